This is an optimization exercise on Yosys and OpenROAD, whose aim is small area, not a production implementation. Where RTL was checked, it was by simulation tests only, not by an equivalence proof against the original. Runs are listed by start time; runs that overlapped did not see each other's results, and the first one shown may already differ from the original design. The series may have gaps, and a smaller design here may also do less where the tests do not look. No functional check of the RTL was part of run 6. Power is estimated from default activity; no workload was simulated.

==> flow/design.v <==
module ccsds_rx (
    input  wire        clk,
    input  wire        rst,             
    input  wire        in_valid,
    input  wire [7:0]  in_byte,
    input  wire        in_kind,         
    input  wire [8:0]  in_blen,         
    output reg         out_valid,
    output reg  [7:0]  out_byte,
    output reg         out_vc,          
    output reg         done,
    output reg  [1:0]  status,          
    output reg         frame_kind,
    output reg  [8:0]  frame_len,
    output reg  [7:0]  data_len,
    output reg  [15:0] ecf,
    output wire        bp_type,
    output wire [6:0]  bp_apid,
    output wire        bp_ecf_flag,
    output wire [3:0]  tf_tfvn,
    output wire [15:0] tf_scid,
    output wire        tf_sdid,
    output wire [5:0]  tf_vcid,
    output wire [3:0]  tf_mapid,
    output wire        tf_end_flag,
    output wire        tf_bypass,
    output wire        tf_command,
    output wire        tf_ocf,
    output wire [2:0]  tf_vc_length,
    output wire [2:0]  tf_constr_rule,
    output wire [4:0]  tf_protocol_id
);
    localparam [1:0] ST_OK = 2'd0, ST_LEN = 2'd1, ST_CRC = 2'd2;
    function [15:0] crc_step;
        input [15:0] reg_in;
        input [7:0]  b;
        integer k;
        reg [15:0] r;
        begin
            r = reg_in ^ {b, 8'h00};
            for (k = 0; k < 8; k = k + 1) begin
                if (r[15])
                    r = {r[14:0], 1'b0} ^ 16'h1021;
                else
                    r = {r[14:0], 1'b0};
            end
            crc_step = r;
        end
    endfunction
    reg  [1:0]  sync_cnt;       
    reg         in_frame;
    reg         kind;
    reg  [8:0]  blen;
    reg  [8:0]  idx;            
    reg  [8:0]  flen;           
    reg         lenerr;
    reg  [15:0] crc;
    reg  [7:0]  trl_a;          
    reg  [7:0]  trl_b;          
    reg  [7:0]  hdr0, hdr1, hdr2, hdr3, hdr4, hdr5, hdr6, hdr_df;
    wire byte_in = in_valid && in_frame;
    reg [7:0] marker_byte;
    always @(*) begin
        case (sync_cnt)
            2'd0: marker_byte = 8'h1A;
            2'd1: marker_byte = 8'hCF;
            2'd2: marker_byte = 8'hFC;
            default: marker_byte = 8'h1D;
        endcase
    end
    reg [2:0] sync_next;        
    always @(*) begin
        if (in_byte == marker_byte)
            sync_next = {1'b0, sync_cnt} + 3'd1;
        else if (in_byte == 8'h1A)
            sync_next = 3'd1;
        else
            sync_next = 3'd0;
    end
    wire        cur_kind  = (idx == 9'd0) ? in_kind : kind;
    wire [8:0]  cur_blen  = (idx == 9'd0) ? in_blen : blen;
    wire        end_flag  = hdr3[0];
    wire [2:0]  vlen      = hdr6[2:0];
    wire        bp_e      = in_byte[7];
    wire [6:0]  bp_l      = in_byte[6:0];
    wire [7:0]  bp_ovh    = bp_e ? 8'd4 : 8'd2;
    wire [15:0] tf_l      = {hdr4, hdr5};
    wire [16:0] tf_min    = 17'd10 + {14'd0, in_byte[2:0]};
    reg         last;
    reg         lenerr_now;
    reg         flen_set;
    reg  [8:0]  flen_new;
    reg  [7:0]  dlen_new;
    always @(*) begin
        last       = 1'b0;
        lenerr_now = 1'b0;
        flen_set   = 1'b0;
        flen_new   = 9'd0;
        dlen_new   = 8'd0;
        if (cur_kind == 1'b0) begin
            if (idx == 9'd1) begin
                if ({1'b0, bp_l} < bp_ovh) begin
                    lenerr_now = 1'b1;
                    last       = 1'b1;
                end else begin
                    flen_set = 1'b1;
                    flen_new = {2'b00, bp_l};
                    dlen_new = {1'b0, bp_l} - bp_ovh;
                    if (bp_l == 7'd2)
                        last = 1'b1;
                end
            end else if (idx >= 9'd2 && idx == flen - 9'd1) begin
                last = 1'b1;
            end
        end else begin
            if (idx == cur_blen - 9'd1)
                last = 1'b1;
            if (idx == 9'd0 && in_blen < 9'd4)
                lenerr_now = 1'b1;
            if (idx == 9'd3) begin
                if (in_byte[0]) begin
                    if (blen < 9'd7 || blen > 9'd256) begin
                        lenerr_now = 1'b1;
                    end else begin
                        flen_set = 1'b1;
                        flen_new = blen;
                        dlen_new = blen[7:0] - 8'd7;
                    end
                end else begin
                    if (blen < 9'd7)
                        lenerr_now = 1'b1;
                end
            end
            if (idx == 9'd6 && !end_flag) begin
                if ({1'b0, tf_l} < tf_min || tf_l > 16'd256 || tf_l > {7'd0, blen}) begin
                    lenerr_now = 1'b1;
                end else begin
                    flen_set = 1'b1;
                    flen_new = tf_l[8:0];
                    dlen_new = tf_l[7:0] - 8'd10 - {5'd0, in_byte[2:0]};
                end
            end
        end
    end
    wire [9:0] idx_p1 = {1'b0, idx} + 10'd1;
    wire [9:0] idx_p2 = {1'b0, idx} + 10'd2;
    wire [9:0] flen_w = {1'b0, flen};
    reg in_crc, is_trl_a, is_trl_b, is_vc, is_data;
    always @(*) begin
        in_crc   = 1'b0;
        is_trl_a = 1'b0;
        is_trl_b = 1'b0;
        is_vc    = 1'b0;
        is_data  = 1'b0;
        if (kind == 1'b0) begin
            if (hdr1[7]) begin
                if (idx_p2 < flen_w) in_crc = 1'b1;
                if (idx_p2 == flen_w) is_trl_a = 1'b1;
                if (idx_p1 == flen_w) is_trl_b = 1'b1;
                if (idx >= 9'd2 && idx_p2 < flen_w) is_data = 1'b1;
            end else begin
                if (idx >= 9'd2 && idx < flen) is_data = 1'b1;
            end
        end else if (!lenerr) begin
            if (idx_p2 < flen_w) in_crc = 1'b1;
            if (idx_p2 == flen_w) is_trl_a = 1'b1;
            if (idx_p1 == flen_w) is_trl_b = 1'b1;
            if (end_flag) begin
                if (idx >= 9'd5 && idx_p2 < flen_w) is_data = 1'b1;
            end else begin
                if (idx >= 9'd7 && idx < 9'd7 + {6'd0, vlen}) is_vc = 1'b1;
                if (idx >= 9'd8 + {6'd0, vlen} && idx_p2 < flen_w) is_data = 1'b1;
            end
        end
    end
    wire hdr_zone  = cur_kind ? (idx < 9'd5 || (idx < 9'd8 && !end_flag))
                              : (idx < 9'd2);
    wire crc_en    = hdr_zone || in_crc;
    wire df_here   = cur_kind && (idx >= 9'd4) &&
                     (end_flag ? (idx == 9'd4) : (idx == 9'd7 + {6'd0, vlen}));
    wire [15:0] crc_next = crc_step(crc, in_byte);
    wire [7:0]  ta = is_trl_a ? in_byte : trl_a;
    wire [7:0]  tb = is_trl_b ? in_byte : trl_b;
    wire        check_crc = cur_kind ? 1'b1 : ((idx == 9'd1) ? in_byte[7] : hdr1[7]);
    wire [15:0] trailer   = (cur_kind && end_flag) ? {tb, ta} : {ta, tb};
    wire        lenerr_all = lenerr || lenerr_now;
    always @(posedge clk) begin
        if (rst) begin
            sync_cnt  <= 2'd0;
            in_frame  <= 1'b0;
            out_valid <= 1'b0;
            done      <= 1'b0;
        end else begin
            out_valid <= 1'b0;
            done      <= 1'b0;
            if (in_valid && !in_frame) begin
                if (sync_next == 3'd4) begin
                    in_frame <= 1'b1;
                    sync_cnt <= 2'd0;
                    idx      <= 9'd0;
                    lenerr   <= 1'b0;
                    crc      <= 16'h0000;
                end else begin
                    sync_cnt <= sync_next[1:0];
                end
            end
            if (byte_in) begin
                idx <= idx + 9'd1;
                if (idx == 9'd0) begin
                    kind <= in_kind;
                    blen <= in_blen;
                    hdr0 <= in_byte;
                end
                if (idx == 9'd1) hdr1 <= in_byte;
                if (idx == 9'd2) hdr2 <= in_byte;
                if (idx == 9'd3) hdr3 <= in_byte;
                if (idx == 9'd4) hdr4 <= in_byte;
                if (idx == 9'd5) hdr5 <= in_byte;
                if (idx == 9'd6) hdr6 <= in_byte;
                if (df_here)     hdr_df <= in_byte;
                if (crc_en)      crc <= crc_next;
                if (lenerr_now)  lenerr <= 1'b1;
                if (flen_set)    flen <= flen_new;
                if (flen_set)    data_len <= dlen_new;
                if (is_trl_a && idx >= 9'd2) trl_a <= in_byte;
                if (is_trl_b && idx >= 9'd2) trl_b <= in_byte;
                if (!lenerr_all && idx >= 9'd2 && (is_vc || is_data)) begin
                    out_valid <= 1'b1;
                    out_byte  <= in_byte;
                    out_vc    <= is_vc;
                end
                if (last) begin
                    in_frame   <= 1'b0;
                    done       <= 1'b1;
                    frame_kind <= cur_kind;
                    frame_len  <= flen_set ? flen_new : flen;
                    ecf        <= trailer;
                    if (lenerr_all)
                        status <= ST_LEN;
                    else if (check_crc && trailer != crc)
                        status <= ST_CRC;
                    else
                        status <= ST_OK;
                end
            end
        end
    end
    assign bp_type        = hdr0[7];
    assign bp_apid        = hdr0[6:0];
    assign bp_ecf_flag    = hdr1[7];
    assign tf_tfvn        = hdr0[7:4];
    assign tf_scid        = {hdr0[3:0], hdr1, hdr2[7:4]};
    assign tf_sdid        = hdr2[3];
    assign tf_vcid        = {hdr2[2:0], hdr3[7:5]};
    assign tf_mapid       = hdr3[4:1];
    assign tf_end_flag    = hdr3[0];
    assign tf_bypass      = hdr6[7];
    assign tf_command     = hdr6[6];
    assign tf_ocf         = hdr6[3];
    assign tf_vc_length   = hdr6[2:0];
    assign tf_constr_rule = hdr_df[7:5];
    assign tf_protocol_id = hdr_df[4:0];
endmodule
==> flow/run.sh <==
#!/bin/bash
# synth_recipe.tcl (not shown) runs the flow's synth.tcl, then flattens the netlist and writes it again
# the make line also repeats each setting of config.mk as NAME=value (left out here)
make -C /OpenROAD-flow-scripts/flow DESIGN_CONFIG=/design/flow/config.mk WORK_HOME=/design/flow/orfs CLKGATE_MAP_FILE= SYNTH_SCRIPT=/design/flow/synth_recipe.tcl finish
==> flow/config.mk <==
export PLATFORM = sky130hd
export DESIGN_NAME = ccsds_rx
export DESIGN_NICKNAME = ccsds_rx
export VERILOG_FILES = /design/flow/design.v
export SDC_FILE = /design/flow/constraint.sdc
export NUM_CORES = 4
export LEC_CHECK = 0
export CAP_MARGIN = 20
export CORE_MARGIN = 2
export CORE_UTILIZATION = 40
export SLEW_MARGIN = 20
==> flow/constraint.sdc <==
create_clock -name core_clock -period 6.0 [get_ports {clk}]
set_input_delay 1.2000 -clock core_clock [delete_from_list [all_inputs] [get_ports {clk}]]
set_output_delay 1.2000 -clock core_clock [all_outputs]
set_load 0.01 [all_outputs]
==> results of run 1 <==
[per-stage QoR]
stage	instance area (µm²)	worst slack, ns	hold WS, ns	power [mW]
2_1_floorplan	10500	1.05	0.482	1.46
3_5_place_dp	12100	1.12	0.574	1.52
3_3_place_gp	12100	1.11	0.570	1.52
4_1_cts	12700	1.16	0.586	2.65
6_report	12700	1.13	0.591	2.64
5_1_grt	12700	0.809	0.617	2.72
[power breakdown]
part           switching (mW)  internal, mW  leakage, nW  total [mW]
clock                   0.547         0.597        0.293        1.14
sequential            0.00977          1.33         1.60        1.33
combinational           0.100        0.0653         2.82       0.166
[sequential cells by signal (all words and copies together) (netlist names), 2 cells and up]
name	cells
sync_cnt	2
status	2
hdr6	6
trl_a	8
blen	9
data_len	8
crc	16
hdr1	8
frame_len	9
hdr4	8
hdr5	8
ecf	16
hdr3	8
out_byte	8
flen	9
hdr_df	8
hdr2	8
trl_b	8
idx	9
hdr0	8
[worst max-delay path, stage by stage (launching register included)]
cell,delay [ns]
edfxtp_1,0.64
buf_4,0.31
and4_1,0.44
nand4_1,0.16
xnor2_1,0.15
ha_1,0.31
nand2_1,0.07
nor3_1,0.30
nand3_1,0.50
mux2i_1,0.51
a21oi_1,0.13
a221o_2,0.36
xnor2_1,0.14
nand4_1,0.17
a2111oi_2,0.27
a21oi_1,0.16
[cells in the mapped netlist, types with 5 or more instances]
master and n:
dfxtp_1 5, nand2_1 72, nor2b_1 11, o22ai_1 12, nand2b_1 8, a2111oi_0 5, a221o_2 6, a21oi_1 52
nand3_1 26, a221o_1 7, o211ai_1 6, inv_1 72, nor2_1 70, ha_1 67, nand4_1 13, nor3_1 33
o21ai_0 43, a21o_1 9, buf_6 7, buf_4 11, xnor2_1 70, a31oi_1 9, clkbuf_1 25, nor4_1 10
edfxtp_1 168, xor2_1 24, o21a_1 5, mux2i_1 22, buf_2 8
[logic make-up (layout without fill, tap and decap cells)]
group | Yosys count | in the layout | synth area share, %
adders and majority gates | 70 | 70 | 8.53
muxes | 23 | 23 | 2.20
xor gates and xnor gates | 97 | 97 | 8.40
buffers and inverters | 126 | 252 | 5.48
DFF | 173 | 173 | 48.8
AOI/OAI and AO/OA | 209 | 209 | 13.5
and+or+nand+nor | 274 | 274 | 13.1
[cell type report]
cell class | count | area, µm²
fillers | 2377 | 13300
flip-flops and latches | 173 | 5140
multi-input cells | 673 | 4830
repair buffers | 147 | 1410
clock buffers | 17 | 425
well taps | 335 | 419
inverters | 73 | 274
clock inverters | 15 | 178
[worst paths after layout]
path / startpoint / end / cells past startpoint
max: idx[2]$_SDFFCE_PN0P_ / status[1]$_SDFFCE_PP0P_ / 15
max reg2reg: idx[2]$_SDFFCE_PN0P_ / status[1]$_SDFFCE_PP0P_ / 15
min: sync_cnt[1]$_SDFFE_PP0P_ / sync_cnt[1]$_SDFFE_PP0P_ / 2
min reg2reg: sync_cnt[1]$_SDFFE_PP0P_ / sync_cnt[1]$_SDFFE_PP0P_ / 2
[layer usage]
metal  wire (µm)  track usage (%)  vias to the layer above
li1            -                -                     3794
met1       14200             32.6                     4030
met2       14500             35.9                      403
met3        2010             2.91                       62
met4         985             8.96                        0
met5           0                0                        -
==> results.json, run 1 <==
{
  "drive_gt1_share_pct": 7.74,
  "layout.nets": 1176,
  "avgSynthCellArea_um2": 10.8,
  "relSlewSlack_pct": 29.8,
  "numCtsBuffers": 17,
  "fin_crit_sh_pct": 81.2,
  "ys_seq_elements": 173,
  "io_buffers": 122,
  "routed_wl_um": 31700,
  "post_drt_via_cell_ratio": 5.78,
  "synth-edff-count": 168,
  "cts_setup_buffers": 0,
  "drcViolationCount": 0,
  "worstMarginPinSlew_ns": 1.04,
  "yosys.area.top_type_share_pct": 47.9,
  "gp_congestion": 0.934,
  "cp-end-kind": "register",
  "netlist_instances": 972,
  "worstSetupStartpointType": "register",
  "cts.sink_count": 173,
  "dp.cells": 1401,
  "grt_max_degree": 29,
  "root_buffer": "clkbuf_16",
  "required_ns": 6.16,
  "synth_area_mm2": 0.0105,
  "fin_util_pct": 48.8,
  "peakVddDrop_mv": 0.140,
  "arrival_ns": 5.04,
  "die_w_um": 166,
  "hold_violations": 0,
  "syn_to_final_growth_pct": 20.3,
  "syn_nets": 1063,
  "cap_violations": 0,
  "vias": 8289,
  "ctsHoldBuffers": 0,
  "max-clock-path-buffers": 2,
  "grt_pass1_vias": 8126,
  "yosysSeqAreaShare_pct": 48.8,
  "num_rows": 59,
  "drt-pass1-iter-count": 6,
  "overflow": 0,
  "antenna_found_initial": 0,
  "setup_tns_ns": 0,
  "cts_tree": "built",
  "min_path_type": "reg -> reg",
  "critical_path_class": "reg -> reg",
  "io_pins": 123,
  "clock_latency_ns": 0.44,
  "mostFrequentLayoutCells": "168 x edfxtp_1, 122 x clkdlybuf4s50_1, 72 x inv_1, 72 x nand2_1, 70 x xnor2_1",
  "cts_resized": 0,
  "rsz0062_at_grt": "no",
  "status": "timing/DRC/antenna clean",
  "htree_levels": 4,
  "routedWlPerCell_um": 22.1,
  "grt_pass1_wl_um": 49100,
  "chipHeight_um": 166,
  "die_area_mm2": 0.0276,
  "hpwl_um": 22700,
  "path_clk_slew_ns": 0.07,
  "skew_ns": 0.0200,
  "synth_top_flop_cell": "edfxtp_1",
  "ys_types": 80,
  "first_iter_violations": 997,
  "leakagePower_nw": 4.71,
  "grtUsageTotal_pct": 22.9,
  "synth_top_area_cell": "edfxtp_1",
  "synth_warnings": 1,
  "final_common_cell": "edfxtp_1",
  "stdcell_count": 1433,
  "ant_nets": 0,
  "async_flop_share_pct": 0,
  "antennaDiodeCount": 0,
  "min_period_ns": 4.87,
  "r2r_slack_ns": 1.13,
  "start_util_pct": 40.5,
  "powerDensity_mw_per_mm2": 209,
  "finalSetupViolCount": 0,
  "core_area_mm2": 0.0260,
  "fmax_ghz": 0.205,
  "maxSlewViolCount": 0,
  "crit_fanout": 13,
  "ys_top_cells_by_area": "edfxtp_1 48%, ha_1 8.0%, xnor2_1 5.8%, inv_1 2.6%, nand2_1 2.6%"
}
==> inputs of run 2 (changes only) <==
==> flow/design.v (replaced) <==
module ccsds_rx (
    input  wire        clk,
    input  wire        rst,             
    input  wire        in_valid,
    input  wire [7:0]  in_byte,
    input  wire        in_kind,         
    input  wire [8:0]  in_blen,         
    output reg         out_valid,
    output reg  [7:0]  out_byte,
    output reg         out_vc,          
    output reg         done,
    output wire [1:0]  status,          
    output wire        frame_kind,
    output wire [8:0]  frame_len,
    output wire [7:0]  data_len,
    output wire [15:0] ecf,
    output wire        bp_type,
    output wire [6:0]  bp_apid,
    output wire        bp_ecf_flag,
    output wire [3:0]  tf_tfvn,
    output wire [15:0] tf_scid,
    output wire        tf_sdid,
    output wire [5:0]  tf_vcid,
    output wire [3:0]  tf_mapid,
    output wire        tf_end_flag,
    output wire        tf_bypass,
    output wire        tf_command,
    output wire        tf_ocf,
    output wire [2:0]  tf_vc_length,
    output wire [2:0]  tf_constr_rule,
    output wire [4:0]  tf_protocol_id
);
    reg  [1:0]  sync_cnt;       
    reg         in_frame;
    reg         kind;
    reg  [8:0]  q;              
    reg  [8:0]  flen;           
    reg  [8:0]  blen;           
    reg         lenerr;
    reg         miss;           
    reg  [1:0]  ph;             
    reg  [15:0] crc;
    reg  [7:0]  h0, h1, h2, h3; 
    reg  [5:0]  h6;             
    reg  [7:0]  hdf;            
    localparam [1:0] PH_BODY = 2'd0, PH_T2 = 2'd1, PH_AFTER = 2'd2;
    wire acc  = in_valid && in_frame;
    wire p0   = (q == 9'd1);
    wire p1   = (q == 9'd2);
    wire p3   = (q == 9'd4);
    wire p4   = (q == 9'd5);
    wire p5   = (q == 9'd6);
    wire p6   = (q == 9'd7);
    wire early = (q[8:2] == 7'd0) && q[1:0] != 2'd3;    
    wire trunc = h3[0];                       
    wire bp_e  = h3[7];                       
    wire [2:0] v = h6[2:0];
    wire [8:0]  qi   = q + 9'd1;
    wire        t1   = (qi == flen) && !early && ph == PH_BODY;    
    wire        t2   = (ph == PH_T2);                               
    wire        le   = kind && trunc;
    wire        sel_lo = le ? t1 : t2;
    wire [7:0]  d    = (sel_lo ? crc[7:0] : crc[15:8]) ^ in_byte;
    wire [7:0]  t    = {d[7:4], d[3:0] ^ d[7:4]};
    wire [15:0] crc_next = {crc[7:0], 8'h00} ^ {t[3:0], 12'h000} ^ {3'b000, t, 5'b00000} ^ {8'h00, t};
    wire [7:0] b = in_byte;
    wire [3:0] vq = 4'd8 + {1'b0, v};        
    reg last, lerr_now, pay, vc;
    always @(*) begin
        last = 1'b0; lerr_now = 1'b0; pay = 1'b0; vc = 1'b0;
        if (p0 ? !in_kind : !kind) begin
            if (p1) begin
                if (b[6:0] < {4'd0, b[7], !b[7], 1'b0} || b[6:0] == 7'd2)
                    last = 1'b1;
                if (b[6:0] < {4'd0, b[7], !b[7], 1'b0})
                    lerr_now = 1'b1;
            end
            if (t2) last = 1'b1;
            pay = !early && !(bp_e && (t1 || t2));
        end else begin
            if (p0 ? (in_blen == 9'd1) : (q == blen)) last = 1'b1;
            if (p0 && in_blen[8:2] == 7'd0) lerr_now = 1'b1;
            if (p3 && (blen[8:3] == 6'd0 && blen[2:0] != 3'd7)) lerr_now = 1'b1;
            if (p3 && b[0] && blen[8] && blen[7:0] != 8'd0) lerr_now = 1'b1;
            if (p4 && !trunc && b[7:1] != 7'd0) lerr_now = 1'b1;
            if (p5 && !trunc && flen[8] && b != 8'd0) lerr_now = 1'b1;
            if (p6 && !trunc && (flen < 9'd10 + {6'd0, b[2:0]} || flen > blen)) lerr_now = 1'b1;
            if (trunc) begin
                pay = (q[8:3] != 6'd0 || q[2:0] > 3'd5) && ph == PH_BODY && !t1;
            end else if (q[8:3] != 6'd0) begin
                vc  = q[8:4] == 5'd0 && q[3:0] < vq;
                pay = vc || ((q[8:4] != 5'd0 || q[3:0] > vq) && ph == PH_BODY && !t1);
            end
        end
    end
    wire hdr_sh = p0 || p1 || ((p0 ? in_kind : kind) && (q[8:2] == 7'd0 || p3));
    wire df_here = kind && (trunc ? p4 : (q[8:4] == 5'd0 && q[3:0] == vq && q[3]));
    always @(posedge clk) begin
        if (rst) begin
            sync_cnt  <= 2'd0;
            in_frame  <= 1'b0;
            out_valid <= 1'b0;
            done      <= 1'b0;
        end else begin
            out_valid <= acc && pay && !lenerr;
            done      <= acc && last;
            if (in_valid && !in_frame) begin
                if (b == 8'h1D && sync_cnt == 2'd3) begin
                    in_frame <= 1'b1;
                    sync_cnt <= 2'd0;
                end else if ((b == 8'hCF && sync_cnt == 2'd1) || (b == 8'hFC && sync_cnt == 2'd2))
                    sync_cnt <= sync_cnt + 2'd1;
                else if (b == 8'h1A)
                    sync_cnt <= 2'd1;
                else
                    sync_cnt <= 2'd0;
            end
            if (acc && last)
                in_frame <= 1'b0;
        end
        out_byte <= in_byte;
        out_vc   <= vc;
        if (!in_frame) begin
            q      <= 9'd1;
            lenerr <= 1'b0;
            miss   <= 1'b0;
            ph     <= PH_BODY;
            crc    <= 16'h0000;
        end else if (in_valid) begin
            q <= qi;
            if (p0) begin
                kind <= in_kind;
                blen <= in_blen;
                flen <= in_blen;
            end
            if (hdr_sh) begin
                h3 <= b; h2 <= h3; h1 <= h2; h0 <= h1;
            end
            if (p1 && !kind)
                flen <= {2'b00, b[6:0]};
            if (p4 && kind && !trunc)
                flen[8] <= b[0];
            if (p5 && kind && !trunc)
                flen[7:0] <= b;
            if (p6) h6 <= {b[7:6], b[3:0]};
            if (df_here) hdf <= b;
            if (lerr_now) lenerr <= 1'b1;
            if (ph == PH_BODY && !t1)
                crc <= crc_next;
            if ((t1 || t2) && d != 8'h00)
                miss <= 1'b1;
            if (t1 || (p1 && !kind && b[6:0] == 7'd3))
                ph <= PH_T2;
            if (t2)
                ph <= PH_AFTER;
        end
    end
    wire check = kind || bp_e;
    assign status     = {!lenerr && check && miss, lenerr};
    assign frame_kind = kind;
    assign frame_len  = flen;
    assign ecf        = crc;
    wire [7:0] dsub   = !kind ? {5'd0, bp_e, !bp_e, 1'b0} : trunc ? 8'd7 : 8'd10 + {5'd0, v};
    assign data_len   = flen[7:0] - dsub;
    assign bp_type        = h2[7];
    assign bp_apid        = h2[6:0];
    assign bp_ecf_flag    = h3[7];
    assign tf_tfvn        = h0[7:4];
    assign tf_scid        = {h0[3:0], h1, h2[7:4]};
    assign tf_sdid        = h2[3];
    assign tf_vcid        = {h2[2:0], h3[7:5]};
    assign tf_mapid       = h3[4:1];
    assign tf_end_flag    = h3[0];
    assign tf_bypass      = h6[5];
    assign tf_command     = h6[4];
    assign tf_ocf         = h6[3];
    assign tf_vc_length   = h6[2:0];
    assign tf_constr_rule = hdf[7:5];
    assign tf_protocol_id = hdf[4:0];
endmodule
==> results.json, run 2 <==
{
  "drcViolationCount": 0,
  "numCtsBuffers": 9,
  "routedWlPerCell_um": 19.6,
  "fin_crit_sh_pct": 82.5,
  "async_flop_share_pct": 0,
  "final_common_cell": "clkdlybuf4s50_1",
  "synth_compound_area_share_pct": 16.3,
  "hold_violations": 0,
  "htree_levels": 3,
  "largest_reg_flops": 16,
  "ys_seq_elements": 108,
  "synth-edff-count": 65,
  "first_iter_violations": 441,
  "synthAdderAreaFrac_pct": 6.91,
  "cp-end-kind": "output port",
  "overflow": 0,
  "io_buffers": 122,
  "die_area_mm2": 0.0162,
  "min_path_type": "reg -> reg",
  "die_w_um": 127,
  "pwr-share-clk_pct": 40.2,
  "ys_top_cells_by_area": "edfxtp_1 32%, dfxtp_1 14%, ha_1 6.6%, xnor2_1 3.2%, nand2_1 3.1%",
  "grt_pass1_wl_um": 28000,
  "relSlewSlack_pct": 36.8,
  "io_pins": 123,
  "skew_ns": 0.0109,
  "root_buffer": "clkbuf_16",
  "crit_fanout": 19,
  "antennaDiodeCount": 0,
  "ctsHoldBuffers": 0,
  "post_drt_via_cell_ratio": 5.83,
  "pwr-share-seq_pct": 54.1,
  "peakVddDrop_mv": 0.121,
  "hpwl_um": 13000,
  "synth_area_mm2": 0.00608,
  "r2r_end": "miss$_SDFFE_PN0P_",
  "synth_warnings": 1,
  "synth-simple-area-share_pct": 17.6,
  "netSwitchingFraction_pct": 23.4,
  "status": "timing/DRC/antenna clean",
  "min_period_ns": 4.95,
  "fmax_ghz": 0.202,
  "ys_types": 63,
  "cap_violations": 0,
  "setup_tns_ns": 0,
  "netlist_instances": 612,
  "yosysSeqAreaShare_pct": 46.3,
  "num_rows": 45,
  "max-clock-path-buffers": 2,
  "mostFrequentLayoutCells": "122 x clkdlybuf4s50_1, 65 x edfxtp_1, 51 x nand2_1",
  "chipHeight_um": 127,
  "min_to": "h2[2]$_DFFE_PP_",
  "worstRegToRegCells": 11,
  "arrival_ns": 3.75,
  "rsz0062_at_grt": "no",
  "yosysMostFrequentCell": "edfxtp_1",
  "drt-pass1-iter-count": 6,
  "synthMuxAreaShare_pct": 1.63,
  "yosys.area.top_type_share_pct": 32.1,
  "synth_top_flop_cell": "edfxtp_1",
  "ant_nets": 0,
  "dp.cells": 890,
  "powerDensity_mw_per_mm2": 189,
  "worstMarginPinSlew_ns": 0.947,
  "critical_path_class": "reg -> out",
  "r2r_slack_ns": 2.09,
  "cts_setup_buffers": 0,
  "p_switching_uw": 338,
  "vias": 5282,
  "core_area_mm2": 0.0150,
  "synth_comb_area_leader": "simple AND/OR/NAND/NOR gates",
  "cts.sink_count": 108,
  "syn_nets": 666,
  "combPwrFrac_pct": 5.6,
  "worstSetupStartpointType": "register",
  "cts_resized": 0,
  "grt_max_degree": 33,
  "drive_gt1_share_pct": 5.29,
  "synth_common_cells": "65 x edfxtp_1, 51 x nand2_1, 44 x nor2_1",
  "antenna_found_initial": 0,
  "grtUsageTotal_pct": 22.2,
  "r2r-start": "q[0]$_SDFFE_PN1P_",
  "maxSlewViolCount": 0,
  "avgSynthCellArea_um2": 9.94,
  "synth_top_area_cell": "edfxtp_1",
  "internal_power_mw": 1.11,
  "routed_wl_um": 17800,
  "clock_latency_ns": 0.36,
  "hp-start": "h3[2]$_DFFE_PP_",
  "leakagePower_nw": 2.74,
  "required_ns": 4.80,
  "stdcell_count": 906,
  "cts_tree": "built",
  "layout.nets": 767,
  "gp_congestion": 0.929,
  "path_clk_slew_ns": 0.08,
  "synth-xor-area-share_pct": 6.21,
  "grt_pass1_vias": 5121,
  "syn_to_final_growth_pct": 26.3,
  "finalSetupViolCount": 0,
  "start_util_pct": 40.4,
  "largest_register": "crc",
  "min_path_cells": 0
}
## run 2: metal layers
metal  track usage [%]  routed length (µm)  part of all wire [%]  up-vias
met5                 0                   0                     0        -
met3              4.27                1280                   7.2       21
met4              6.53                 258                   1.4        0
met2              34.9                8130                    46      249
li1                  -                   -                     -     2466
met1              31.1                8130                    46     2546
## run 2: worst max-delay path, cell delays in order, from the launching register on
cell and delay (ns):
edfxtp_1 0.76, nor2b_1 0.38, inv_1 0.11, o22ai_1 0.23
ha_1 0.29, a21o_1 0.16, a21o_1 0.19, a21o_1 0.18
a21o_1 0.19, nor3_1 0.18, xor2_1 0.17, clkdlybuf4s50_1 0.55
## run 2: final cells by class
| cell class | count | area [µm²] |
|---|---|---|
| Fill cell | 1341 | 7350 |
| Sequential cell | 108 | 2810 |
| Tap cell | 188 | 235 |
| Inverter | 32 | 120 |
| Timing Repair Buffer | 127 | 1260 |
| Multi-Input combinational cell | 435 | 2970 |
| Clock inverter | 6 | 58.8 |
| Clock buffer | 10 | 229 |
## run 2: power by group through the flow
| stage | clock network (mW) | logic, mW | registers [mW] |
|---|---|---|---|
| after CTS | 0.596 | 0.0822 | 0.785 |
| after detailed placement | 0 | 0.0813 | 0.802 |
| after floorplan | 0 | 0.0360 | 0.803 |
| final | 0.583 | 0.0818 | 0.784 |
| after global placement | 0 | 0.0804 | 0.801 |
| after global routing | 0.625 | 0.0882 | 0.785 |
## run 2: cell families (layout without fill, tap and decap cells)
kind of cell               after synthesis  in the layout
and+or+nand+nor                        211            211
muxes                                    9              9
buffers and inverters                   69            175
xor gates and xnor gates                40             40
AOI/OAI and AO/OA                      142            142
adders and majority gates               33             33
DFF                                    108            108
## run 2: through the flow
step | power (mW) | hold slack [ns] | utilization [%] | area (µm²) | setup slack (ns)
finish | 1.45 | 0.451 | 51.1 | 7680 | 1.05
global route | 1.50 | 0.461 | 51.1 | 7680 | 0.843
floorplan | 0.839 | 0.411 | - | 6080 | 1.93
global placement | 0.882 | 0.431 | 49.2 | 7390 | 1.53
detailed placement | 0.883 | 0.437 | 49.2 | 7390 | 1.44
CTS | 1.46 | 0.454 | 51.1 | 7680 | 1.02
## run 2: how the worst max path moves through the flow
stage	slack (ns)	cells past startpoint	from	end
3_3_place_gp	1.53	11	kind$_DFFE_PP_	data_len[7]
6_report	1.05	11	kind$_DFFE_PP_	data_len[7]
3_5_place_dp	1.44	11	kind$_DFFE_PP_	data_len[7]
2_1_floorplan	1.93	2	in_valid	h0[0]$_DFFE_PP_
5_1_grt	0.84	11	kind$_DFFE_PP_	data_len[7]
4_1_cts	1.02	11	kind$_DFFE_PP_	data_len[7]
==> inputs of run 3 (changes only) <==
==> flow/flow/run.sh (new file) <==
#!/bin/bash
# Standard layout, with the port buffers made of the smallest buffer cell.
set -euo pipefail
bash standard.sh BUFFER_PORTS_ARGS="-buffer_cell sky130_fd_sc_hd__buf_1" finish > flow.log 2>&1
==> flow/standard.sh (new file) <==
#!/bin/bash
# synth_recipe.tcl (not shown) runs the flow's synth.tcl, then flattens the netlist and writes it again
# the make line also repeats each setting of config.mk as NAME=value (left out here)
make -C /OpenROAD-flow-scripts/flow DESIGN_CONFIG=/design/flow/config.mk WORK_HOME=/design/flow/orfs CLKGATE_MAP_FILE= SYNTH_SCRIPT=/design/flow/synth_recipe.tcl "${@:-finish}"
removed: flow/run.sh
==> results.json, run 3 <==
{
  "required_ns": 4.80,
  "mostFrequentLayoutCells": "122 x buf_1, 65 x edfxtp_1, 51 x nand2_1",
  "pwr-share-seq_pct": 52.4,
  "cap_violations": 0,
  "routedWlPerCell_um": 19.2,
  "yosysMostFrequentCell": "edfxtp_1",
  "startpoint": "kind$_DFFE_PP_",
  "antenna_found_initial": 0,
  "stdcell_count": 907,
  "post_drt_via_cell_ratio": 5.85,
  "ys_types": 63,
  "ant_nets": 0,
  "netlist_instances": 612,
  "synth_warnings": 1,
  "first_iter_violations": 449,
  "max-clock-path-buffers": 2,
  "num_rows": 45,
  "ctsHoldBuffers": 0,
  "avgSynthCellArea_um2": 9.94,
  "vias": 5310,
  "synth_area_mm2": 0.00608,
  "fmax_ghz": 0.222,
  "combPwrFrac_pct": 4.7,
  "synth_common_cells": "65 x edfxtp_1, 51 x nand2_1, 44 x nor2_1",
  "netSwitchingFraction_pct": 23.4,
  "pwr-share-clk_pct": 42.9,
  "io_pins": 123,
  "layout.nets": 768,
  "path_clk_slew_ns": 0.07,
  "drive_gt1_share_pct": 5.56,
  "grt_pass1_wl_um": 27200,
  "ys_top_cells_by_area": "edfxtp_1 32%, dfxtp_1 14%, ha_1 6.6%, xnor2_1 3.2%, nand2_1 3.1%",
  "r2r-start": "q[0]$_SDFFE_PN1P_",
  "synth_top_flop_cell": "edfxtp_1",
  "ys_seq_elements": 108,
  "synth_top_area_cell": "edfxtp_1",
  "peakVddDrop_mv": 0.140,
  "min_to": "h0[0]$_DFFE_PP_",
  "synth-edff-count": 65,
  "start_util_pct": 40.4,
  "syn_nets": 666,
  "min_period_ns": 4.50,
  "cts.sink_count": 108,
  "maxSlewViolCount": 0,
  "leakagePower_nw": 2.44,
  "cts_tree": "built",
  "final_common_cell": "buf_1",
  "r2r_end": "miss$_SDFFE_PN0P_",
  "skew_ns": 0.0109,
  "largest_register": "crc",
  "largest_reg_flops": 16,
  "powerDensity_mw_per_mm2": 215,
  "drcViolationCount": 0,
  "cp-end-kind": "output port",
  "yosysSeqAreaShare_pct": 46.3,
  "numCtsBuffers": 9,
  "relSlewSlack_pct": 35.5,
  "syn_to_final_growth_pct": 14.4,
  "worstMarginPinSlew_ns": 0.966,
  "fin_crit_sh_pct": 75.0,
  "internal_power_mw": 1.15,
  "drt-pass1-iter-count": 5,
  "p_switching_uw": 351,
  "dp.cells": 891,
  "min_path_cells": 0,
  "grtUsageTotal_pct": 21.5,
  "overflow": 0,
  "worstRegToRegCells": 11,
  "chipHeight_um": 127,
  "grt_pass1_vias": 5109,
  "rsz0062_at_grt": "no",
  "min_path_type": "reg -> reg",
  "die_area_mm2": 0.0162,
  "cts_resized": 0,
  "cts_setup_buffers": 0,
  "clock_latency_ns": 0.36,
  "crit_fanout": 19,
  "async_flop_share_pct": 0,
  "grt_max_degree": 33,
  "htree_levels": 3,
  "worstSetupStartpointType": "register",
  "die_w_um": 127,
  "io_buffers": 122,
  "critical_path_class": "reg -> out",
  "status": "timing/DRC/antenna clean",
  "gp_congestion": 0.912,
  "root_buffer": "clkbuf_16",
  "r2r_slack_ns": 2.18,
  "core_area_mm2": 0.0150,
  "routed_wl_um": 17400,
  "finalSetupViolCount": 0,
  "n_fill_cell": 1451,
  "yosys.area.top_type_share_pct": 32.1,
  "setup_tns_ns": 0,
  "hp-start": "h1[0]$_DFFE_PP_",
  "antennaDiodeCount": 0,
  "hold_violations": 0,
  "hpwl_um": 12700,
  "arrival_ns": 3.30
}
run 3: cell count changes in the layout (fill, tap and decap cells not counted):
cell / change
buf_4: +1
bufinv_16: +1
clkbuf_1: -1
clkinvlp_4: -1
clkdlybuf4s50_1: -122
buf_1: +122
inv_8: +3
inv_6: -2
run 3: per-layer routing:
layer  vias to the layer above  track usage, %  routed length (µm)  part of all wire (%)
met5                         -               0                   0                     0
met4                         0            8.66                 509                   2.9
met3                        43            3.98                1210                   7.0
met2                       245            34.0                7900                    45
met1                      2543            29.2                7760                    45
li1                       2479               -                   -                     -
run 3: layout make-up:
cell class	instances	area, µm²	share of cell area, %
multi-input cells	435	2970	42.6
flip-flops and latches	108	2810	40.4
repair buffers	128	503	7.23
well taps	188	235	3.38
clock buffers	9	225	3.24
inverters	32	120	1.73
clock inverters	7	97.6	1.40
run 3: worst max path at each step:
stage,end,cells past startpoint
6_report,data_len[7],11
5_1_grt,data_len[7],11
4_1_cts,data_len[7],11
3_5_place_dp,data_len[7],11
3_3_place_gp,data_len[7],11
2_1_floorplan,h0[0]$_DFFE_PP_,2
run 3: metrics by stage:
stage	utilization [%]	hold slack, ns	power, mW	area, µm²	setup slack (ns)
2_1_floorplan	-	0.411	0.839	6080	1.93
3_3_place_gp	44.1	0.431	0.870	6640	1.97
3_5_place_dp	44.1	0.435	0.871	6640	1.88
4_1_cts	46.3	0.453	1.51	6960	1.48
5_1_grt	46.3	0.467	1.54	6960	1.32
6_report	46.3	0.453	1.50	6960	1.50
run 3: kinds of logic (layout without fill, tap and decap cells):
group                    count (synthesis)  after routing  share of synthesized area, %
buffers and inverters                   69            176                          5.14
AO/OA/AOI/OAI                          142            142                          16.3
adder cells (fa/ha/maj)                 33             33                          6.91
AND/OR/NAND/NOR                        211            211                          17.6
multiplexers                             9              9                          1.63
XOR/XNOR                                40             40                          6.21
flip-flops                             108            108                          46.3
run 3: power groups by stage:
| stage | sequential, mW | combinational [mW] | clock [mW] |
|---|---|---|---|
| after floorplan | 0.803 | 0.0360 | 0 |
| after global placement | 0.801 | 0.0683 | 0 |
| after detailed placement | 0.801 | 0.0697 | 0 |
| after CTS | 0.784 | 0.0704 | 0.657 |
| after global routing | 0.785 | 0.0770 | 0.683 |
| final | 0.784 | 0.0709 | 0.642 |
run 3: critical path, stage by stage (launching register included):
cell and delay, ns:
edfxtp_1 0.73, nor2b_1 0.37, inv_1 0.10, o22ai_1 0.23, ha_1 0.29, a21o_1 0.16, a21o_1 0.19, a21o_1 0.18
a21o_1 0.19, nor3_1 0.18, xor2_1 0.16, buf_1 0.17
==> inputs of run 4 (changes only) <==
==> flow/flow/run.sh (replaced) <==
#!/bin/bash
# Standard layout with three changes: synthesis maps adders with the rest of the
# logic through an area-oriented ABC script (flow/abc.script), and the port
# buffers are made of the smallest buffer cell.
set -euo pipefail
W=$(pwd)
rm -rf "$W/scripts_abc"
cp -r "$FLOW_HOME/scripts" "$W/scripts_abc"
cp "$W/flow/abc.script" "$W/scripts_abc/abc_speed.script"
bash standard.sh SCRIPTS_DIR="$W/scripts_abc" ADDER_MAP_FILE= synth > synth.log 2>&1
bash standard.sh BUFFER_PORTS_ARGS="-buffer_cell sky130_fd_sc_hd__buf_1" finish > layout.log 2>&1
==> flow/flow/abc.script (new file) <==
strash
dch
map -a
topo
==> results.json, run 4 <==
{
  "synth_top_flop_cell": "edfxtp_1",
  "ctsHoldBuffers": 0,
  "internal_power_mw": 1.09,
  "peakVddDrop_mv": 0.113,
  "grtUsageTotal_pct": 20.2,
  "hold_violations": 0,
  "powerDensity_mw_per_mm2": 236,
  "worstMarginPinSlew_ns": 1.06,
  "largest_reg_flops": 16,
  "largest_register": "crc",
  "netSwitchingFraction_pct": 22.7,
  "fin_crit_sh_pct": 85.5,
  "crit_fanout": 12,
  "grt_pass1_wl_um": 20900,
  "min_period_ns": 5.13,
  "first_iter_violations": 296,
  "grt_max_degree": 33,
  "synth_common_cells": "73 x clkinv_1, 73 x nor2_1, 65 x edfxtp_1",
  "r2r_end": "crc[5]$_SDFFE_PN0P_",
  "yosysSeqAreaShare_pct": 55.9,
  "ys_seq_elements": 108,
  "ant_nets": 0,
  "min_path_cells": 0,
  "drcViolationCount": 0,
  "synth_comb_area_leader": "simple AND/OR/NAND/NOR gates",
  "cts.sink_count": 108,
  "path_clk_slew_ns": 0.07,
  "final_common_cell": "buf_1",
  "layout.nets": 689,
  "synth_area_mm2": 0.00503,
  "htree_levels": 3,
  "leakagePower_nw": 2.00,
  "synth_top_area_cell": "edfxtp_1",
  "cp-end-kind": "register",
  "cts_setup_buffers": 0,
  "antenna_found_initial": 0,
  "die_w_um": 116,
  "io_pins": 123,
  "worstRegToRegCells": 21,
  "overflow": 0,
  "pwr-share-clk_pct": 40.3,
  "relSlewSlack_pct": 29.0,
  "required_ns": 6.24,
  "mostFrequentLayoutCells": "122 x buf_1, 73 x clkinv_1, 73 x nor2_1",
  "num_rows": 40,
  "min_path_type": "reg -> reg",
  "max-clock-path-buffers": 2,
  "cap_violations": 0,
  "synth_compound_area_share_pct": 14.2,
  "synth_warnings": 1,
  "core_area_mm2": 0.0122,
  "grt_pass1_vias": 3993,
  "dp.cells": 824,
  "gp_congestion": 0.909,
  "hpwl_um": 10200,
  "start_util_pct": 41.4,
  "io_buffers": 122,
  "drive_gt1_share_pct": 4.46,
  "skew_ns": 0.00815,
  "p_switching_uw": 321,
  "syn_to_final_growth_pct": 18.8,
  "die_area_mm2": 0.0135,
  "routed_wl_um": 13500,
  "syn_nets": 562,
  "post_drt_via_cell_ratio": 5.19,
  "cp_top_family": "simple AND/OR/NAND/NOR gates",
  "synthMuxAreaShare_pct": 0.820,
  "routedWlPerCell_um": 16.0,
  "pwr-share-seq_pct": 55.6,
  "numCtsBuffers": 9,
  "synth-simple-area-share_pct": 15.7,
  "fmax_ghz": 0.195,
  "maxSlewViolCount": 0,
  "r2r_slack_ns": 0.87,
  "vias": 4363,
  "chipHeight_um": 116,
  "root_buffer": "clkbuf_16",
  "stdcell_count": 841,
  "antennaDiodeCount": 0,
  "power_mw": 1.41,
  "worstSetupStartpointType": "register",
  "setup_tns_ns": 0,
  "crit_slowest_cell": "a21oi_1",
  "cts_resized": 0,
  "avgSynthCellArea_um2": 9.30,
  "synth-xor-area-share_pct": 6.44,
  "cp_num_buf_inv": 5,
  "ys_types": 31,
  "crit_path_cell_trace": "clkinv_1 > nor2_1 > clkinv_1 > nor2_1 > clkinv_1 > nor2_1 > clkinv_1 > nor2_1 > clkinv_1 > nor2_1 > nand3_1 > xor2_1 > xor2_1 > nand4_1 > nor3_1 > a21oi_1 > mux2_2 > xor2_1 > xor2_1 > a21oi_1 > o221a_2",
  "rsz0062_at_grt": "no",
  "drt-pass1-iter-count": 5,
  "r2r-start": "q[0]$_SDFFE_PN1P_",
  "min_to": "h2[3]$_DFFE_PP_",
  "synthAdderAreaFrac_pct": 0,
  "cpPeakStageDelay_ns": 0.82,
  "yosys.area.top_type_share_pct": 38.8,
  "arrival_ns": 5.37,
  "hp-start": "h3[3]$_DFFE_PP_",
  "synth-edff-count": 65,
  "seq_area_mm2": 0.00281,
  "cts_tree": "built",
  "async_flop_share_pct": 0,
  "combPwrFrac_pct": 4.1,
  "status": "timing/DRC/antenna clean",
  "multi_input_area_mm2": 0.00189,
  "clock_latency_ns": 0.35,
  "critical_path_class": "reg -> reg",
  "ys_top_cells_by_area": "edfxtp_1 39%, dfxtp_1 17%, clkinv_1 5.4%, nor2_1 5.4%, xor2_1 5.4%",
  "n_fill_cell": 1192,
  "finalSetupViolCount": 0,
  "netlist_instances": 541
}
## run 4: layer usage
layer | vias up | global-route usage [%] | wire, µm
li1 | 2138 | - | -
met1 | 2038 | 28.7 | 6200
met2 | 165 | 32.5 | 6230
met3 | 22 | 2.91 | 843
met4 | 0 | 6.03 | 204
met5 | - | 0 | 0
## run 4: area by class of cell
cell class,count,area share (%)
Clock buffer,10,3.83
Clock inverter,6,0.900
Sequential cell,108,47.0
Timing Repair Buffer,126,8.50
Multi-Input combinational cell,350,31.6
Tap cell,168,3.52
Inverter,73,4.58
## run 4: worst max path at each step
stage | depth (start not counted) | slack (ns) | endpoint | from
floorplan | 21 | 1.78 | crc[5]$_SDFFE_PN0P_ | q[0]$_SDFFE_PN1P_
global placement | 21 | 1.26 | crc[5]$_SDFFE_PN0P_ | q[0]$_SDFFE_PN1P_
detailed placement | 21 | 1.01 | crc[5]$_SDFFE_PN0P_ | q[0]$_SDFFE_PN1P_
CTS | 21 | 0.95 | crc[5]$_SDFFE_PN0P_ | q[0]$_SDFFE_PN1P_
global route | 21 | 0.37 | crc[5]$_SDFFE_PN0P_ | q[0]$_SDFFE_PN1P_
finish | 21 | 0.87 | crc[5]$_SDFFE_PN0P_ | q[0]$_SDFFE_PN1P_
## run 4: worst reg2reg max path, delay by kind of cell (launching register included)
family	cells	cell delay, ns
flip-flops	1	0.46
AND/OR/NAND/NOR	8	1.30
XOR/XNOR	4	0.95
multiplexers	1	0.43
AO/OA/AOI/OAI	3	1.18
buffers and inverters	5	0.70
## run 4: stage by stage
step           worst slack, ns  utilization [%]  hold WS [ns]  instance area (µm²)
2_1_floorplan             1.78                -         0.425                 5030
3_3_place_gp              1.26             46.6         0.430                 5660
3_5_place_dp              1.01             46.6         0.433                 5660
4_1_cts                  0.951             48.9         0.453                 5950
5_1_grt                  0.369             49.2         0.468                 5980
6_report                 0.872             49.2         0.451                 5980
## run 4: logic make-up (layout without fill, tap and decap cells)
family | after synthesis | count (layout)
simple gates | 184 | 184
compound gates | 125 | 125
flops | 108 | 108
buf+inv | 83 | 215
xor+xnor | 37 | 37
mux | 4 | 4
## run 4: power groups by stage
stage               clock network (mW)  logic [mW]  registers (mW)
floorplan                            0      0.0279           0.803
global placement                     0      0.0570           0.801
detailed placement                   0      0.0580           0.801
CTS                              0.581      0.0583           0.784
global route                     0.606      0.0646           0.784
finish                           0.568      0.0582           0.784
==> inputs of run 5 (changes only) <==
--- a/flow/design.v
+++ b/flow/design.v
@@ -32,3 +32,2 @@
 );
-    reg  [1:0]  sync_cnt;       
     reg         in_frame;
@@ -67,2 +66,6 @@
     wire [3:0] vq = 4'd8 + {1'b0, v};        
+    wire [2:0] vx     = p6 ? b[2:0] : v;
+    wire [8:0] dsub   = !kind ? {6'd0, bp_e, !bp_e, 1'b0} : trunc ? 9'd7 : 9'd10 + {6'd0, vx};
+    wire [9:0] dl     = {1'b0, flen} - {1'b0, dsub};
+    wire       dl_borrow = dl[9];
     reg last, lerr_now, pay, vc;
@@ -86,3 +89,3 @@
             if (p5 && !trunc && flen[8] && b != 8'd0) lerr_now = 1'b1;
-            if (p6 && !trunc && (flen < 9'd10 + {6'd0, b[2:0]} || flen > blen)) lerr_now = 1'b1;
+            if (p6 && !trunc && (dl_borrow || flen > blen)) lerr_now = 1'b1;
             if (trunc) begin
@@ -99,3 +102,3 @@
         if (rst) begin
-            sync_cnt  <= 2'd0;
+            ph        <= 2'd0;
             in_frame  <= 1'b0;
@@ -107,14 +110,22 @@
             if (in_valid && !in_frame) begin
-                if (b == 8'h1D && sync_cnt == 2'd3) begin
+                if (b == 8'h1D && ph == 2'd3) begin
                     in_frame <= 1'b1;
-                    sync_cnt <= 2'd0;
-                end else if ((b == 8'hCF && sync_cnt == 2'd1) || (b == 8'hFC && sync_cnt == 2'd2))
-                    sync_cnt <= sync_cnt + 2'd1;
+                    ph       <= PH_BODY;
+                end else if ((b == 8'hCF && ph == 2'd1) || (b == 8'hFC && ph == 2'd2))
+                    ph <= ph + 2'd1;
                 else if (b == 8'h1A)
-                    sync_cnt <= 2'd1;
+                    ph <= 2'd1;
                 else
-                    sync_cnt <= 2'd0;
+                    ph <= 2'd0;
             end
-            if (acc && last)
-                in_frame <= 1'b0;
+            if (acc) begin
+                if (t1 || (p1 && !kind && b[6:0] == 7'd3))
+                    ph <= PH_T2;
+                if (t2)
+                    ph <= PH_AFTER;
+                if (last) begin
+                    in_frame <= 1'b0;
+                    ph       <= 2'd0;
+                end
+            end
         end
@@ -126,3 +137,2 @@
             miss   <= 1'b0;
-            ph     <= PH_BODY;
             crc    <= 16'h0000;
@@ -151,6 +161,2 @@
                 miss <= 1'b1;
-            if (t1 || (p1 && !kind && b[6:0] == 7'd3))
-                ph <= PH_T2;
-            if (t2)
-                ph <= PH_AFTER;
         end
@@ -162,4 +168,3 @@
     assign ecf        = crc;
-    wire [7:0] dsub   = !kind ? {5'd0, bp_e, !bp_e, 1'b0} : trunc ? 8'd7 : 8'd10 + {5'd0, v};
-    assign data_len   = flen[7:0] - dsub;
+    assign data_len   = dl[7:0];
     assign bp_type        = h2[7];
==> flow/flow/abc.script (replaced) <==
strash
&get -n
&deepsyn -T 30
&dch -f
&nf -R 1000
&put
topo
--- a/flow/config.mk
+++ b/flow/config.mk
@@ -10,2 +10,3 @@
 export CORE_UTILIZATION = 40
+export CTS_BUF_LIST = sky130_fd_sc_hd__clkbuf_8
 export SLEW_MARGIN = 20
==> results.json, run 5 <==
{
  "cap_violations": 0,
  "synth-edff-count": 65,
  "cts_setup_buffers": 0,
  "ys_top_cells_by_area": "edfxtp_1 40%, dfxtp_1 17%, nand2_1 5.1%, xnor2_1 3.4%, o21ai_0 3.3%",
  "crit_path_cell_trace": "nor3_1 > nand2_1 > nor2_1 > nand2_1 > o21ai_0 > nand2_1 > or2_0 > a21oi_1 > o21ai_0 > maj3_1 > nor2_1 > o21ai_0 > maj3_1 > nor3_1 > xor2_1 > buf_1",
  "root_buffer": "clkbuf_8",
  "critical_path_class": "reg -> out",
  "n_fill_cell": 1178,
  "synth_common_cells": "66 x nand2_1, 65 x edfxtp_1, 42 x nor2_1",
  "cts_resized": 0,
  "crit_slowest_cell": "maj3_1",
  "routedWlPerCell_um": 17.9,
  "yosysMostFrequentCell": "nand2_1",
  "leakagePower_nw": 1.93,
  "mostFrequentLayoutCells": "122 x buf_1, 66 x nand2_1, 65 x edfxtp_1",
  "cp_num_cells": 16,
  "syn_to_final_growth_pct": 17.1,
  "htree_levels": 3,
  "num_rows": 40,
  "cp_top_family": "simple AND/OR/NAND/NOR gates",
  "synth_warnings": 1,
  "crit_fanout": 8,
  "fmax_ghz": 0.184,
  "max-clock-path-buffers": 2,
  "start_util_pct": 40.5,
  "fin_crit_sh_pct": 90.5,
  "antennaDiodeCount": 0,
  "grt_max_degree": 33,
  "synth_top_flop_cell": "edfxtp_1",
  "worstMarginPinSlew_ns": 0.802,
  "cp_num_buf_inv": 1,
  "cp-end-kind": "output port",
  "largest_register": "crc",
  "largest_reg_flops": 16,
  "setup_tns_ns": 0,
  "dp.cells": 725,
  "final_common_cell": "buf_1",
  "drt-pass1-iter-count": 6,
  "grt_pass1_vias": 3784,
  "peakVddDrop_mv": 0.133,
  "grtUsageTotal_pct": 20.8,
  "chipHeight_um": 114,
  "cpPeakStageDelay_ns": 0.45,
  "cts.sink_count": 106,
  "yosys.area.top_type_share_pct": 40.5,
  "ys_seq_elements": 106,
  "first_iter_violations": 383,
  "ant_nets": 0,
  "yosysSeqAreaShare_pct": 57.5,
  "vias": 4029,
  "drcViolationCount": 0,
  "min_period_ns": 5.43,
  "skew_ns": 0.0119,
  "power_mw": 1.30,
  "r2r-start": "q[7]$_SDFFE_PN0P_",
  "hold_slack_ns": 0.457,
  "syn_nets": 482,
  "maxSlewViolCount": 0,
  "grt_pass1_wl_um": 20500,
  "overflow": 0,
  "critical_path.endpoint": "data_len[7]",
  "io_buffers": 122,
  "die_area_mm2": 0.0130,
  "status": "timing/DRC/antenna clean",
  "arrival_ns": 4.23,
  "hp-start": "h1[4]$_DFFE_PP_",
  "min_path_type": "reg -> reg",
  "netlist_instances": 461,
  "async_flop_share_pct": 0,
  "rsz0062_at_grt": "no",
  "finalSetupViolCount": 0,
  "avgSynthCellArea_um2": 10.5,
  "worstSetupStartpointType": "register",
  "clock_latency_ns": 0.39,
  "drive_gt1_share_pct": 3.70,
  "cts_tree": "built",
  "layout.nets": 610,
  "hpwl_um": 9700,
  "io_pins": 123,
  "relSlewSlack_pct": 46.5,
  "worstRegToRegCells": 18,
  "core_area_mm2": 0.0119,
  "powerDensity_mw_per_mm2": 229,
  "gp_congestion": 0.937,
  "startpoint": "q[7]$_SDFFE_PN0P_",
  "numCtsBuffers": 9,
  "hold_violations": 0,
  "post_drt_via_cell_ratio": 5.44,
  "r2r_slack_ns": 1.50,
  "path_clk_slew_ns": 0.11,
  "antenna_found_initial": 0,
  "synth_top_area_cell": "edfxtp_1",
  "ys_types": 49,
  "required_ns": 4.80,
  "r2r_end": "lenerr$_SDFFE_PN0P_",
  "synth_area_mm2": 0.00482,
  "ctsHoldBuffers": 0,
  "die_w_um": 114,
  "routed_wl_um": 13300,
  "stdcell_count": 741
}
==> run 5: cell types whose count changed in the layout (fill, tap and decap cells not counted), moves of 7 or more <==
cell,delta
a22oi_1,+7
clkbuf_16,-9
xor2_1,-13
nor2_1,-31
clkinv_1,-52
nand2_1,+8
o21ai_0,-15
a21oi_1,-27
clkbuf_8,+9
xnor2_1,+13
==> run 5: report_power, final <==
| part | internal, mW | total [mW] | switching [mW] |
|---|---|---|---|
| Sequential | 0.771 | 0.772 | 0.00143 |
| Combinational | 0.0151 | 0.0477 | 0.0326 |
| Clock | 0.204 | 0.476 | 0.272 |
| Total | 0.990 | 1.30 | 0.306 |
==> run 5: area by class of cell <==
type	instances	area [µm²]	area share, %
multi-input combinational	324	1900	33.7
inverter	21	78.8	1.40
clock inverter	7	91.3	1.62
sequential	106	2770	49.1
tap	147	184	3.26
timing repair buffer	127	495	8.77
clock buffer	9	124	2.19
==> run 5: worst min path at each step <==
stage | endpoint | slack, ns | cells after the start
floorplan | miss$_SDFFE_PN0P_ | 0.41 | 2
global placement | h0[5]$_DFFE_PP_ | 0.43 | 0
detailed placement | h0[4]$_DFFE_PP_ | 0.43 | 0
CTS | h0[4]$_DFFE_PP_ | 0.46 | 0
global route | h2[5]$_DFFE_PP_ | 0.47 | 0
finish | h0[4]$_DFFE_PP_ | 0.46 | 0
==> run 5: cells by family after synthesis <==
| logic type | count (synthesis) | synth area share (%) |
|---|---|---|
| simple gates | 180 | 17.5 |
| mux | 7 | 1.45 |
| compound gates | 95 | 12.6 |
| buf+inv | 31 | 3.19 |
| xor+xnor | 37 | 6.72 |
| flops | 106 | 57.5 |
| fa+ha+maj | 5 | 1.04 |
==> run 5: routing by layer <==
layer / part of all wire [%] / GRT usage [%] / vias to the layer above
li1: - / - / 1933
met1: 46 / 28.5 / 1910
met2: 46 / 33.0 / 171
met3: 6.7 / 4.99 / 15
met4: 1.4 / 6.10 / 0
met5: 0 / 0 / -
==> run 5: through the flow <==
stage	instance area [µm²]	setup slack (ns)	utilization, %
after CTS	5650	0.574	47.4
final	5650	0.570	47.4
after detailed placement	5430	0.768	45.6
after global routing	5650	0.0745	47.4
after floorplan	4820	1.35	-
after global placement	5430	0.841	45.6
==> inputs of run 6 (changes only) <==
--- a/flow/design.v
+++ b/flow/design.v
@@ -61,3 +61,3 @@
     wire        sel_lo = le ? t1 : t2;
-    wire [7:0]  d    = (sel_lo ? crc[7:0] : crc[15:8]) ^ in_byte;
+    wire [7:0]  d    = in_frame ? (sel_lo ? crc[7:0] : crc[15:8]) ^ in_byte : 8'h00;
     wire [7:0]  t    = {d[7:4], d[3:0] ^ d[7:4]};
@@ -84,4 +84,3 @@
             if (p0 ? (in_blen == 9'd1) : (q == blen)) last = 1'b1;
-            if (p0 && in_blen[8:2] == 7'd0) lerr_now = 1'b1;
-            if (p3 && (blen[8:3] == 6'd0 && blen[2:0] != 3'd7)) lerr_now = 1'b1;
+            if (p0 && in_blen[8:3] == 6'd0 && in_blen[2:0] != 3'd7) lerr_now = 1'b1;
             if (p3 && b[0] && blen[8] && blen[7:0] != 8'd0) lerr_now = 1'b1;
@@ -137,3 +136,3 @@
             miss   <= 1'b0;
-            crc    <= 16'h0000;
+            crc    <= crc_next;
         end else if (in_valid) begin
==> flow/flow/run.sh (replaced) <==
#!/bin/bash
# Standard layout with these changes: synthesis maps adders with the rest of the
# logic through an area-oriented ABC script (flow/abc.script); the port buffers
# are made of the smallest buffer cell; the clock tree uses clkbuf_8 and no
# dummy loads.
set -euo pipefail
W=$(pwd)
rm -rf "$W/scripts_abc"
cp -r "$FLOW_HOME/scripts" "$W/scripts_abc"
cp "$W/flow/abc.script" "$W/scripts_abc/abc_speed.script"
bash standard.sh SCRIPTS_DIR="$W/scripts_abc" ADDER_MAP_FILE= synth > synth.log 2>&1
bash standard.sh BUFFER_PORTS_ARGS="-buffer_cell sky130_fd_sc_hd__buf_1" \
    CTS_ARGS="-sink_clustering_enable -repair_clock_nets -buf_list sky130_fd_sc_hd__clkbuf_8 -dont_use_dummy_load" \
    finish > layout.log 2>&1
--- a/flow/config.mk
+++ b/flow/config.mk
@@ -10,3 +10,2 @@
 export CORE_UTILIZATION = 40
-export CTS_BUF_LIST = sky130_fd_sc_hd__clkbuf_8
 export SLEW_MARGIN = 20
==> results.json, run 6 <==
{
  "status": "timing/DRC/antenna clean",
  "num_rows": 40,
  "pre_cts_ws_ns": 0.875,
  "synth_warnings": 1,
  "ys_seq_elements": 106,
  "layout.nets": 570,
  "maxSlewViolCount": 0,
  "fmax_ghz": 0.182,
  "grtUsageTotal_pct": 20.2,
  "met1_usage_pct": 28.5,
  "cp_top_family": "simple AND/OR/NAND/NOR gates",
  "drt-pass1-iter-count": 5,
  "hpwl_um": 9400,
  "hold_violations": 0,
  "crit_path_cell_trace": "clkinv_1 > nor2_1 > nand2_1 > o21ai_0 > a21oi_1 > a211oi_1 > xnor2_1 > nand2_1 > nand2_1 > nand2_1 > o21ai_0 > maj3_1 > nand2_1 > nand2_1 > or3_1 > xnor2_1 > buf_1",
  "max-clock-path-buffers": 2,
  "grt_pass1_vias": 3685,
  "path_clk_slew_ns": 0.11,
  "die_area_mm2": 0.0130,
  "setup_tns_ns": 0,
  "use_met3_pct": 3.93,
  "r2r_slack_ns": 1.54,
  "drive_gt1_share_pct": 2.74,
  "fin_crit_sh_pct": 91.6,
  "relSlewSlack_pct": 41.5,
  "crit_slowest_cell": "dfxtp_1",
  "stdcell_count": 694,
  "drcViolationCount": 0,
  "antennaDiodeCount": 0,
  "worstSetupStartpointType": "register",
  "io_buffers": 122,
  "mostFrequentLayoutCells": "122 x buf_1, 81 x edfxtp_1, 42 x nand2_1",
  "routedWlPerCell_um": 18.6,
  "largest_register": "crc",
  "cts.sink_count": 106,
  "synth_common_cells": "81 x edfxtp_1, 42 x nand2_1, 34 x nor2_1",
  "grt_use_met2_pct": 30.5,
  "grt-busiest-layer": "met2",
  "powerDensity_mw_per_mm2": 211,
  "netlist_instances": 421,
  "cts_resized": 0,
  "yosysMostFrequentCell": "edfxtp_1",
  "finalSetupViolCount": 0,
  "hp-start": "h3[4]$_DFFE_PP_",
  "cts_tree": "built",
  "critical_path_class": "reg -> out",
  "cap_violations": 0,
  "ys_types": 45,
  "rsz0062_at_grt": "no",
  "start_util_pct": 40.6,
  "leakagePower_nw": 1.86,
  "power_mw": 1.18,
  "grt_max_degree": 33,
  "layout_setup_ws_ns": 0.502,
  "min_period_ns": 5.50,
  "min_path_cells": 0,
  "synth_top_area_cell": "edfxtp_1",
  "gp_congestion": 0.964,
  "die_w_um": 114,
  "min_to": "h2[4]$_DFFE_PP_",
  "arrival_ns": 4.30,
  "pwr-share-clk_pct": 29.9,
  "syn_nets": 442,
  "pwr-share-seq_pct": 66.6,
  "yosysSeqAreaShare_pct": 60.6,
  "clock_latency_ns": 0.38,
  "numCtsBuffers": 9,
  "async_flop_share_pct": 0,
  "ant_nets": 0,
  "overflow": 0,
  "io_pins": 123,
  "cp-end-kind": "output port",
  "grt_pass1_wl_um": 20000,
  "crit_fanout": 12,
  "worstMarginPinSlew_ns": 0.878,
  "min_path_type": "reg -> reg",
  "core_area_mm2": 0.0119,
  "htree_levels": 3,
  "ys_top_cells_by_area": "edfxtp_1 50%, dfxtp_1 10%, xnor2_1 4.5%, nand2_1 3.3%, xor2_1 2.7%",
  "combPwrFrac_pct": 3.5,
  "largest_reg_flops": 16,
  "synth_top_flop_cell": "edfxtp_1",
  "synth_area_mm2": 0.00484,
  "cpMostUsedCell": "nand2_1",
  "cp_num_buf_inv": 2,
  "yosys.area.top_type_share_pct": 50.3,
  "netSwitchingFraction_pct": 21.0,
  "ctsHoldBuffers": 0,
  "cpPeakStageDelay_ns": 0.61,
  "r2r_end": "lenerr$_SDFFE_PN0P_",
  "dp.cells": 685,
  "routed_wl_um": 12900,
  "final_common_cell": "buf_1",
  "post_drt_via_cell_ratio": 5.57,
  "skew_ns": 0.0276,
  "vias": 3866,
  "worstRegToRegCells": 19,
  "first_iter_violations": 434,
  "p_switching_uw": 247,
  "avgSynthCellArea_um2": 11.5,
  "synth-edff-count": 81,
  "antenna_found_initial": 0,
  "hold_slack_ns": 0.450,
  "cts_setup_buffers": 0,
  "internal_power_uw": 933,
  "peakVddDrop_mv": 0.0924,
  "syn_to_final_growth_pct": 15.4,
  "chipHeight_um": 114,
  "root_buffer": "clkbuf_8",
  "r2r-start": "q[2]$_SDFFE_PN0P_",
  "required_ns": 4.80
}
==> run 6: worst register-to-register path, delay by kind of cell (launching register included) <==
family	cells	cell delay (ns)
compound gates	7	1.34
fa+ha+maj	1	0.40
simple gates	9	1.62
xor+xnor	1	0.14
flops	1	0.61
buf+inv	1	0.32
==> run 6: kinds of logic after synthesis <==
| group | Yosys count | synth area share [%] |
|---|---|---|
| AO/OA/AOI/OAI | 89 | 12.0 |
| XOR/XNOR | 40 | 7.24 |
| AND/OR/NAND/NOR | 139 | 13.6 |
| adder cells (fa/ha/maj) | 1 | 0.207 |
| multiplexers | 14 | 3.05 |
| buffers and inverters | 32 | 3.26 |
| flip-flops | 106 | 60.6 |
==> run 6: worst max-delay path by stage <==
stage,to,cells after the start,start
after floorplan,h0[0]$_DFFE_PP_,4,in_valid
after global placement,data_len[7],17,in_byte[1]
after detailed placement,data_len[7],17,in_byte[1]
after CTS,data_len[7],17,q[2]$_SDFFE_PN0P_
after global routing,data_len[7],17,q[2]$_SDFFE_PN0P_
final,data_len[7],17,q[2]$_SDFFE_PN0P_
==> run 6: final cells by class <==
type / count / area, µm²
Sequential cell: 106 / 2930
Tap cell: 147 / 184
Multi-Input combinational cell: 283 / 1760
Fill cell: 1112 / 6330
Timing Repair Buffer: 127 / 495
Clock buffer: 9 / 124
Inverter: 22 / 82.6
==> run 6: metal layers <==
layer | wire length (µm) | up-vias
li1 | - | 1819
met1 | 5870 | 1816
met2 | 5800 | 195
met3 | 905 | 36
met4 | 357 | 0
met5 | 0 | -
==> run 6: per-stage QoR <==
stage | area, µm² | utilization, %
6_report | 5580 | 46.9
5_1_grt | 5580 | 46.9
4_1_cts | 5580 | 46.9
3_5_place_dp | 5460 | 45.8
3_3_place_gp | 5460 | 45.8
2_1_floorplan | 4840 | -
==> run 6: power groups by stage <==
stage | registers, mW | clock network [mW] | logic [mW]
global placement | 0.803 | 0 | 0.0405
global route | 0.786 | 0.387 | 0.0447
finish | 0.786 | 0.353 | 0.0411
CTS | 0.786 | 0.363 | 0.0411
floorplan | 0.804 | 0 | 0.0130
detailed placement | 0.803 | 0 | 0.0409
==> inputs of run 7 (changes only) <==
--- a/flow/design.v
+++ b/flow/design.v
@@ -61,3 +61,3 @@
     wire        sel_lo = le ? t1 : t2;
-    wire [7:0]  d    = in_frame ? (sel_lo ? crc[7:0] : crc[15:8]) ^ in_byte : 8'h00;
+    wire [7:0]  d    = (sel_lo ? crc[7:0] : crc[15:8]) ^ in_byte;
     wire [7:0]  t    = {d[7:4], d[3:0] ^ d[7:4]};
@@ -84,3 +84,4 @@
             if (p0 ? (in_blen == 9'd1) : (q == blen)) last = 1'b1;
-            if (p0 && in_blen[8:3] == 6'd0 && in_blen[2:0] != 3'd7) lerr_now = 1'b1;
+            if (p0 && in_blen[8:2] == 7'd0) lerr_now = 1'b1;
+            if (p3 && (blen[8:3] == 6'd0 && blen[2:0] != 3'd7)) lerr_now = 1'b1;
             if (p3 && b[0] && blen[8] && blen[7:0] != 8'd0) lerr_now = 1'b1;
@@ -136,3 +137,3 @@
             miss   <= 1'b0;
-            crc    <= crc_next;
+            crc    <= 16'h0000;
         end else if (in_valid) begin
==> results.json, run 7 <==
{
  "syn_to_final_growth_pct": 15.2,
  "vias": 4013,
  "drcViolationCount": 0,
  "avgSynthCellArea_um2": 10.5,
  "cts.sink_count": 106,
  "routedWlPerCell_um": 18.0,
  "async_flop_share_pct": 0,
  "core_area_mm2": 0.0119,
  "antenna_found_initial": 0,
  "drt-pass1-iter-count": 5,
  "synth_area_mm2": 0.00482,
  "cts_resized": 0,
  "netSwitchingFraction_pct": 21.6,
  "status": "timing/DRC/antenna clean",
  "place_area_mm2": 0.00543,
  "synth_common_cells": "66 x nand2_1, 65 x edfxtp_1, 42 x nor2_1",
  "skew_ns": 0.0329,
  "worstMarginPinSlew_ns": 0.796,
  "fin_util_pct": 46.7,
  "mostFrequentLayoutCells": "122 x buf_1, 66 x nand2_1, 65 x edfxtp_1",
  "num_rows": 40,
  "hold_slack_ns": 0.453,
  "clock_latency_ns": 0.39,
  "pre_cts_ws_ns": 0.768,
  "fin_crit_sh_pct": 90.5,
  "syn_nets": 482,
  "multi_input_area_mm2": 0.00190,
  "gp_congestion": 0.937,
  "combPwrFrac_pct": 4.1,
  "min_period_ns": 5.43,
  "drive_gt1_share_pct": 2.56,
  "max-clock-path-buffers": 2,
  "yosysMostFrequentCell": "nand2_1",
  "grt_pass1_vias": 3788,
  "die_w_um": 114,
  "stdcell_count": 734,
  "ys_types": 49,
  "netlist_instances": 461,
  "numCtsBuffers": 9,
  "post_drt_via_cell_ratio": 5.47,
  "p_switching_uw": 253,
  "routed_wl_um": 13200,
  "synth_top_flop_cell": "edfxtp_1",
  "seq_area_mm2": 0.00277,
  "min_path_type": "reg -> reg",
  "stdcell_area_mm2": 0.00556,
  "cap_violations": 0,
  "ys_top_cells_by_area": "edfxtp_1 40%, dfxtp_1 17%, nand2_1 5.1%, xnor2_1 3.4%, o21ai_0 3.3%",
  "yosysSeqAreaShare_pct": 57.5,
  "first_iter_violations": 402,
  "cp-end-kind": "output port",
  "power_mw": 1.17,
  "fmax_ghz": 0.184,
  "arrival_ns": 4.23,
  "rsz0062_at_grt": "no",
  "hpwl_um": 9700,
  "pwr-share-clk_pct": 30.2,
  "largest_register": "crc",
  "internal_power_uw": 921,
  "path_clk_slew_ns": 0.09,
  "maxSlewViolCount": 0,
  "finalSetupViolCount": 0,
  "setup_tns_ns": 0,
  "pwr-share-seq_pct": 65.8,
  "yosys.area.top_type_share_pct": 40.5,
  "grt_pass1_wl_um": 20400,
  "layout.nets": 610,
  "final_common_cell": "buf_1",
  "required_ns": 4.80,
  "grtUsageTotal_pct": 20.7,
  "relSlewSlack_pct": 46.9,
  "dp.cells": 725,
  "chipHeight_um": 114,
  "synth_top_area_cell": "edfxtp_1",
  "ctsHoldBuffers": 0,
  "worstSetupStartpointType": "register",
  "cts_tree": "built",
  "peakVddDrop_mv": 0.112,
  "start_util_pct": 40.5,
  "antennaDiodeCount": 0,
  "hold_violations": 0,
  "htree_levels": 3,
  "crit_fanout": 10,
  "root_buffer": "clkbuf_8",
  "r2r_slack_ns": 1.46,
  "leakagePower_nw": 1.89,
  "overflow": 0,
  "powerDensity_mw_per_mm2": 211,
  "grt_max_degree": 33,
  "n_fill_cell": 1181,
  "synth-edff-count": 65,
  "ant_nets": 0,
  "cts_setup_buffers": 0,
  "io_pins": 123,
  "critical_path_class": "reg -> out",
  "die_area_mm2": 0.0130,
  "layout_setup_ws_ns": 0.569,
  "synth_warnings": 1,
  "io_buffers": 122,
  "ys_seq_elements": 106,
  "largest_reg_flops": 16
}
run 7: cell count changes in the layout (fill, tap and decap cells not counted), moves of 5 or more:
cell / change
mux2_1: -6
nor2_1: +8
a22oi_1: +10
xnor2_1: -6
nand2_1: +24
o22ai_1: -5
dfxtp_1: +16
o21ai_0: +15
edfxtp_1: -16
run 7: routing by layer:
layer / global-route usage, % / wire, µm / part of all wire [%] / vias up
met3: 5.05 / 869 / 6.6 / 21
li1: - / - / - / 1926
met4: 6.18 / 205 / 1.6 / 0
met1: 28.3 / 6140 / 46 / 1913
met2: 32.9 / 5990 / 45 / 153
met5: 0 / 0 / 0 / -
run 7: power by group through the flow:
| stage | Combinational (mW) | Sequential [mW] | Clock [mW] |
|---|---|---|---|
| final | 0.0478 | 0.772 | 0.354 |
| after global placement | 0.0470 | 0.789 | 0 |
| after global routing | 0.0527 | 0.773 | 0.398 |
| after floorplan | 0.0185 | 0.791 | 0 |
| after CTS | 0.0479 | 0.772 | 0.364 |
| after detailed placement | 0.0477 | 0.789 | 0 |
run 7: cell families after synthesis:
group	Yosys count	synth area share (%)
and+or+nand+nor	180	17.5
adders and majority gates	5	1.04
buffers and inverters	31	3.19
DFF	106	57.5
xor gates and xnor gates	37	6.72
muxes	7	1.45
AOI/OAI and AO/OA	95	12.6
run 7: layout make-up:
class                      count  share of cell area (%)
timing repair buffer         127                    8.91
clock buffer                   9                    2.23
inverter                      21                    1.42
tap                          147                    3.31
multi-input combinational    324                    34.2
sequential                   106                    49.9
run 7: path summary, 6_finish.rpt:
check        cells past startpoint             endpoint              start
min                              0      h0[4]$_DFFE_PP_    h1[4]$_DFFE_PP_
max reg2reg                     17  lenerr$_SDFFE_PN0P_  q[2]$_SDFFE_PN0P_
min reg2reg                      0      h0[4]$_DFFE_PP_    h1[4]$_DFFE_PP_
max                             15          data_len[7]  q[2]$_SDFFE_PN0P_
run 7: worst max-delay path, cell delays in order (launching register included):
cell and delay [ns]:
dfxtp_1 0.54, clkinv_1 0.33, nor2_1 0.23, nand2_1 0.19
o21ai_0 0.20, nand2_1 0.09, or2_0 0.27, a21oi_1 0.20
o21ai_0 0.15, maj3_1 0.41, nor2_1 0.10, o21ai_0 0.12
maj3_1 0.45, nor3_1 0.24, xor2_1 0.18, buf_1 0.17
==> inputs of run 8 (changes only) <==
--- a/flow/flow/run.sh
+++ b/flow/flow/run.sh
@@ -12,3 +12,3 @@
 bash standard.sh BUFFER_PORTS_ARGS="-buffer_cell sky130_fd_sc_hd__buf_1" \
-    CTS_ARGS="-sink_clustering_enable -repair_clock_nets -buf_list sky130_fd_sc_hd__clkbuf_8 -dont_use_dummy_load" \
+    CTS_ARGS="-sink_clustering_enable -repair_clock_nets -buf_list sky130_fd_sc_hd__clkbuf_16 -sink_clustering_size 30 -dont_use_dummy_load" \
     finish > layout.log 2>&1
==> flow/flow/abc.script (replaced) <==
strash
&get -n
&deepsyn -J 100
&dch -f
&nf -R 1000
&put
topo
==> results.json, run 8 <==
{
  "synth_common_cells": "65 x edfxtp_1, 41 x dfxtp_1, 39 x nand2_1",
  "hold_slack_ns": 0.438,
  "grt_pass1_vias": 3666,
  "hold_violations": 0,
  "fin_crit_sh_pct": 92.5,
  "post_drt_via_cell_ratio": 5.55,
  "hpwl_um": 9480,
  "grt_pass1_wl_um": 19500,
  "cts.sink_count": 106,
  "pwr-share-clk_pct": 37.6,
  "crit_fanout": 12,
  "finalSetupViolCount": 0,
  "root_buffer": "clkbuf_16",
  "netlist_instances": 443,
  "yosysMostFrequentCell": "edfxtp_1",
  "cp-end-kind": "output port",
  "chipHeight_um": 114,
  "worstSetupStartpointType": "register",
  "ys_types": 49,
  "synth_warnings": 1,
  "combPwrFrac_pct": 3.8,
  "rsz0062_at_grt": "no",
  "arrival_ns": 4.35,
  "maxSlewViolCount": 0,
  "start_util_pct": 40.6,
  "crit_path_cell_trace": "and3_1 > and2_1 > nand2_1 > and2_0 > o21ai_0 > o21ai_0 > xnor2_1 > nor2_1 > o21bai_1 > maj3_1 > xnor2_1 > nand2b_1 > nand2_1 > nand2_1 > o21ai_0 > or3_1 > xnor2_1 > buf_1",
  "numCtsBuffers": 9,
  "async_flop_share_pct": 0,
  "path_clk_slew_ns": 0.08,
  "yosysSeqAreaShare_pct": 57.4,
  "drcViolationCount": 0,
  "yosys.area.top_type_share_pct": 40.4,
  "htree_levels": 3,
  "drive_gt1_share_pct": 3.50,
  "netSwitchingFraction_pct": 20.2,
  "ctsHoldBuffers": 0,
  "vias": 3988,
  "leakagePower_nw": 1.92,
  "max-clock-path-buffers": 2,
  "p_switching_uw": 266,
  "syn_nets": 464,
  "synth_top_flop_cell": "edfxtp_1",
  "synth_area_mm2": 0.00483,
  "peakVddDrop_mv": 0.133,
  "grt_max_degree": 33,
  "min_period_ns": 5.55,
  "core_area_mm2": 0.0119,
  "crit_slowest_cell": "dfxtp_1",
  "ys_seq_elements": 106,
  "worstMarginPinSlew_ns": 0.913,
  "power_mw": 1.32,
  "first_iter_violations": 288,
  "layout.nets": 594,
  "ant_nets": 0,
  "pwr-share-seq_pct": 58.6,
  "min_path_type": "reg -> reg",
  "required_ns": 4.80,
  "n_fill_cell": 1149,
  "num_rows": 40,
  "antennaDiodeCount": 0,
  "io_buffers": 122,
  "powerDensity_mw_per_mm2": 232,
  "setup_tns_ns": 0,
  "cap_violations": 0,
  "fin_util_pct": 47.8,
  "status": "timing/DRC/antenna clean",
  "die_w_um": 114,
  "largest_reg_flops": 16,
  "antenna_found_initial": 0,
  "cts_tree": "built",
  "clock_latency_ns": 0.35,
  "skew_ns": 0.0214,
  "critical_path_class": "reg -> out",
  "syn_to_final_growth_pct": 17.8,
  "avgSynthCellArea_um2": 10.9,
  "synth-edff-count": 65,
  "grtUsageTotal_pct": 19.6,
  "fmax_ghz": 0.180,
  "gp_congestion": 0.903,
  "final_common_cell": "buf_1",
  "internal_power_mw": 1.05,
  "routed_wl_um": 12800,
  "routedWlPerCell_um": 17.8,
  "overflow": 0,
  "relSlewSlack_pct": 39.0,
  "synth_top_area_cell": "edfxtp_1",
  "io_pins": 123,
  "die_area_mm2": 0.0130,
  "cpPeakStageDelay_ns": 0.56,
  "largest_register": "crc",
  "ys_top_cells_by_area": "edfxtp_1 40%, dfxtp_1 17%, xnor2_1 4.9%, o21ai_0 3.6%, nand2_1 3.0%",
  "mostFrequentLayoutCells": "122 x buf_1, 65 x edfxtp_1, 41 x dfxtp_1",
  "drt-pass1-iter-count": 4
}
[run 8: cell types whose count changed in the layout (fill, tap and decap cells not counted), sizes merged, moves of 5 or more]
cell,delta
nand2,-27
nor2,-13
nor2b,+9
mux2,+8
xnor2,+8
a21oi,+5
and3,+5
nor4,-5
xor2,-5
[run 8: layer usage]
layer  GRT usage, %  vias to the layer above  routed length [µm]  part of all wire, %
met5              0                        -                   0                    0
met4           7.89                        0                 299                  2.3
met3           4.14                       20                 756                  5.9
met2           31.0                      163                5930                   46
met1           26.5                     1917                5830                   45
li1               -                     1888                   -                    -
[run 8: logic make-up after synthesis]
| kind of cell | share of synthesized area, % |
|---|---|
| AO/OA/AOI/OAI | 13.9 |
| XOR/XNOR | 7.25 |
| adder cells (fa/ha/maj) | 0.621 |
| buffers and inverters | 2.95 |
| flip-flops | 57.4 |
| multiplexers | 2.90 |
| AND/OR/NAND/NOR | 15.0 |
[run 8: metrics by stage]
stage / instance area [µm²] / cells / worst slack [ns]
finish: 5690 / 718 / 0.448
global route: 5690 / 718 / 0.0816
CTS: 5680 / 718 / 0.209
detailed placement: 5460 / 709 / 0.571
global placement: 5460 / 709 / 0.689
floorplan: 4830 / 443 / 1.22
[run 8: final cells by class]
type | instances | area [µm²] | area share, %
multi-input combinational | 309 | 1930 | 34.0
clock buffer | 9 | 225 | 3.96
timing repair buffer | 129 | 510 | 8.97
sequential | 106 | 2770 | 48.7
tap | 147 | 184 | 3.23
inverter | 18 | 67.6 | 1.19
[run 8: power groups by stage]
stage | Sequential, mW | Clock [mW] | Combinational, mW
2_1_floorplan | 0.791 | 0 | 0.0193
3_3_place_gp | 0.789 | 0 | 0.0491
3_5_place_dp | 0.789 | 0 | 0.0496
4_1_cts | 0.773 | 0.509 | 0.0498
5_1_grt | 0.773 | 0.532 | 0.0544
6_report | 0.773 | 0.496 | 0.0499
[run 8: critical path, delay by kind of cell, from the launching register on]
| family | cells | cell delay, ns |
|---|---|---|
| adders and majority gates | 1 | 0.41 |
| buffers and inverters | 1 | 0.16 |
| DFF | 1 | 0.56 |
| xor gates and xnor gates | 3 | 0.58 |
| AOI/OAI and AO/OA | 4 | 0.64 |
| and+or+nand+nor | 9 | 1.67 |
[run 8: what timing repair did]
item	in CTS	in global routing
setup endpoints to repair	0	2
resized for setup	0	3
setup buffers	0	0
[run 8: final timing paths]
check / slack, ns / to / from / cells after the start
worst max-delay path: 0.45 / data_len[7] / q[0]$_SDFFE_PN1P_ / 18
worst min-delay path: 0.44 / h2[3]$_DFFE_PP_ / h3[3]$_DFFE_PP_ / 0
worst max register to register: 1.20 / lenerr$_SDFFE_PN0P_ / q[0]$_SDFFE_PN1P_ / 20
worst min register to register: 0.44 / h2[3]$_DFFE_PP_ / h3[3]$_DFFE_PP_ / 0
==> inputs of run 9 (changes only) <==
--- a/flow/flow/run.sh
+++ b/flow/flow/run.sh
@@ -12,3 +12,3 @@
 bash standard.sh BUFFER_PORTS_ARGS="-buffer_cell sky130_fd_sc_hd__buf_1" \
-    CTS_ARGS="-sink_clustering_enable -repair_clock_nets -buf_list sky130_fd_sc_hd__clkbuf_16 -sink_clustering_size 30 -dont_use_dummy_load" \
+    CTS_ARGS="-sink_clustering_enable -repair_clock_nets -buf_list sky130_fd_sc_hd__clkbuf_8 -dont_use_dummy_load" \
     finish > layout.log 2>&1
==> results.json, run 9 <==
{
  "antenna_found_initial": 0,
  "status": "timing/DRC/antenna clean",
  "p_switching_uw": 248,
  "internal_power_uw": 923,
  "async_flop_share_pct": 0,
  "overflow": 0,
  "cp-end-kind": "output port",
  "min_period_ns": 5.56,
  "grt_pass1_wl_um": 19400,
  "io_buffers": 122,
  "ys_seq_elements": 106,
  "cts_setup_buffers": 0,
  "routedWlPerCell_um": 17.8,
  "ant_nets": 0,
  "yosys.area.top_type_share_pct": 40.4,
  "largest_reg_flops": 16,
  "die_area_mm2": 0.0130,
  "clock_latency_ns": 0.37,
  "routed_wl_um": 12800,
  "numCtsBuffers": 9,
  "synth_area_mm2": 0.00483,
  "synth-edff-count": 65,
  "synth_top_area_cell": "edfxtp_1",
  "start_util_pct": 40.6,
  "cpPeakStageDelay_ns": 0.55,
  "layout.nets": 594,
  "min_path_type": "reg -> reg",
  "gp_congestion": 0.903,
  "cp_num_buf_inv": 1,
  "fin_crit_sh_pct": 92.7,
  "synth_warnings": 1,
  "max-clock-path-buffers": 2,
  "worstSetupStartpointType": "register",
  "drt-pass1-iter-count": 4,
  "cp_top_family": "simple AND/OR/NAND/NOR gates",
  "worstMarginPinSlew_ns": 0.909,
  "chipHeight_um": 114,
  "hpwl_um": 9480,
  "peakVddDrop_mv": 0.117,
  "crit_path_cell_trace": "and3_1 > and2_1 > nand2_1 > and2_0 > o21ai_0 > o21ai_0 > xnor2_1 > nor2_1 > o21bai_1 > maj3_1 > xnor2_1 > nand2b_1 > nand2_1 > nand2_1 > o21ai_0 > or3_1 > xnor2_1 > buf_1",
  "syn_to_final_growth_pct": 15.7,
  "largest_register": "crc",
  "cts_tree": "built",
  "maxSlewViolCount": 0,
  "final_common_cell": "buf_1",
  "grt_max_degree": 33,
  "hold_violations": 0,
  "crit_fanout": 12,
  "pre_cts_ws_ns": 0.571,
  "die_w_um": 114,
  "powerDensity_mw_per_mm2": 209,
  "root_buffer": "clkbuf_8",
  "finalSetupViolCount": 0,
  "stdcell_area_mm2": 0.00559,
  "synth_top_flop_cell": "edfxtp_1",
  "crit_slowest_cell": "dfxtp_1",
  "path_clk_slew_ns": 0.11,
  "yosysMostFrequentCell": "edfxtp_1",
  "drcViolationCount": 0,
  "avgSynthCellArea_um2": 10.9,
  "syn_nets": 464,
  "ys_top_cells_by_area": "edfxtp_1 40%, dfxtp_1 17%, xnor2_1 4.9%, o21ai_0 3.6%, nand2_1 3.0%",
  "combPwrFrac_pct": 4.2,
  "mostFrequentLayoutCells": "122 x buf_1, 65 x edfxtp_1, 41 x dfxtp_1",
  "num_rows": 40,
  "ys_types": 49,
  "stdcell_count": 718,
  "post_drt_via_cell_ratio": 5.53,
  "required_ns": 4.80,
  "rsz0062_at_grt": "no",
  "relSlewSlack_pct": 39.3,
  "grt_pass1_vias": 3647,
  "grtUsageTotal_pct": 19.6,
  "yosysSeqAreaShare_pct": 57.4,
  "fmax_ghz": 0.180,
  "pwr-share-seq_pct": 66.0,
  "first_iter_violations": 285,
  "io_pins": 123,
  "leakagePower_nw": 1.87,
  "synth_common_cells": "65 x edfxtp_1, 41 x dfxtp_1, 39 x nand2_1",
  "netSwitchingFraction_pct": 21.2,
  "cts.sink_count": 106,
  "power_mw": 1.17,
  "arrival_ns": 4.36,
  "setup_tns_ns": 0,
  "dp.cells": 709,
  "netlist_instances": 443,
  "skew_ns": 0.0340,
  "vias": 3969,
  "ctsHoldBuffers": 0,
  "critical_path_class": "reg -> out",
  "core_area_mm2": 0.0119,
  "cap_violations": 0,
  "drive_gt1_share_pct": 3.50,
  "htree_levels": 3,
  "antennaDiodeCount": 0,
  "place_area_mm2": 0.00546,
  "pwr-share-clk_pct": 29.8,
  "layout_setup_ws_ns": 0.439
}
-- run 9: cell count changes in the layout (fill, tap and decap cells not counted) --
cell / before / now
clkbuf_16: 9 / 0
clkbuf_8: 0 / 9
-- run 9: what timing repair did --
| item | CTS | global route |
|---|---|---|
| setup endpoints to repair | 0 | 2 |
| resized for setup | 0 | 3 |
| endpoints found under the hold margin | 0 | 0 |
-- run 9: worst paths after layout --
path                           from                  end  slack (ns)  cells after the start
hold reg to reg     h3[3]$_DFFE_PP_      h2[3]$_DFFE_PP_        0.44                      0
setup / recovery  q[0]$_SDFFE_PN1P_          data_len[7]        0.44                     18
hold / removal      h3[3]$_DFFE_PP_      h2[3]$_DFFE_PP_        0.44                      0
setup reg to reg  q[0]$_SDFFE_PN1P_  lenerr$_SDFFE_PN0P_        1.20                     20
-- run 9: cells by family (layout without fill, tap and decap cells) --
| group | after synthesis | in the layout | synth area share [%] |
|---|---|---|---|
| buffers and inverters | 28 | 156 | 2.95 |
| adder cells (fa/ha/maj) | 3 | 3 | 0.621 |
| multiplexers | 13 | 13 | 2.90 |
| flip-flops | 106 | 106 | 57.4 |
| AO/OA/AOI/OAI | 107 | 107 | 13.9 |
| AND/OR/NAND/NOR | 146 | 146 | 15.0 |
| XOR/XNOR | 40 | 40 | 7.25 |
-- run 9: power by group through the flow --
stage          sequential, mW  combinational, mW  clock [mW]
6_report                0.773             0.0496       0.349
5_1_grt                 0.773             0.0544       0.387
4_1_cts                 0.773             0.0497       0.362
2_1_floorplan           0.791             0.0193           0
3_5_place_dp            0.789             0.0496           0
3_3_place_gp            0.789             0.0491           0
-- run 9: final cells by class --
class                      count  area (µm²)
tap                          147         184
inverter                      18        67.6
multi-input combinational    309        1930
clock buffer                   9         124
sequential                   106        2770
fill                        1159        6320
timing repair buffer         129         510
-- run 9: metrics by stage --
step / util (%) / hold WS, ns
after floorplan: - / 0.434
after global placement: 45.8 / 0.427
after detailed placement: 45.8 / 0.431
after CTS: 46.9 / 0.434
after global routing: 47.0 / 0.445
final: 47.0 / 0.436
-- run 9: layer usage --
layer | up-vias | share of wire [%] | track usage (%)
li1 | 1887 | - | -
met1 | 1892 | 45 | 26.6
met2 | 167 | 47 | 31.1
met3 | 23 | 5.9 | 4.09
met4 | 0 | 2.3 | 7.48
met5 | - | 0 | 0
==> inputs of run 10 (changes only) <==
--- a/flow/flow/run.sh
+++ b/flow/flow/run.sh
@@ -12,3 +12,3 @@
 bash standard.sh BUFFER_PORTS_ARGS="-buffer_cell sky130_fd_sc_hd__buf_1" \
-    CTS_ARGS="-sink_clustering_enable -repair_clock_nets -buf_list sky130_fd_sc_hd__clkbuf_8 -dont_use_dummy_load" \
+    CTS_ARGS="-sink_clustering_enable -repair_clock_nets -root_buf sky130_fd_sc_hd__clkbuf_8 -buf_list sky130_fd_sc_hd__clkbuf_4 -dont_use_dummy_load" \
     finish > layout.log 2>&1
==> results.json, run 10 <==
{
  "status": "timing/DRC/antenna clean",
  "synth_common_cells": "65 x edfxtp_1, 41 x dfxtp_1, 39 x nand2_1",
  "relSlewSlack_pct": 39.3,
  "netlist_instances": 443,
  "antenna_found_initial": 0,
  "internal_power_uw": 923,
  "synth-edff-count": 65,
  "combPwrFrac_pct": 4.2,
  "rsz0062_at_grt": "no",
  "ys_seq_elements": 106,
  "hpwl_um": 9480,
  "pwr-share-clk_pct": 29.8,
  "max-clock-path-buffers": 2,
  "cts_tree": "built",
  "hold_violations": 0,
  "crit_fanout": 12,
  "final_common_cell": "buf_1",
  "synth_warnings": 1,
  "io_buffers": 122,
  "mostFrequentLayoutCells": "122 x buf_1, 65 x edfxtp_1, 41 x dfxtp_1",
  "cts.sink_count": 106,
  "gp_congestion": 0.903,
  "required_ns": 4.80,
  "largest_reg_flops": 16,
  "fmax_ghz": 0.180,
  "numCtsBuffers": 9,
  "synth-simple-area-share_pct": 15.0,
  "grtUsageTotal_pct": 19.6,
  "powerDensity_mw_per_mm2": 209,
  "ctsHoldBuffers": 0,
  "cpPeakStageDelay_ns": 0.55,
  "io_pins": 123,
  "stdcell_count": 718,
  "cp_num_buf_inv": 1,
  "num_rows": 40,
  "core_area_mm2": 0.0119,
  "critical_path_class": "reg -> out",
  "drt-pass1-iter-count": 4,
  "chipHeight_um": 114,
  "synth_top_area_cell": "edfxtp_1",
  "leakagePower_nw": 1.87,
  "largest_register": "crc",
  "grt_pass1_vias": 3647,
  "worstMarginPinSlew_ns": 0.909,
  "fin_crit_sh_pct": 92.7,
  "crit_slowest_cell": "dfxtp_1",
  "drcViolationCount": 0,
  "skew_ns": 0.0340,
  "ant_nets": 0,
  "n_fill_cell": 1159,
  "overflow": 0,
  "start_util_pct": 40.6,
  "cap_violations": 0,
  "synth-xor-area-share_pct": 7.25,
  "cp_top_family": "simple AND/OR/NAND/NOR gates",
  "layout.nets": 594,
  "cts_setup_buffers": 0,
  "syn_nets": 464,
  "post_drt_via_cell_ratio": 5.53,
  "clock_latency_ns": 0.37,
  "dp.cells": 709,
  "yosysMostFrequentCell": "edfxtp_1",
  "netSwitchingFraction_pct": 21.2,
  "worstSetupStartpointType": "register",
  "grt_max_degree": 33,
  "path_clk_slew_ns": 0.11,
  "async_flop_share_pct": 0,
  "pwr-share-seq_pct": 66.0,
  "routed_wl_um": 12800,
  "die_w_um": 114,
  "synth_compound_area_share_pct": 13.9,
  "arrival_ns": 4.36,
  "setup_tns_ns": 0,
  "synth_area_mm2": 0.00483,
  "first_iter_violations": 285,
  "avgSynthCellArea_um2": 10.9,
  "synthMuxAreaShare_pct": 2.90,
  "min_period_ns": 5.56,
  "crit_path_cell_trace": "and3_1 > and2_1 > nand2_1 > and2_0 > o21ai_0 > o21ai_0 > xnor2_1 > nor2_1 > o21bai_1 > maj3_1 > xnor2_1 > nand2b_1 > nand2_1 > nand2_1 > o21ai_0 > or3_1 > xnor2_1 > buf_1",
  "drive_gt1_share_pct": 3.50,
  "vias": 3969,
  "syn_to_final_growth_pct": 15.7,
  "synthAdderAreaFrac_pct": 0.621,
  "seq_area_mm2": 0.00277,
  "p_switching_uw": 248,
  "yosys.area.top_type_share_pct": 40.4,
  "peakVddDrop_mv": 0.117,
  "finalSetupViolCount": 0,
  "routedWlPerCell_um": 17.8,
  "ys_top_cells_by_area": "edfxtp_1 40%, dfxtp_1 17%, xnor2_1 4.9%, o21ai_0 3.6%, nand2_1 3.0%",
  "antennaDiodeCount": 0,
  "grt_pass1_wl_um": 19400,
  "synth_comb_area_leader": "simple AND/OR/NAND/NOR gates",
  "yosysSeqAreaShare_pct": 57.4,
  "die_area_mm2": 0.0130,
  "multi_input_area_mm2": 0.00193,
  "cp-end-kind": "output port",
  "htree_levels": 3,
  "min_path_type": "reg -> reg",
  "ys_types": 49,
  "maxSlewViolCount": 0,
  "root_buffer": "clkbuf_8",
  "synth_top_flop_cell": "edfxtp_1"
}
[run 10: cell counts after synthesis]
Identical to the previous run, type by type.
[run 10: final timing paths]
| check | from | endpoint | slack [ns] | cells past startpoint |
|---|---|---|---|---|
| max | q[0]$_SDFFE_PN1P_ | data_len[7] | 0.44 | 18 |
| min | h3[3]$_DFFE_PP_ | h2[3]$_DFFE_PP_ | 0.44 | 0 |
| min reg2reg | h3[3]$_DFFE_PP_ | h2[3]$_DFFE_PP_ | 0.44 | 0 |
| max reg2reg | q[0]$_SDFFE_PN1P_ | lenerr$_SDFFE_PN0P_ | 1.20 | 20 |
[run 10: final cells by class]
class,count,area share [%]
Sequential cell,106,49.6
Multi-Input combinational cell,309,34.6
Timing Repair Buffer,129,9.13
Tap cell,147,3.29
Clock buffer,9,2.21
Inverter,18,1.21
[run 10: metrics by stage]
| step | hold WS, ns | util [%] | total power, mW | instance area, µm² | setup slack (ns) |
|---|---|---|---|---|---|
| 3_3_place_gp | 0.427 | 45.8 | 0.838 | 5460 | 0.689 |
| 4_1_cts | 0.434 | 46.9 | 1.18 | 5580 | 0.182 |
| 2_1_floorplan | 0.434 | - | 0.810 | 4830 | 1.22 |
| 3_5_place_dp | 0.431 | 45.8 | 0.839 | 5460 | 0.571 |
| 6_report | 0.436 | 47.0 | 1.17 | 5590 | 0.439 |
| 5_1_grt | 0.445 | 47.0 | 1.21 | 5590 | 0.0456 |
[run 10: per-layer routing]
metal	up-vias	part of all wire (%)	global-route usage, %
li1	1887	-	-
met2	167	47	31.1
met1	1892	45	26.6
met3	23	5.9	4.09
met4	0	2.3	7.48
met5	-	0	0
[run 10: power groups by stage]
stage	sequential (mW)	combinational (mW)	clock (mW)
2_1_floorplan	0.791	0.0193	0
3_3_place_gp	0.789	0.0491	0
3_5_place_dp	0.789	0.0496	0
4_1_cts	0.773	0.0497	0.362
5_1_grt	0.773	0.0544	0.387
6_report	0.773	0.0496	0.349
[run 10: cell families after synthesis]
group,count (synthesis)
buf+inv,28
simple gates,146
flops,106
xor+xnor,40
compound gates,107
mux,13
fa+ha+maj,3
[run 10: repair_timing]
item	in CTS	in global routing
hold endpoints to repair	0	0
gates resized for setup	0	3
endpoints found under the setup margin	0	2
==> inputs of run 11 (changes only) <==
--- a/flow/flow/run.sh
+++ b/flow/flow/run.sh
@@ -12,3 +12,3 @@
 bash standard.sh BUFFER_PORTS_ARGS="-buffer_cell sky130_fd_sc_hd__buf_1" \
-    CTS_ARGS="-sink_clustering_enable -repair_clock_nets -root_buf sky130_fd_sc_hd__clkbuf_8 -buf_list sky130_fd_sc_hd__clkbuf_4 -dont_use_dummy_load" \
+    CTS_ARGS="-sink_clustering_enable -repair_clock_nets -buf_list sky130_fd_sc_hd__clkbuf_8 -dont_use_dummy_load" \
     finish > layout.log 2>&1
--- a/flow/config.mk
+++ b/flow/config.mk
@@ -9,3 +9,3 @@
 export CORE_MARGIN = 2
-export CORE_UTILIZATION = 40
+export CORE_UTILIZATION = 60
 export SLEW_MARGIN = 20
==> results.json, run 11 <==
{
  "status": "timing/DRC/antenna clean",
  "htree_levels": 3,
  "powerDensity_mw_per_mm2": 210,
  "maxSlewViolCount": 0,
  "routedWlPerCell_um": 18.1,
  "ctsHoldBuffers": 0,
  "cap_violations": 0,
  "internal_power_uw": 923,
  "largest_reg_flops": 16,
  "grt_pass1_vias": 3722,
  "grtUsageTotal_pct": 28.5,
  "root_buffer": "clkbuf_8",
  "drt-pass1-iter-count": 4,
  "overflow": 0,
  "wl_met3_um": 964,
  "combPwrFrac_pct": 4.2,
  "synth_warnings": 1,
  "synth_comb_area_leader": "simple AND/OR/NAND/NOR gates",
  "top_layer": "met4",
  "finalSetupViolCount": 0,
  "hpwl_um": 9160,
  "synth_common_cells": "65 x edfxtp_1, 41 x dfxtp_1, 39 x nand2_1",
  "m1WireLength_um": 5360,
  "n_fill_cell": 629,
  "grt_pass1_wl_um": 19100,
  "ys_types": 49,
  "ys_seq_elements": 106,
  "critical_path_class": "reg -> out",
  "skew_ns": 0.0430,
  "syn_nets": 464,
  "max-clock-path-buffers": 2,
  "cts.sink_count": 106,
  "power_mw": 1.16,
  "final_common_cell": "buf_1",
  "setup_tns_ns": 0,
  "crit_fanout": 8,
  "num_rows": 32,
  "syn_to_final_growth_pct": 14.5,
  "gp_congestion": 0.919,
  "mostFrequentLayoutCells": "122 x buf_1, 65 x edfxtp_1, 39 x nand2_1, 39 x dfxtp_1, 35 x o21ai_0",
  "rsz0062_at_grt": "no",
  "cp-end-kind": "output port",
  "antenna_found_initial": 0,
  "p_switching_uw": 241,
  "stdcell_area_mm2": 0.00553,
  "first_iter_violations": 272,
  "synth-edff-count": 65,
  "hold_slack_ns": 0.436,
  "numCtsBuffers": 9,
  "post_drt_via_cell_ratio": 5.95,
  "arrival_ns": 4.33,
  "fin_util_pct": 71.2,
  "drive_gt1_share_pct": 4.04,
  "start_util_pct": 62.2,
  "r2r-start": "q[7]$_SDFFE_PN0P_",
  "fin_crit_sh_pct": 92.2,
  "min_path_cells": 0,
  "synthAdderAreaFrac_pct": 0.621,
  "synth-simple-area-share_pct": 15.0,
  "hold_violations": 0,
  "synth_top_flop_cell": "edfxtp_1",
  "path_clk_slew_ns": 0.11,
  "cts_setup_buffers": 0,
  "worstMarginPinSlew_ns": 0.882,
  "netSwitchingFraction_pct": 20.7,
  "dp.cells": 663,
  "layout_setup_ws_ns": 0.469,
  "hp-start": "h3[4]$_DFFE_PP_",
  "min_path_type": "reg -> reg",
  "synth_area_mm2": 0.00483,
  "antennaDiodeCount": 0,
  "leakagePower_nw": 1.87,
  "place_area_mm2": 0.00540,
  "startpoint": "q[7]$_SDFFE_PN0P_",
  "die_w_um": 93.7,
  "cts_tree": "built",
  "io_pins": 123,
  "drcViolationCount": 0,
  "synthMuxAreaShare_pct": 2.90,
  "routed_wl_um": 12100,
  "cts_resized": 0,
  "chipHeight_um": 93.7,
  "relSlewSlack_pct": 39.5,
  "io_buffers": 122,
  "grt_max_degree": 33,
  "synth-xor-area-share_pct": 7.25,
  "wl_met2_um": 5610,
  "synth_top_area_cell": "edfxtp_1",
  "vias": 4001,
  "peakVddDrop_mv": 0.120,
  "pwr-share-clk_pct": 29.4,
  "required_ns": 4.80,
  "largest_register": "crc",
  "worstSetupStartpointType": "register",
  "worstRegToRegCells": 22,
  "ys_top_cells_by_area": "edfxtp_1 40%, dfxtp_1 17%, xnor2_1 4.9%, o21ai_0 3.6%, nand2_1 3.0%",
  "stdcell_count": 672,
  "ant_nets": 0,
  "clock_latency_ns": 0.37,
  "async_flop_share_pct": 0,
  "fmax_ghz": 0.181,
  "yosysSeqAreaShare_pct": 57.4,
  "avgSynthCellArea_um2": 10.9,
  "min_period_ns": 5.53,
  "netlist_instances": 443,
  "synth_compound_area_share_pct": 13.9,
  "die_area_mm2": 0.00879,
  "yosys.area.top_type_share_pct": 40.4,
  "pre_cts_ws_ns": 0.610,
  "core_area_mm2": 0.00777,
  "layout.nets": 593,
  "pwr-share-seq_pct": 66.4,
  "yosysMostFrequentCell": "edfxtp_1"
}
## run 11: power by group through the flow
stage	sequential [mW]	combinational, mW	clock, mW
CTS	0.773	0.0481	0.349
detailed placement	0.789	0.0481	0
global route	0.773	0.0527	0.375
global placement	0.789	0.0480	0
finish	0.773	0.0487	0.342
floorplan	0.791	0.0193	0
## run 11: metal layers
| metal | up-vias | GRT usage [%] |
|---|---|---|
| li1 | 1883 | - |
| met2 | 204 | 44.4 |
| met5 | - | 0 |
| met1 | 1897 | 40.1 |
| met3 | 17 | 5.46 |
| met4 | 0 | 10.3 |
## run 11: cell type report
class | count | area, µm² | share of cell area (%)
inverters | 18 | 67.6 | 1.22
clock buffers | 9 | 124 | 2.24
flip-flops and latches | 106 | 2780 | 50.1
repair buffers | 128 | 503 | 9.09
well taps | 102 | 128 | 2.31
multi-input cells | 309 | 1940 | 35.0
## run 11: worst paths after layout
path | endpoint | slack (ns)
hold / removal | h2[4]$_DFFE_PP_ | 0.44
setup reg to reg | lenerr$_SDFFE_PN0P_ | 1.40
setup / recovery | data_len[7] | 0.47
hold reg to reg | h2[4]$_DFFE_PP_ | 0.44
## run 11: cell families (layout without fill, tap and decap cells)
kind of cell | count (synthesis) | in the layout
AO/OA/AOI/OAI | 107 | 107
XOR/XNOR | 40 | 40
adder cells (fa/ha/maj) | 3 | 3
buffers and inverters | 28 | 155
flip-flops | 106 | 106
multiplexers | 13 | 13
AND/OR/NAND/NOR | 146 | 146
## run 11: worst max-delay path, stage by stage (launching register included)
cell	delay, ns
dfxtp_1	0.40
nor3_2	0.22
nand2_1	0.12
nor2_2	0.21
and2_2	0.25
nand2_1	0.08
and2_0	0.18
o21ai_0	0.13
o21ai_0	0.15
xnor2_1	0.25
nor2_1	0.07
o21bai_1	0.18
maj3_1	0.40
xnor2_1	0.17
nand2b_1	0.10
nand2_1	0.08
nand2_1	0.08
o21ai_0	0.18
or3_1	0.41
xnor2_1	0.16
buf_1	0.17
==> inputs of run 12 (changes only) <==
--- a/flow/flow/run.sh
+++ b/flow/flow/run.sh
@@ -12,3 +12,3 @@
 bash standard.sh BUFFER_PORTS_ARGS="-buffer_cell sky130_fd_sc_hd__buf_1" \
-    CTS_ARGS="-sink_clustering_enable -repair_clock_nets -buf_list sky130_fd_sc_hd__clkbuf_8 -dont_use_dummy_load" \
+    CTS_ARGS="-sink_clustering_enable -repair_clock_nets -buf_list sky130_fd_sc_hd__clkbuf_8 -sink_clustering_size 40 -sink_clustering_max_diameter 300 -dont_use_dummy_load" \
     finish > layout.log 2>&1
--- a/flow/config.mk
+++ b/flow/config.mk
@@ -9,3 +9,3 @@
 export CORE_MARGIN = 2
-export CORE_UTILIZATION = 60
+export CORE_UTILIZATION = 40
 export SLEW_MARGIN = 20
==> results.json, run 12 <==
{
  "largest_reg_flops": 16,
  "io_pins": 123,
  "arrival_ns": 4.36,
  "crit_slowest_cell": "dfxtp_1",
  "drive_gt1_share_pct": 3.50,
  "avgSynthCellArea_um2": 10.9,
  "setup_tns_ns": 0,
  "skew_ns": 0.0340,
  "ctsHoldBuffers": 0,
  "cts_tree": "built",
  "max-clock-path-buffers": 2,
  "overflow": 0,
  "peakVddDrop_mv": 0.117,
  "synth_top_flop_cell": "edfxtp_1",
  "numCtsBuffers": 9,
  "drcViolationCount": 0,
  "grtUsageTotal_pct": 19.6,
  "cp_top_family": "simple AND/OR/NAND/NOR gates",
  "syn_to_final_growth_pct": 15.7,
  "leakagePower_nw": 1.87,
  "syn_nets": 464,
  "rsz0062_at_grt": "no",
  "ant_nets": 0,
  "htree_levels": 3,
  "cts_setup_buffers": 0,
  "cp_num_buf_inv": 1,
  "ys_types": 49,
  "cts.sink_count": 106,
  "post_drt_via_cell_ratio": 5.53,
  "finalSetupViolCount": 0,
  "layout_setup_ws_ns": 0.439,
  "die_w_um": 114,
  "power_mw": 1.17,
  "required_ns": 4.80,
  "fin_crit_sh_pct": 92.7,
  "core_area_mm2": 0.0119,
  "chipHeight_um": 114,
  "die_area_mm2": 0.0130,
  "yosysMostFrequentCell": "edfxtp_1",
  "drt-pass1-iter-count": 4,
  "mostFrequentLayoutCells": "122 x buf_1, 65 x edfxtp_1, 41 x dfxtp_1",
  "antennaDiodeCount": 0,
  "pre_cts_ws_ns": 0.571,
  "first_iter_violations": 285,
  "status": "timing/DRC/antenna clean",
  "cts_resized": 0,
  "relSlewSlack_pct": 39.3,
  "powerDensity_mw_per_mm2": 209,
  "cap_violations": 0,
  "yosysSeqAreaShare_pct": 57.4,
  "num_rows": 40,
  "ys_seq_elements": 106,
  "largest_register": "crc",
  "antenna_found_initial": 0,
  "yosys.area.top_type_share_pct": 40.4,
  "synth_area_mm2": 0.00483,
  "critical_path_class": "reg -> out",
  "crit_fanout": 12,
  "hold_violations": 0,
  "grt_max_degree": 33,
  "vias": 3969,
  "root_buffer": "clkbuf_8",
  "async_flop_share_pct": 0,
  "grt_pass1_wl_um": 19400,
  "cp-end-kind": "output port",
  "fmax_ghz": 0.180,
  "worstMarginPinSlew_ns": 0.909,
  "hpwl_um": 9480,
  "start_util_pct": 40.6,
  "maxSlewViolCount": 0,
  "ys_top_cells_by_area": "edfxtp_1 40%, dfxtp_1 17%, xnor2_1 4.9%, o21ai_0 3.6%, nand2_1 3.0%",
  "synth-edff-count": 65,
  "clock_latency_ns": 0.37,
  "routed_wl_um": 12800,
  "min_path_type": "reg -> reg",
  "n_fill_cell": 1159,
  "netlist_instances": 443,
  "grt_pass1_vias": 3647,
  "synth_top_area_cell": "edfxtp_1",
  "routedWlPerCell_um": 17.8,
  "layout.nets": 594,
  "gp_congestion": 0.903,
  "cpPeakStageDelay_ns": 0.55,
  "final_common_cell": "buf_1",
  "min_period_ns": 5.56,
  "io_buffers": 122,
  "worstSetupStartpointType": "register",
  "synth_common_cells": "65 x edfxtp_1, 41 x dfxtp_1, 39 x nand2_1",
  "synth_warnings": 1,
  "crit_path_cell_trace": "and3_1 > and2_1 > nand2_1 > and2_0 > o21ai_0 > o21ai_0 > xnor2_1 > nor2_1 > o21bai_1 > maj3_1 > xnor2_1 > nand2b_1 > nand2_1 > nand2_1 > o21ai_0 > or3_1 > xnor2_1 > buf_1",
  "path_clk_slew_ns": 0.11
}
==> run 12: routing by layer <==
layer	track usage [%]	share of wire, %	vias to the layer above	routed length, µm
met5	0	0	-	0
met4	7.48	2.3	0	297
met3	4.09	5.9	23	758
met2	31.1	47	167	5970
met1	26.6	45	1892	5750
li1	-	-	1887	-
==> run 12: layout make-up <==
class / count / area, µm² / share of cell area [%]
Inverter: 18 / 67.6 / 1.21
Multi-Input combinational cell: 309 / 1930 / 34.6
Clock buffer: 9 / 124 / 2.21
Tap cell: 147 / 184 / 3.29
Timing Repair Buffer: 129 / 510 / 9.13
Sequential cell: 106 / 2770 / 49.6
==> run 12: per-stage QoR <==
stage          hold slack (ns)  cell area (µm²)  util (%)  std cells
4_1_cts                  0.434             5580      46.9        718
3_3_place_gp             0.427             5460      45.8        709
5_1_grt                  0.445             5590      47.0        718
6_report                 0.436             5590      47.0        718
3_5_place_dp             0.431             5460      45.8        709
2_1_floorplan            0.434             4830         -        443
==> run 12: path summary, 6_finish.rpt <==
check | startpoint | to | slack [ns] | cells after the start
max | q[0]$_SDFFE_PN1P_ | data_len[7] | 0.44 | 18
min | h3[3]$_DFFE_PP_ | h2[3]$_DFFE_PP_ | 0.44 | 0
max reg2reg | q[0]$_SDFFE_PN1P_ | lenerr$_SDFFE_PN0P_ | 1.20 | 20
min reg2reg | h3[3]$_DFFE_PP_ | h2[3]$_DFFE_PP_ | 0.44 | 0
==> run 12: logic make-up after synthesis <==
| family | Yosys count | share of synthesized area [%] |
|---|---|---|
| simple gates | 146 | 15.0 |
| flops | 106 | 57.4 |
| fa+ha+maj | 3 | 0.621 |
| buf+inv | 28 | 2.95 |
| mux | 13 | 2.90 |
| xor+xnor | 40 | 7.25 |
| compound gates | 107 | 13.9 |
==> run 12: power by group <==
| part | leakage, nW | internal (mW) | switching, mW |
|---|---|---|---|
| clock | 0.0647 | 0.135 | 0.213 |
| combinational | 0.889 | 0.0164 | 0.0333 |
| sequential | 0.917 | 0.771 | 0.00175 |
==> inputs of run 13 (changes only) <==
--- a/flow/flow/run.sh
+++ b/flow/flow/run.sh
@@ -12,3 +12,3 @@
 bash standard.sh BUFFER_PORTS_ARGS="-buffer_cell sky130_fd_sc_hd__buf_1" \
-    CTS_ARGS="-sink_clustering_enable -repair_clock_nets -buf_list sky130_fd_sc_hd__clkbuf_8 -sink_clustering_size 40 -sink_clustering_max_diameter 300 -dont_use_dummy_load" \
+    CTS_ARGS="-sink_clustering_enable -repair_clock_nets -buf_list sky130_fd_sc_hd__clkbuf_16 -sink_clustering_size 60 -sink_clustering_max_diameter 300 -dont_use_dummy_load" \
     finish > layout.log 2>&1
==> results.json, run 13 <==
{
  "status": "timing/DRC/antenna clean",
  "num_rows": 40,
  "die_area_mm2": 0.0130,
  "cts_setup_buffers": 0,
  "fin_crit_sh_pct": 92.5,
  "final_common_cell": "buf_1",
  "n_fill_cell": 1149,
  "hpwl_um": 9480,
  "antennaDiodeCount": 0,
  "drt-pass1-iter-count": 4,
  "htree_levels": 3,
  "netlist_instances": 443,
  "power_mw": 1.32,
  "drcViolationCount": 0,
  "worstMarginPinSlew_ns": 0.913,
  "crit_fanout": 12,
  "setup_tns_ns": 0,
  "synth_common_cells": "65 x edfxtp_1, 41 x dfxtp_1, 39 x nand2_1",
  "relSlewSlack_pct": 39.0,
  "vias": 3988,
  "numCtsBuffers": 9,
  "largest_register": "crc",
  "ys_seq_elements": 106,
  "grt_pass1_vias": 3666,
  "hold_violations": 0,
  "io_buffers": 122,
  "core_area_mm2": 0.0119,
  "start_util_pct": 40.6,
  "syn_to_final_growth_pct": 17.8,
  "largest_reg_flops": 16,
  "skew_ns": 0.0214,
  "leakagePower_nw": 1.92,
  "grt_max_degree": 33,
  "yosys.area.top_type_share_pct": 40.4,
  "maxSlewViolCount": 0,
  "first_iter_violations": 288,
  "powerDensity_mw_per_mm2": 232,
  "drive_gt1_share_pct": 3.50,
  "critical_path_class": "reg -> out",
  "cts_tree": "built",
  "cp-end-kind": "output port",
  "syn_nets": 464,
  "worstSetupStartpointType": "register",
  "yosysSeqAreaShare_pct": 57.4,
  "root_buffer": "clkbuf_16",
  "ctsHoldBuffers": 0,
  "cap_violations": 0,
  "post_drt_via_cell_ratio": 5.55,
  "ant_nets": 0,
  "peakVddDrop_mv": 0.133,
  "path_clk_slew_ns": 0.08,
  "avgSynthCellArea_um2": 10.9,
  "gp_congestion": 0.903,
  "synth-edff-count": 65,
  "antenna_found_initial": 0,
  "io_pins": 123,
  "synth_warnings": 1,
  "finalSetupViolCount": 0,
  "min_path_type": "reg -> reg",
  "synth_area_mm2": 0.00483,
  "max-clock-path-buffers": 2,
  "overflow": 0,
  "routed_wl_um": 12800,
  "routedWlPerCell_um": 17.8,
  "synth_top_area_cell": "edfxtp_1",
  "min_period_ns": 5.55,
  "async_flop_share_pct": 0,
  "rsz0062_at_grt": "no",
  "clock_latency_ns": 0.35,
  "required_ns": 4.80,
  "arrival_ns": 4.35,
  "grtUsageTotal_pct": 19.6,
  "die_w_um": 114,
  "ys_types": 49,
  "yosysMostFrequentCell": "edfxtp_1",
  "cts.sink_count": 106,
  "ys_top_cells_by_area": "edfxtp_1 40%, dfxtp_1 17%, xnor2_1 4.9%, o21ai_0 3.6%, nand2_1 3.0%",
  "grt_pass1_wl_um": 19500,
  "mostFrequentLayoutCells": "122 x buf_1, 65 x edfxtp_1, 41 x dfxtp_1",
  "fmax_ghz": 0.180,
  "synth_top_flop_cell": "edfxtp_1",
  "layout.nets": 594,
  "chipHeight_um": 114
}
[run 13: worst max-delay path, cell delays in order (launching register included)]
cell and delay [ns]:
dfxtp_1 0.56, and3_1 0.39, and2_1 0.27, nand2_1 0.10, and2_0 0.18, o21ai_0 0.13
o21ai_0 0.14, xnor2_1 0.26, nor2_1 0.07, o21bai_1 0.19, maj3_1 0.41, xnor2_1 0.17
nand2b_1 0.09, nand2_1 0.08, nand2_1 0.08, o21ai_0 0.18, or3_1 0.41, xnor2_1 0.15
buf_1 0.16
[run 13: timing repair]
item / CTS / global route
resized for setup: 0 / 3
hold endpoints to repair: 0 / 0
setup endpoints to repair: 0 / 2
[run 13: cell type report]
| type | instances | area, µm² | share of cell area [%] |
|---|---|---|---|
| Timing Repair Buffer | 129 | 510 | 8.97 |
| Inverter | 18 | 67.6 | 1.19 |
| Tap cell | 147 | 184 | 3.23 |
| Clock buffer | 9 | 225 | 3.96 |
| Sequential cell | 106 | 2770 | 48.7 |
| Multi-Input combinational cell | 309 | 1930 | 34.0 |
[run 13: logic make-up (layout without fill, tap and decap cells)]
| kind of cell | after synthesis | after routing | share of synthesized area [%] |
|---|---|---|---|
| AO/OA/AOI/OAI | 107 | 107 | 13.9 |
| adder cells (fa/ha/maj) | 3 | 3 | 0.621 |
| buffers and inverters | 28 | 156 | 2.95 |
| XOR/XNOR | 40 | 40 | 7.25 |
| AND/OR/NAND/NOR | 146 | 146 | 15.0 |
| flip-flops | 106 | 106 | 57.4 |
| multiplexers | 13 | 13 | 2.90 |
[run 13: worst paths after layout]
check	start	slack [ns]	to	cells past startpoint
worst max-delay path	q[0]$_SDFFE_PN1P_	0.45	data_len[7]	18
worst max register to register	q[0]$_SDFFE_PN1P_	1.20	lenerr$_SDFFE_PN0P_	20
worst min register to register	h3[3]$_DFFE_PP_	0.44	h2[3]$_DFFE_PP_	0
worst min-delay path	h3[3]$_DFFE_PP_	0.44	h2[3]$_DFFE_PP_	0
[run 13: power by group]
part	leakage [nW]	internal [mW]	switching [mW]	total, mW
combinational	0.889	0.0164	0.0336	0.0499
sequential	0.917	0.772	0.00179	0.773
clock	0.111	0.265	0.231	0.496
total	1.92	1.05	0.266	1.32
[run 13: per-layer routing]
metal	vias to the layer above	share of wire [%]	routed length, µm	GRT usage [%]
li1	1888	-	-	-
met4	0	2.3	299	7.89
met5	-	0	0	0
met1	1917	45	5830	26.5
met3	20	5.9	756	4.14
met2	163	46	5930	31.0
[run 13: per-stage QoR]
step / hold slack (ns) / setup slack, ns / cell area (µm²) / util [%] / cells
6_report: 0.438 / 0.448 / 5690 / 47.8 / 718
5_1_grt: 0.448 / 0.0816 / 5690 / 47.8 / 718
4_1_cts: 0.436 / 0.209 / 5680 / 47.7 / 718
3_5_place_dp: 0.431 / 0.571 / 5460 / 45.8 / 709
3_3_place_gp: 0.427 / 0.689 / 5460 / 45.8 / 709
2_1_floorplan: 0.434 / 1.22 / 4830 / - / 443
==> inputs of run 14 (changes only) <==
--- a/flow/design.v
+++ b/flow/design.v
@@ -57,3 +57,3 @@
     wire [8:0]  qi   = q + 9'd1;
-    wire        t1   = (qi == flen) && !early && ph == PH_BODY;    
+    wire        t1   = (qi == flen) && !early && !(p5 && kind && !trunc) && ph == PH_BODY;
     wire        t2   = (ph == PH_T2);                               
--- a/flow/flow/run.sh
+++ b/flow/flow/run.sh
@@ -12,3 +12,3 @@
 bash standard.sh BUFFER_PORTS_ARGS="-buffer_cell sky130_fd_sc_hd__buf_1" \
-    CTS_ARGS="-sink_clustering_enable -repair_clock_nets -buf_list sky130_fd_sc_hd__clkbuf_16 -sink_clustering_size 60 -sink_clustering_max_diameter 300 -dont_use_dummy_load" \
+    CTS_ARGS="-sink_clustering_enable -repair_clock_nets -buf_list sky130_fd_sc_hd__clkbuf_8 -dont_use_dummy_load" \
     finish > layout.log 2>&1
==> flow/flow/abc.script (replaced) <==
strash
&get -n
&deepsyn -T 30
&dch -f
&nf -R 1000
&put
topo
==> results.json, run 14 <==
{
  "yosysSeqAreaShare_pct": 57.5,
  "layout.nets": 589,
  "hpwl_um": 9270,
  "vias": 3838,
  "fin_util_pct": 47.0,
  "critical_path_class": "reg -> out",
  "ys_seq_elements": 106,
  "startpoint": "q[6]$_SDFFE_PN0P_",
  "path_clk_slew_ns": 0.11,
  "clock_latency_ns": 0.40,
  "drcViolationCount": 0,
  "cp-end-kind": "output port",
  "cts_setup_buffers": 0,
  "r2r_slack_ns": 1.81,
  "hold_violations": 0,
  "die_w_um": 114,
  "routed_wl_um": 12600,
  "io_pins": 123,
  "root_buffer": "clkbuf_8",
  "drt-pass1-iter-count": 4,
  "antennaDiodeCount": 0,
  "ant_nets": 0,
  "layout_setup_ws_ns": 0.703,
  "r2r_end": "crc[7]$_SDFFE_PN0P_",
  "overflow": 0,
  "dp.cells": 704,
  "hold_slack_ns": 0.454,
  "synth-edff-count": 65,
  "place_area_mm2": 0.00544,
  "cp_num_cells": 15,
  "largest_reg_flops": 16,
  "worstRegToRegCells": 15,
  "syn_nets": 462,
  "worstMarginPinSlew_ns": 0.928,
  "num_rows": 40,
  "mostFrequentLayoutCells": "122 x buf_1, 65 x edfxtp_1, 47 x nand2_1",
  "start_util_pct": 40.6,
  "grtUsageTotal_pct": 20.3,
  "cts_resized": 0,
  "fmax_ghz": 0.189,
  "required_ns": 4.80,
  "powerDensity_mw_per_mm2": 212,
  "yosysMostFrequentCell": "edfxtp_1",
  "r2r-start": "q[0]$_SDFFE_PN1P_",
  "async_flop_share_pct": 0,
  "routedWlPerCell_um": 17.7,
  "synth_common_cells": "65 x edfxtp_1, 47 x nand2_1, 41 x dfxtp_1",
  "first_iter_violations": 322,
  "n_fill_cell": 1125,
  "io_buffers": 122,
  "htree_levels": 3,
  "crit_slowest_cell": "maj3_1",
  "synth_warnings": 1,
  "skew_ns": 0.0415,
  "cap_violations": 0,
  "chipHeight_um": 114,
  "power_mw": 1.18,
  "peakVddDrop_mv": 0.141,
  "antenna_found_initial": 0,
  "cpPeakStageDelay_ns": 0.46,
  "arrival_ns": 4.10,
  "ys_types": 45,
  "syn_to_final_growth_pct": 15.6,
  "grt_pass1_wl_um": 20100,
  "cp_num_buf_inv": 1,
  "die_area_mm2": 0.0129,
  "yosys.area.top_type_share_pct": 40.5,
  "rsz0062_at_grt": "no",
  "avgSynthCellArea_um2": 10.9,
  "ys_top_cells_by_area": "edfxtp_1 40%, dfxtp_1 17%, xnor2_1 5.5%, nand2_1 3.7%, o21ai_0 3.0%",
  "maxSlewViolCount": 0,
  "min_period_ns": 5.30,
  "post_drt_via_cell_ratio": 5.38,
  "final_common_cell": "buf_1",
  "gp_congestion": 0.878,
  "grt_max_degree": 33,
  "critical_path.endpoint": "data_len[7]",
  "crit_fanout": 7,
  "grt_pass1_vias": 3655,
  "stdcell_count": 713,
  "stdcell_area_mm2": 0.00557,
  "min_path_type": "reg -> reg",
  "drive_gt1_share_pct": 3.18,
  "finalSetupViolCount": 0,
  "worstSetupStartpointType": "register",
  "cts_tree": "built",
  "fin_crit_sh_pct": 88.3,
  "ctsHoldBuffers": 0,
  "synth_top_area_cell": "edfxtp_1",
  "crit_path_cell_trace": "nor3_1 > nand2_1 > nor2_1 > nand2_1 > and3_1 > a31oi_1 > o31ai_1 > o31a_1 > xnor2_1 > a21oi_1 > o21ai_0 > maj3_1 > nor3_1 > xnor2_1 > buf_1",
  "synth_top_flop_cell": "edfxtp_1",
  "largest_register": "crc",
  "numCtsBuffers": 9,
  "netlist_instances": 441,
  "relSlewSlack_pct": 37.6,
  "core_area_mm2": 0.0119,
  "leakagePower_nw": 1.82,
  "cp_top_family": "simple AND/OR/NAND/NOR gates",
  "max-clock-path-buffers": 2,
  "cts.sink_count": 106,
  "status": "timing/DRC/antenna clean",
  "setup_tns_ns": 0,
  "synth_area_mm2": 0.00482,
  "pre_cts_ws_ns": 1.10
}
==> run 14: changes by cell type in the layout (fill, tap and decap cells not counted), moves of 4 or more <==
cell,delta
nor2b_1,-7
clkbuf_16,-9
clkbuf_8,+9
nand2_1,+8
o22ai_1,-4
nor2_1,+8
a211oi_1,-4
o21ai_0,-7
==> run 14: how the worst min path moves through the flow <==
stage	start	to	cells after the start	slack (ns)
6_report	h1[1]$_DFFE_PP_	h0[1]$_DFFE_PP_	0	0.45
5_1_grt	h1[1]$_DFFE_PP_	h0[1]$_DFFE_PP_	0	0.47
4_1_cts	h1[2]$_DFFE_PP_	h0[2]$_DFFE_PP_	0	0.46
3_5_place_dp	h1[4]$_DFFE_PP_	h0[4]$_DFFE_PP_	0	0.44
3_3_place_gp	h1[4]$_DFFE_PP_	h0[4]$_DFFE_PP_	0	0.43
2_1_floorplan	miss$_SDFFE_PN0P_	miss$_SDFFE_PN0P_	1	0.44
==> run 14: per-layer routing <==
layer | track usage, % | wire (µm) | vias to the layer above
li1 | - | - | 1870
met1 | 28.3 | 5950 | 1819
met2 | 31.5 | 5700 | 135
met3 | 5.53 | 826 | 14
met4 | 5.85 | 155 | 0
met5 | 0 | 0 | -
==> run 14: cell families (layout without fill, tap and decap cells) <==
family	count (synthesis)	in the layout	synth area share, %
muxes	12	12	2.67
and+or+nand+nor	155	155	15.6
DFF	106	106	57.5
adders and majority gates	5	5	1.04
AOI/OAI and AO/OA	93	93	12.3
buffers and inverters	25	150	2.73
xor gates and xnor gates	45	45	8.18
==> run 14: area by class of cell <==
cell class	instances	area [µm²]	share of cell area, %
clock buffer	9	124	2.22
inverter	15	56.3	1.01
multi-input combinational	310	1940	34.9
sequential	106	2770	49.8
tap	147	184	3.30
timing repair buffer	126	488	8.76
==> run 14: where the power goes <==
| group | switching [mW] | internal (mW) |
|---|---|---|
| clock network | 0.223 | 0.135 |
| registers | 0.00154 | 0.771 |
| logic | 0.0320 | 0.0155 |
| total | 0.257 | 0.922 |
==> run 14: worst reg2reg max path, cell delays in order, from the launching register on <==
cell and delay [ns]:
dfxtp_1 0.72, and3_1 0.35, xor2_1 0.19, xnor2_1 0.13, nand2_1 0.07, nor2_1 0.09, nand4_1 0.08, nor2_1 0.30
nand2_1 0.17, o21ai_1 0.60, mux2i_1 0.19, xnor2_1 0.50, xor2_1 0.25, clkinv_1 0.15, a32oi_1 0.21, o31ai_1 0.09
==> inputs of run 15 (changes only) <==
==> flow/flow/abc.script (replaced) <==
strash
&get -n
&deepsyn -J 100
&dch -f
&nf -R 1000 -F 8 -A 4 -a
&put
topo
==> results.json, run 15 <==
{
  "status": "timing/DRC/antenna clean",
  "skew_ns": 0.0510,
  "routed_wl_um": 12700,
  "antenna_found_initial": 0,
  "max-clock-path-buffers": 2,
  "pwr-share-clk_pct": 29.8,
  "finalSetupViolCount": 0,
  "cts_resized": 0,
  "async_flop_share_pct": 0,
  "numCtsBuffers": 9,
  "pwr-share-seq_pct": 65.9,
  "cts.sink_count": 106,
  "final_common_cell": "buf_1",
  "netSwitchingFraction_pct": 21.3,
  "core_area_mm2": 0.0119,
  "ant_nets": 0,
  "antennaDiodeCount": 0,
  "relSlewSlack_pct": 30.4,
  "power_mw": 1.17,
  "gp_congestion": 0.939,
  "worstRegToRegCells": 15,
  "synth_top_area_cell": "edfxtp_1",
  "avgSynthCellArea_um2": 10.9,
  "dp.cells": 705,
  "min_to": "h1[0]$_DFFE_PP_",
  "critical_path_class": "reg -> out",
  "combPwrFrac_pct": 4.3,
  "die_area_mm2": 0.0129,
  "min_path_type": "reg -> reg",
  "yosysSeqAreaShare_pct": 57.6,
  "drive_gt1_share_pct": 3.00,
  "hold_violations": 0,
  "synth_top_flop_cell": "edfxtp_1",
  "maxSlewViolCount": 0,
  "required_ns": 4.80,
  "num_rows": 40,
  "fmax_ghz": 0.182,
  "largest_reg_flops": 16,
  "cap_violations": 0,
  "crit_fanout": 9,
  "setup_tns_ns": 0,
  "io_pins": 123,
  "leakagePower_nw": 1.87,
  "worstSetupStartpointType": "register",
  "die_w_um": 114,
  "cp-end-kind": "output port",
  "grt_max_degree": 33,
  "r2r_end": "miss$_SDFFE_PN0P_",
  "drt-pass1-iter-count": 5,
  "cts_setup_buffers": 0,
  "fin_crit_sh_pct": 91.8,
  "routedWlPerCell_um": 17.8,
  "grtUsageTotal_pct": 20.3,
  "synth_area_mm2": 0.00481,
  "first_iter_violations": 316,
  "r2r-start": "q[0]$_SDFFE_PN1P_",
  "ys_top_cells_by_area": "edfxtp_1 41%, dfxtp_1 17%, xnor2_1 4.7%, nor2_1 3.0%, o21ai_0 2.9%",
  "io_buffers": 122,
  "clock_latency_ns": 0.40,
  "largest_register": "crc",
  "start_util_pct": 40.6,
  "yosysMostFrequentCell": "edfxtp_1",
  "stdcell_count": 714,
  "ctsHoldBuffers": 0,
  "synth-edff-count": 65,
  "min_path_cells": 0,
  "n_fill_cell": 1130,
  "min_period_ns": 5.51,
  "vias": 3873,
  "hold_slack_ns": 0.450,
  "ys_types": 46,
  "drcViolationCount": 0,
  "synth_warnings": 1,
  "synth_common_cells": "65 x edfxtp_1, 41 x dfxtp_1, 39 x nor2_1",
  "layout.nets": 590,
  "r2r_slack_ns": 1.43,
  "arrival_ns": 4.31,
  "htree_levels": 3,
  "hp-start": "h2[0]$_DFFE_PP_",
  "netlist_instances": 440,
  "worstMarginPinSlew_ns": 1.04,
  "internal_power_uw": 923,
  "chipHeight_um": 114,
  "root_buffer": "clkbuf_8",
  "yosys.area.top_type_share_pct": 40.6,
  "peakVddDrop_mv": 0.101,
  "cts_tree": "built",
  "syn_to_final_growth_pct": 15.5,
  "mostFrequentLayoutCells": "122 x buf_1, 65 x edfxtp_1, 41 x dfxtp_1",
  "ys_seq_elements": 106,
  "syn_nets": 461,
  "overflow": 0,
  "post_drt_via_cell_ratio": 5.42,
  "path_clk_slew_ns": 0.12,
  "grt_pass1_wl_um": 19800,
  "grt_pass1_vias": 3628,
  "hpwl_um": 9450,
  "rsz0062_at_grt": "no",
  "powerDensity_mw_per_mm2": 211,
  "p_switching_uw": 250
}
-- run 15: layer usage --
| layer | global-route usage [%] | vias to the layer above | part of all wire, % |
|---|---|---|---|
| met2 | 30.1 | 168 | 43 |
| met4 | 7.64 | 0 | 2.2 |
| met3 | 4.09 | 22 | 6.5 |
| met1 | 29.6 | 1802 | 48 |
| li1 | - | 1881 | - |
| met5 | 0 | - | 0 |
-- run 15: final cells by class --
class                           count  area, µm²  share of cell area, %
Clock buffer                        9        124                   2.23
Inverter                           18       67.6                   1.22
Multi-Input combinational cell    306       1910                   34.3
Sequential cell                   106       2770                   49.9
Tap cell                          147        184                   3.31
Timing Repair Buffer              128        503                   9.05
-- run 15: worst max-delay path: stages, from the launching register on --
cell and delay, ns:
dfxtp_1 0.38, nor3_1 0.21, nand2_1 0.13, nor2_1 0.27, and3_1 0.27, nand2_1 0.07
a31oi_1 0.25, xnor2_1 0.18, nor2_1 0.07, a21o_1 0.18, maj3_1 0.39, maj3_1 0.40
maj3_1 0.43, or3_1 0.39, xnor2_1 0.15, buf_1 0.17
-- run 15: power groups by stage --
stage / Sequential [mW] / Combinational (mW) / Clock, mW
6_report: 0.773 / 0.0504 / 0.350
5_1_grt: 0.774 / 0.0559 / 0.390
4_1_cts: 0.773 / 0.0511 / 0.362
3_5_place_dp: 0.790 / 0.0510 / 0
3_3_place_gp: 0.790 / 0.0505 / 0
2_1_floorplan: 0.791 / 0.0197 / 0
-- run 15: how the worst max path moves through the flow --
stage                  endpoint  slack [ns]               from  depth (start not counted)
global placement    data_len[7]        0.61         in_byte[1]                         12
floorplan           data_len[7]        1.16         in_byte[1]                         10
detailed placement  data_len[7]        0.59         in_byte[1]                         12
finish              data_len[7]        0.49  q[7]$_SDFFE_PN0P_                         15
CTS                 data_len[7]        0.52  q[7]$_SDFFE_PN0P_                         15
global route        data_len[7]        0.20  q[7]$_SDFFE_PN0P_                         15
-- run 15: through the flow --
stage	area [µm²]	setup slack, ns	util (%)
global route	5560	0.198	46.9
floorplan	4810	1.16	-
global placement	5430	0.611	45.8
CTS	5560	0.522	46.8
detailed placement	5430	0.593	45.8
finish	5560	0.493	46.9
-- run 15: cells by family (layout without fill, tap and decap cells) --
logic type | count (synthesis) | count (layout) | synth area share (%)
flip-flops | 106 | 106 | 57.6
XOR/XNOR | 37 | 37 | 6.73
buffers and inverters | 28 | 155 | 2.96
AO/OA/AOI/OAI | 103 | 103 | 13.6
AND/OR/NAND/NOR | 148 | 148 | 15.2
multiplexers | 13 | 13 | 2.89
adder cells (fa/ha/maj) | 5 | 5 | 1.04

re-timing with driven ports:
In the flow no input, the clock included, has a driving cell. The finished layouts below were timed again as built, in two steps. Step 1: set_driving_cell puts a clkbuf_16 on clk and a buf_2 on each other input, an assumption about the parent block. Step 2 adds t to the input delays and takes it off the output delays; t is the mean of the earliest and latest rising clock arrival at the registers after step 1. Input paths then give back, and output paths get back, about the clock's delay inside the block. Slacks: ideal / step 1 / step 2; pairs: ideal / step 1.
| run | t, ns | setup WS [ns] | latest minus earliest clock arrival (ns) |
|---|---|---|---|
| run 1 | 0.480 | 1.128 / 1.128 / 1.103 | 0.021 / 0.021 |
| run 2 | 0.394 | 1.050 / 1.011 / 1.405 | 0.012 / 0.012 |
| run 3 | 0.397 | 1.499 / 1.458 / 1.855 | 0.011 / 0.011 |
| run 4 | 0.381 | 0.872 / 0.872 / 0.872 | 0.009 / 0.010 |
| run 5 | 0.423 | 0.570 / 0.535 / 0.735 | 0.012 / 0.012 |
| run 6 | 0.402 | 0.502 / 0.470 / 0.818 | 0.028 / 0.028 |
| run 7 | 0.412 | 0.569 / 0.534 / 0.732 | 0.033 / 0.033 |
| run 8 | 0.379 | 0.448 / 0.408 / 0.556 | 0.021 / 0.021 |
| run 9 | 0.393 | 0.439 / 0.403 / 0.568 | 0.034 / 0.034 |
| run 10 | 0.393 | 0.439 / 0.403 / 0.568 | 0.034 / 0.034 |
| run 11 | 0.382 | 0.469 / 0.436 / 0.540 | 0.043 / 0.043 |
| run 12 | 0.393 | 0.439 / 0.403 / 0.568 | 0.034 / 0.034 |
| run 13 | 0.379 | 0.448 / 0.408 / 0.556 | 0.021 / 0.021 |
| run 14 | 0.410 | 0.703 / 0.669 / 1.042 | 0.042 / 0.042 |
| run 15 | 0.413 | 0.493 / 0.457 / 0.607 | 0.051 / 0.051 |
After both steps every run listed still meets setup and hold. For run 1, which loses most, drivers alone change the setup slack by 0.000 ns; drivers and shift together by -0.025 ns.
